From an optimization exercise on the open Yosys and OpenROAD flow, aimed at small area; shortcuts taken in it are not production practice.
In this exercise RTL edits were held to simulation tests only and were not proved equivalent to the original.
The runs stand in the order in which they began. Some may have run side by side, so a run need not build on the results above it, and the first need not be the original design.
The series may have gaps, and a smaller design here may also do less where the tests do not look.
Power and IR drop assume default switching activity.

`design.v`:
```
module lima_vm (
    input  wire        clk,
    input  wire        rst,           
    input  wire [15:0] entry,         
    output reg         mem_valid,
    output reg         mem_we,
    output wire [15:0] mem_addr,
    output wire [31:0] mem_wdata,
    input  wire        mem_ready,
    input  wire [31:0] mem_rdata,
    output wire        in_req,
    output wire        in_float,
    input  wire        in_valid,
    input  wire        in_fail,
    input  wire [31:0] in_data,
    output wire        out_valid,
    output wire        out_float,
    output wire [31:0] out_data,
    input  wire        out_ready,
    output wire        halted,
    output wire [2:0]  err_code,
    output wire [15:0] ip,
    output wire [3:0]  flags,         
    output wire [31:0] r0,
    output wire [31:0] r1
);
    localparam [2:0] E_OOB = 3'd1, E_OPC = 3'd3, E_REG = 3'd4, E_DIV = 3'd5, E_IO = 3'd6;
    localparam [5:0]
        S_FETCH = 6'd0,  S_DEC  = 6'd1,  S_CHK2 = 6'd2,  S_WR   = 6'd3,
        S_NEXT  = 6'd4,  S_WBR  = 6'd5,  S_RR2  = 6'd6,  S_RDL  = 6'd7,
        S_RDO   = 6'd8,  S_OUT  = 6'd9,  S_IN   = 6'd10, S_HALT = 6'd11,
        S_IRA   = 6'd12, S_IRB  = 6'd13,
        S_IM1   = 6'd14, S_IM2  = 6'd15, S_IM4  = 6'd16, S_IM5  = 6'd17, S_IM8 = 6'd18,
        S_ID1   = 6'd19, S_ID2  = 6'd20, S_ID3  = 6'd21, S_ID4  = 6'd22,
        S_MV    = 6'd23, S_ML   = 6'd24, S_NEG  = 6'd25,
        S_FRA   = 6'd26, S_FRB  = 6'd27, S_FSPEC = 6'd28, S_CLRB = 6'd29,
        S_A1    = 6'd30, S_A2   = 6'd31, S_A3   = 6'd32, S_A4   = 6'd33,
        S_A5    = 6'd34, S_A6   = 6'd35, S_A7   = 6'd36,
        S_M1    = 6'd37, S_M2   = 6'd38,
        S_V1    = 6'd39, S_V2   = 6'd40, S_V3   = 6'd41, S_V4   = 6'd42,
        S_V5    = 6'd43, S_V6   = 6'd44,
        S_NORM  = 6'd45, S_RND  = 6'd46, S_POST = 6'd47, S_PACK = 6'd48;
    localparam [1:0] AS_IP = 2'd0, AS_E1 = 2'd1, AS_E2 = 2'd2;
    localparam [1:0] XS_0 = 2'd0, XS_A = 2'd1, XS_SH = 2'd2;
    localparam [2:0] YS_0 = 3'd0, YS_M = 3'd1, YS_MA = 3'd2, YS_MT = 3'd3,
                     YS_IN = 3'd4, YS_R = 3'd5, YS_A = 3'd6;
    localparam [1:0] SP_NONE = 2'd0, SP_NAN = 2'd1, SP_INF = 2'd2, SP_ZERO = 2'd3;
    reg [5:0]  st;
    reg [15:0] ip_q;
    reg [31:0] x0, x1;
    reg [3:0]  fl;                
    reg [2:0]  err_q;
    reg [5:0]  op;
    reg [1:0]  bb;
    reg [11:0] a1;
    reg [9:0]  a2;
    reg [31:0] A, B;
    reg [9:0]  E;
    reg [4:0]  cnt;
    reg        t_sa, t_sb, t_sw, t_sgn, t_m1;
    reg [1:0]  ca, spec;
    assign halted    = (err_q != 3'd0);
    assign err_code  = err_q;
    assign ip        = ip_q;
    assign flags     = fl;
    assign r0        = x0;
    assign r1        = x1;
    assign mem_wdata = A;
    assign out_data  = A;
    wire [2:0] cls = op[5:3];
    wire [2:0] lo  = op[2:0];
    wire is_m2   = (cls == 3'd0) || (cls == 3'd2);
    wire is_fp   = (cls == 3'd2);
    wire [1:0] aop = lo[1:0] - 2'd1;           
    wire is_io   = (cls == 3'd1) || (cls == 3'd3);
    wire is_in   = is_io && (lo == 3'd1);
    wire is_out  = is_io && (lo == 3'd2);
    wire is_rr   = (cls == 3'd1) && lo[2];
    wire is_mov  = is_rr && (lo == 3'd6);
    wire is_ldst = (cls == 3'd4) && lo[2];
    wire is_load = is_ldst && !lo[0];
    wire is_jmp  = (cls == 3'd4) && !lo[2];
    wire is_iadd = (cls == 3'd0) && (lo == 3'd1);
    wire is_isub = ((cls == 3'd0) && (lo == 3'd2)) || (is_rr && (lo == 3'd5));
    wire is_imul = (cls == 3'd0) && (lo == 3'd3);
    wire is_idiv = (cls == 3'd0) && (lo == 3'd4);
    assign in_float  = op[4];
    assign out_float = op[4];
    wire r_bad      = a1[2:1] != 2'b00;
    wire s_bad      = a2[2:1] != 2'b00;
    wire ea_reg_bad = bb[1] && r_bad;
    wire fw_zero = !(fl[3] || fl[2] || fl[1] || fl[0]);
    wire taken   = (lo == 3'd1) ? fw_zero :
                   (lo == 3'd2) ? (!fl[3] && (fl[2] || fl[1] || fl[0])) :
                                  fl[3];
    function legal_op(input [7:0] o);
        case (o)
            8'h01, 8'h02, 8'h03, 8'h04, 8'h11, 8'h12, 8'h14, 8'h15, 8'h16,
            8'h21, 8'h22, 8'h23, 8'h24, 8'h31, 8'h32,
            8'h41, 8'h42, 8'h43, 8'h44, 8'h45: legal_op = 1'b1;
            default: legal_op = 1'b0;
        endcase
    endfunction
    reg [1:0] asel;
    reg       ea_cin;
    reg [1:0] xsel;
    reg [2:0] ysel;
    reg       inv, cin;
    reg       ridx;
    wire        zext  = is_ldst;
    wire [15:0] rr16  = a1[0] ? x1[15:0] : x0[15:0];
    wire [15:0] ea_x  = (asel == AS_IP) ? ip_q :
                        (!zext && bb == 2'b10) ? 16'd0 :
                        (asel == AS_E1) ? {4'd0, a1} : {6'd0, a2};
    wire [15:0] ea_y  = (asel == AS_IP || zext || bb == 2'b00) ? 16'd0 :
                        (bb == 2'b01) ? x0[15:0] : rr16;
    wire [15:0] ea_out = ea_x + ea_y + {15'd0, ea_cin};
    wire        ea_oob = (&ea_out[15:2]) && (|ea_out[1:0]);
    assign mem_addr = ea_out;
    wire [31:0] ash  = {A[30:0], B[31]};
    wire [31:0] X    = (xsel == XS_A) ? A : (xsel == XS_SH) ? ash : 32'd0;
    wire        r_e0 = ~|mem_rdata[30:23];
    wire        r_e1 = &mem_rdata[30:23];
    wire        r_f0 = ~|mem_rdata[22:0];
    wire        r_nan  = r_e1 && !r_f0;
    wire        r_inf  = r_e1 && r_f0;
    wire        r_zero = r_e0 && r_f0;
    wire [31:0] mant = {8'd0, !r_e0, mem_rdata[22:0]};
    wire [7:0]  expv = r_e0 ? 8'd1 : mem_rdata[30:23];
    wire [31:0] rsx  = ridx ? x1 : x0;
    reg  [31:0] Yr;
    always @* begin
        case (ysel)
            YS_M:    Yr = mem_rdata;
            YS_MA:   Yr = {1'b0, mem_rdata[30:0]};
            YS_MT:   Yr = mant;
            YS_IN:   Yr = in_data;
            YS_R:    Yr = rsx;
            YS_A:    Yr = A;
            default: Yr = 32'd0;
        endcase
    end
    wire [32:0] sum  = {1'b0, X} + {1'b0, Yr ^ {32{inv}}} + {32'd0, cin};
    wire        cout = sum[32];
    wire [31:0] shr  = {cout, sum[31:1]};
    wire zAm   = (A[30:1] == 30'd0);
    wire z31   = zAm && !A[0];
    wire zA    = z31 && !A[31];
    wire a_is1 = zAm && A[0] && !A[31];
    wire zB    = (B[30:0] == 31'd0);
    wire v_add = (A[31] == Yr[31]) && (sum[31] != A[31]);
    wire v_sub = (A[31] != Yr[31]) && (sum[31] != A[31]) && !zA;
    wire c_as  = is_isub ? !cout : sum[31];
    wire v_as  = is_isub ? v_sub : v_add;
    wire e_le0  = E[9] || (E == 10'd0);
    wire e_gt1  = !E[9] && (E > 10'd1);
    wire e_ovf  = !E[9] && (E >= 10'd255);
    wire       eff_sub = t_sa ^ t_sb;
    wire [1:0] as_big  = t_sw ? AS_E2 : AS_E1;
    wire [1:0] as_sml  = t_sw ? AS_E1 : AS_E2;
    wire a_nan  = (ca == 2'd3);
    wire a_inf  = (ca == 2'd2);
    wire a_zero = (ca == 2'd1);
    wire sbe    = mem_rdata[31] ^ (aop == 2'd1);
    reg  [1:0] sp_new;
    reg        sg_new;
    always @* begin
        sp_new = SP_NONE;
        sg_new = t_sa ^ sbe;
        case (aop)
            2'd0, 2'd1: begin
                if (a_nan || r_nan || (a_inf && r_inf && (t_sa ^ sbe))) sp_new = SP_NAN;
                else if (a_inf || r_inf) sp_new = SP_INF;
                sg_new = a_inf ? t_sa : sbe;
            end
            2'd2: begin
                if (a_nan || r_nan || (a_inf && r_zero) || (a_zero && r_inf)) sp_new = SP_NAN;
                else if (a_inf || r_inf) sp_new = SP_INF;
                else if (a_zero || r_zero) sp_new = SP_ZERO;
            end
            default: begin
                if (a_nan || r_nan || (a_inf && r_inf)) sp_new = SP_NAN;
                else if (a_inf) sp_new = SP_INF;
                else if (r_inf || a_zero) sp_new = SP_ZERO;
            end
        endcase
        if (sp_new == SP_NAN) sg_new = 1'b0;
    end
    wire rnd_inc = B[31] && (A[0] || !zB);
    always @* begin
        asel      = AS_IP;
        ea_cin    = 1'b0;
        xsel      = XS_0;
        ysel      = YS_0;
        inv       = 1'b0;
        cin       = 1'b0;
        ridx      = a2[0];
        mem_valid = 1'b0;
        mem_we    = 1'b0;
        case (st)
            S_FETCH: begin
                mem_valid = !ea_oob;
            end
            S_DEC: begin
                if (is_jmp) begin
                    asel   = taken ? AS_E1 : AS_IP;
                    ea_cin = 1'b1;
                end else begin
                    asel = AS_E1;
                end
                ysel = YS_R;
                ridx = (is_rr && !is_mov) ? a1[0] : a2[0];
            end
            S_CHK2: asel = AS_E2;
            S_IRA: begin
                asel = AS_E1; mem_valid = 1'b1; ysel = YS_M;
            end
            S_IRB: begin
                asel = AS_E2; mem_valid = 1'b1; xsel = XS_A; ysel = YS_M;
                inv = is_isub; cin = is_isub;
            end
            S_RR2: begin
                xsel = XS_A; ysel = YS_R; ridx = a2[0];
                inv = is_isub; cin = is_isub;
            end
            S_WBR, S_OUT, S_NEXT: begin
                asel = AS_IP; ea_cin = 1'b1;
            end
            S_RDL: begin
                asel = AS_E2; mem_valid = 1'b1; ysel = YS_M;
            end
            S_RDO: begin
                asel = AS_E1; mem_valid = 1'b1; ysel = YS_M;
            end
            S_IN: begin
                asel = AS_E1; ysel = YS_IN;
            end
            S_WR: begin
                asel = AS_E1; mem_valid = 1'b1; mem_we = 1'b1;
            end
            S_IM1: begin
                asel = AS_E2; mem_valid = 1'b1; ysel = YS_M;
                inv = mem_rdata[31]; cin = mem_rdata[31];
            end
            S_MV: begin
                xsel = XS_A;
            end
            S_IM4: begin
                asel = AS_E1; mem_valid = 1'b1; xsel = XS_A;
                ysel = B[0] ? YS_M : YS_0;
                inv = B[0] && mem_rdata[31]; cin = B[0] && mem_rdata[31];
            end
            S_ML: begin
                xsel = XS_SH;
            end
            S_NEG: begin
                ysel = YS_A; inv = 1'b1; cin = 1'b1;
            end
            S_ID1: begin
                asel = AS_E2; mem_valid = 1'b1; ysel = YS_M;
            end
            S_ID3: begin
                asel = AS_E1; mem_valid = 1'b1; ysel = YS_M;
                inv = mem_rdata[31]; cin = mem_rdata[31];
            end
            S_ID4: begin
                asel = AS_E2; mem_valid = 1'b1; xsel = XS_SH; ysel = YS_M;
                inv = !mem_rdata[31]; cin = !mem_rdata[31];
            end
            S_FRA: begin
                asel = AS_E1; mem_valid = 1'b1; ysel = YS_MA;
            end
            S_FRB: begin
                asel = AS_E2; mem_valid = 1'b1; xsel = XS_A; ysel = YS_MA;
                inv = 1'b1; cin = 1'b1;
            end
            S_A1: begin
                asel = as_sml; mem_valid = 1'b1; ysel = YS_MT;
            end
            S_A2, S_V2: begin
                xsel = XS_A; ysel = YS_A;
            end
            S_A3: begin
                xsel = XS_A;
            end
            S_A4: begin
                asel = as_big; mem_valid = 1'b1; xsel = XS_A; ysel = YS_MT;
                inv = eff_sub; cin = eff_sub;
            end
            S_A5: begin
                ysel = YS_A; inv = 1'b1; cin = 1'b1;
            end
            S_A7: begin
                asel = as_big; mem_valid = 1'b1;
            end
            S_M1: begin
                asel = AS_E2; mem_valid = 1'b1; ysel = YS_MT;
            end
            S_M2: begin
                asel = AS_E1; mem_valid = 1'b1; xsel = XS_A;
                ysel = B[0] ? YS_MT : YS_0;
            end
            S_V1: begin
                asel = AS_E1; mem_valid = 1'b1; ysel = YS_MT;
            end
            S_V3: begin
                asel = AS_E2; mem_valid = 1'b1; xsel = XS_A; ysel = YS_MT;
                inv = 1'b1; cin = 1'b1;
            end
            S_V4: begin
                xsel = XS_A;
            end
            S_V5: begin
                asel = AS_E2; mem_valid = 1'b1; xsel = XS_SH; ysel = YS_MT;
                inv = 1'b1; cin = 1'b1;
            end
            S_NORM: begin
                xsel = (A[31:24] != 8'd0 || e_le0) ? XS_A : XS_SH;
            end
            S_RND: begin
                xsel = XS_A; cin = rnd_inc;
            end
            S_POST: begin
                xsel = XS_A;
            end
            default: ;
        endcase
    end
    assign in_req    = (st == S_IN);
    assign out_valid = (st == S_OUT);
    always @(posedge clk) begin
        if (rst) begin
            st    <= S_FETCH;
            ip_q  <= entry;
            x0    <= 32'd0;
            x1    <= 32'd0;
            fl    <= 4'd0;
            err_q <= 3'd0;
        end else begin
            case (st)
                S_FETCH: begin
                    if (ea_oob) begin
                        err_q <= E_OOB; st <= S_HALT;
                    end else if (mem_ready) begin
                        if (!legal_op(mem_rdata[31:24])) begin
                            err_q <= E_OPC; st <= S_HALT;
                        end else begin
                            op <= {mem_rdata[30:28], mem_rdata[26:24]};
                            bb <= mem_rdata[23:22];
                            a1 <= mem_rdata[21:10];
                            a2 <= mem_rdata[9:0];
                            st <= S_DEC;
                        end
                    end
                end
                S_DEC: begin
                    if (is_jmp) begin
                        if (taken && ea_reg_bad) begin
                            err_q <= E_REG; st <= S_HALT;
                        end else begin
                            ip_q <= ea_out; st <= S_FETCH;
                        end
                    end else if (is_rr) begin
                        if (r_bad || s_bad) begin
                            err_q <= E_REG; st <= S_HALT;
                        end else begin
                            A  <= sum[31:0];
                            st <= is_mov ? S_WBR : S_RR2;
                        end
                    end else if (is_ldst) begin
                        if (is_load ? r_bad : s_bad) begin
                            err_q <= E_REG; st <= S_HALT;
                        end else if (is_load) begin
                            st <= S_RDL;
                        end else begin
                            A  <= sum[31:0];
                            st <= S_WR;
                        end
                    end else if (is_in) begin
                        if (ea_reg_bad) begin
                            err_q <= E_REG; st <= S_HALT;
                        end else begin
                            st <= S_IN;
                        end
                    end else begin
                        if (ea_reg_bad) begin
                            err_q <= E_REG; st <= S_HALT;
                        end else if (ea_oob) begin
                            err_q <= E_OOB; st <= S_HALT;
                        end else begin
                            st <= is_out ? S_RDO : S_CHK2;
                        end
                    end
                end
                S_CHK2: begin
                    if (ea_oob) begin
                        err_q <= E_OOB; st <= S_HALT;
                    end else if (is_fp) begin
                        st <= S_FRA;
                    end else if (is_imul) begin
                        st <= S_IM1;
                    end else if (is_idiv) begin
                        st <= S_ID1;
                    end else begin
                        st <= S_IRA;
                    end
                end
                S_IRA: if (mem_ready) begin
                    A <= sum[31:0]; st <= S_IRB;
                end
                S_IRB: if (mem_ready) begin
                    A <= sum[31:0]; fl[2] <= v_as; fl[0] <= c_as; st <= S_WR;
                end
                S_RR2: begin
                    A <= sum[31:0]; fl[2] <= v_as; fl[0] <= c_as; st <= S_WBR;
                end
                S_WBR: begin
                    if (a1[0]) x1 <= A; else x0 <= A;
                    if (is_rr && !is_mov) begin
                        fl[3] <= A[31];
                        fl[1] <= zA;
                        if (!is_isub) fl[2] <= fl[2] && !zA;
                    end
                    ip_q <= ea_out;
                    st   <= S_FETCH;
                end
                S_RDL: if (mem_ready) begin
                    A <= sum[31:0]; st <= S_WBR;
                end
                S_RDO: if (mem_ready) begin
                    A <= sum[31:0]; st <= S_OUT;
                end
                S_OUT: if (out_ready) begin
                    ip_q <= ea_out; st <= S_FETCH;
                end
                S_IN: if (in_valid) begin
                    if (in_fail) begin
                        err_q <= E_IO; st <= S_HALT;
                    end else if (ea_oob) begin
                        err_q <= E_OOB; st <= S_HALT;
                    end else begin
                        A <= sum[31:0]; st <= S_WR;
                    end
                end
                S_WR: if (mem_ready) begin
                    if (is_m2) begin
                        fl[3] <= A[31] && !(is_fp && z31);
                        fl[1] <= is_fp ? z31 : zA;
                        if (is_fp || is_idiv) begin
                            fl[2] <= 1'b0; fl[0] <= 1'b0;
                        end else if (is_iadd) begin
                            fl[2] <= fl[2] && !zA;
                        end
                    end
                    st <= S_NEXT;
                end
                S_NEXT: begin
                    ip_q <= ea_out; st <= S_FETCH;
                end
                S_IM1: if (mem_ready) begin
                    A <= sum[31:0]; t_sgn <= mem_rdata[31]; st <= S_IM2;
                end
                S_IM2: begin
                    t_m1 <= t_sgn && a_is1; cnt <= 5'd31; st <= S_MV;
                end
                S_MV: begin
                    A <= shr; B <= {sum[0], B[31:1]};
                    cnt <= cnt - 5'd1;
                    if (cnt == 5'd0) begin
                        cnt <= is_fp ? 5'd23 : 5'd31;
                        st  <= is_fp ? S_M2 : is_idiv ? S_ID4 : S_IM4;
                    end
                end
                S_IM4: if (mem_ready) begin
                    A <= shr; B <= {sum[0], B[31:1]};
                    cnt <= cnt - 5'd1;
                    if (cnt == 5'd0) begin
                        t_sgn <= t_sgn ^ mem_rdata[31];
                        st    <= S_IM5;
                    end
                end
                S_IM5: begin
                    fl[2] <= !zA; fl[0] <= 1'b0; cnt <= 5'd31; st <= S_ML;
                end
                S_ML: begin
                    A <= sum[31:0]; B <= {B[30:0], 1'b0};
                    cnt <= cnt - 5'd1;
                    if (cnt == 5'd0) st <= S_NEG;
                end
                S_NEG: begin
                    if (t_sgn) A <= sum[31:0];
                    st <= is_imul ? S_IM8 : S_WR;
                end
                S_IM8: begin
                    fl[2] <= (fl[2] || (!zA && (A[31] != t_sgn))) && !t_m1;
                    st <= S_WR;
                end
                S_ID1: if (mem_ready) begin
                    A <= sum[31:0]; t_sgn <= mem_rdata[31]; st <= S_ID2;
                end
                S_ID2: begin
                    if (zA) begin
                        err_q <= E_DIV; st <= S_HALT;
                    end else begin
                        st <= S_ID3;
                    end
                end
                S_ID3: if (mem_ready) begin
                    A <= sum[31:0]; t_sgn <= t_sgn ^ mem_rdata[31];
                    cnt <= 5'd31; st <= S_MV;
                end
                S_ID4: if (mem_ready) begin
                    A <= cout ? sum[31:0] : ash;
                    B <= {B[30:0], cout};
                    cnt <= cnt - 5'd1;
                    if (cnt == 5'd0) begin
                        cnt <= 5'd31; st <= S_ML;
                    end
                end
                S_FRA: if (mem_ready) begin
                    A    <= sum[31:0];
                    t_sa <= mem_rdata[31];
                    ca   <= r_nan ? 2'd3 : r_inf ? 2'd2 : r_zero ? 2'd1 : 2'd0;
                    E    <= ((aop == 2'd2) ? 10'h382 : (aop == 2'd3) ? 10'd150 : 10'd0)
                            + {2'b00, expv};
                    st   <= S_FRB;
                end
                S_FRB: if (mem_ready) begin
                    if (aop == 2'd3 && r_zero) begin
                        err_q <= E_DIV; st <= S_HALT;
                    end else begin
                        t_sw  <= !cout;
                        t_sb  <= sbe;
                        E     <= (aop == 2'd2) ? E + {2'b00, expv} : E - {2'b00, expv};
                        spec  <= sp_new;
                        t_sgn <= sg_new;
                        cnt   <= 5'd31;
                        if (sp_new != SP_NONE) st <= S_FSPEC;
                        else if (aop == 2'd2)  st <= S_M1;
                        else                   st <= S_CLRB;
                    end
                end
                S_FSPEC: begin
                    A  <= {t_sgn, (spec == SP_ZERO) ? 8'h00 : 8'hFF,
                           (spec == SP_NAN) ? 23'h400000 : 23'd0};
                    st <= S_WR;
                end
                S_CLRB: begin
                    B   <= {1'b0, B[31:1]};
                    cnt <= cnt - 5'd1;
                    if (cnt == 5'd0) st <= (aop == 2'd3) ? S_V1 : S_A1;
                end
                S_A1: if (mem_ready) begin
                    A <= sum[31:0]; cnt <= 5'd2; st <= S_A2;
                end
                S_A2: begin
                    A <= sum[31:0]; cnt <= cnt - 5'd1;
                    if (cnt == 5'd0) st <= S_A3;
                end
                S_A3: begin
                    if (E == 10'd0) begin
                        cnt <= 5'd7; st <= S_A4;
                    end else begin
                        A <= {1'b0, sum[31:2], sum[1] | sum[0]};
                        E <= t_sw ? E + 10'd1 : E - 10'd1;
                    end
                end
                S_A4: if (mem_ready) begin
                    A <= sum[31:0]; cnt <= cnt - 5'd1;
                    if (cnt == 5'd0) st <= S_A5;
                end
                S_A5: begin
                    if (eff_sub) A <= sum[31:0];
                    st <= S_A6;
                end
                S_A6: begin
                    t_sgn <= zA ? (t_sa && t_sb) : (t_sw ? t_sb : t_sa);
                    st <= S_A7;
                end
                S_A7: if (mem_ready) begin
                    E  <= {2'b00, expv} - 10'd3;
                    st <= S_NORM;
                end
                S_M1: if (mem_ready) begin
                    A <= sum[31:0]; cnt <= 5'd31; st <= S_MV;
                end
                S_M2: if (mem_ready) begin
                    A <= shr; B <= {sum[0], B[31:1]};
                    cnt <= cnt - 5'd1;
                    if (cnt == 5'd0) st <= S_NORM;
                end
                S_V1: if (mem_ready) begin
                    A <= sum[31:0]; st <= S_V2;
                end
                S_V2: begin
                    if (A[23]) begin
                        st <= S_V3;
                    end else begin
                        A <= sum[31:0]; E <= E - 10'd1;
                    end
                end
                S_V3: if (mem_ready) begin
                    if (cout) begin
                        st <= S_V4;
                    end else begin
                        cnt <= 5'd31; st <= S_V5;
                    end
                end
                S_V4: begin
                    A <= shr; B <= {sum[0], B[31:1]}; E <= E + 10'd1; st <= S_V3;
                end
                S_V5: if (mem_ready) begin
                    A <= cout ? sum[31:0] : ash;
                    B <= {B[30:0], cout};
                    cnt <= cnt - 5'd1;
                    if (cnt == 5'd0) st <= S_V6;
                end
                S_V6: begin
                    A <= 32'd0; B[0] <= B[0] | !zA; st <= S_NORM;
                end
                S_NORM: begin
                    if (A[31:24] != 8'd0 || e_le0) begin
                        A <= shr;
                        B <= {sum[0], B[31:2], B[1] | B[0]};
                        E <= E + 10'd1;
                    end else if (!A[23] && e_gt1) begin
                        A <= sum[31:0];
                        B <= {B[30:0], 1'b0};
                        E <= E - 10'd1;
                    end else begin
                        st <= S_RND;
                    end
                end
                S_RND: begin
                    A <= sum[31:0]; st <= S_POST;
                end
                S_POST: begin
                    if (A[24]) begin
                        A <= shr; E <= E + 10'd1;
                    end
                    st <= S_PACK;
                end
                S_PACK: begin
                    A  <= {t_sgn, e_ovf ? 8'hFF : (A[23] ? E[7:0] : 8'h00),
                           e_ovf ? 23'd0 : A[22:0]};
                    st <= S_WR;
                end
                default: st <= S_HALT;
            endcase
        end
    end
endmodule
```
`constraint.sdc`:
```
create_clock -name core_clock -period 22.0 [get_ports {clk}]
set_input_delay 4.4000 -clock core_clock [delete_from_list [all_inputs] [get_ports {clk}]]
set_output_delay 4.4000 -clock core_clock [all_outputs]
set_load 0.01 [all_outputs]
```
`config.mk`:
```
export PLATFORM = sky130hd
export DESIGN_NAME = lima_vm
export DESIGN_NICKNAME = lima_vm
export VERILOG_FILES = /design/flow/design.v
export SDC_FILE = /design/flow/constraint.sdc
export NUM_CORES = 4
export LEC_CHECK = 0
export CAP_MARGIN = 20
export CORE_MARGIN = 2
export CORE_UTILIZATION = 30
export PLACE_DENSITY = 0.55
export SLEW_MARGIN = 20
```
`run.sh`:
```
#!/bin/bash
# synth_recipe.tcl (not shown) runs the flow's synth.tcl, then flattens the netlist and writes it again
# the make line also repeats each setting of config.mk as NAME=value (left out here)
make -C /OpenROAD-flow-scripts/flow DESIGN_CONFIG=/design/flow/config.mk WORK_HOME=/design/flow/orfs CLKGATE_MAP_FILE= SYNTH_SCRIPT=/design/flow/synth_recipe.tcl finish
```
==> impl_metrics.toml, run 1 <==
[setup_path]
critical_path_class = "reg -> out"
cp-startpoint = "st[1]$_SDFFE_PP0P_"
ff2ff_setup_slack_ns = 14.08
worstPathRequired_ns = 17.60
cp-start-kind = "flop"
worstRegToRegCells = 20
crit_fanout = 64
r2r_start = "st[1]$_SDFFE_PP0P_"
cp.arrival_ns = 7.65
critPathCaptureType = "output pin"
r2r_end = "A[28]$_DFFE_PP_"

[logic_synthesis]
synth_seq_cells = 211
syn_nets = 2414
ys.flop_type = "edfxtp_1"
synthCells = 2251
mappedNetlistArea_sq_um = 18400
synth-simple-area-share = 0.190
syn_area_per_cell_sq_um = 8.17
ys_seq_area_frac = 0.303
synth_cell_type_count = 98
synth-adder-area-share = 0.0549
synthMuxAreaShare = 0.0554
yosysWarnings = 1
synth-edff-count = 134
synth_comb_area_leader = "compound AO/OA/AOI/OAI gates"
synth_xor_area_frac = 0.0523
async_reset_ff_frac = 0
synth-compound-area-share = 0.284

[clock_tree]
cts_max_level = 1
clock-sinks = 211
cts_setup_buffers = 0
cts_hold_buf = 0
cts.path.max_buffers = 3
clk_latency_ns = 0.59
ctsResizeCount = 0
tritoncts = "done"
clk_pin_slew_ns = 0.06
cts_buffers = 28
cts.root.buffer_cell = "clkbuf_16"

[floorplanning]
die_h_um = 252
ios = 260
start_util = 0.304
core_area_sq_um = 60500
die_x_um = 252
design.die.area_sq_um = 63300
row_count = 90

[sta]
setup_viol = 0
slew_viol_final = 0
hold_viol = 0
finClkSkew_ns = 0.0242
fin_setup_tns_ns = 0
max_freq_mhz = 83.0
slew_headroom = 0.342
rsz0062_at_grt = "no"
tightest_slew_ns = 0.982
period_share = 0.548
fin_crit_ns = 12.05

[grt]
grt_max_degree = 71
grt_pass1_wl_mm = 120
antenna_found_initial = 3
grt_pass1_vias = 18200
grt_usage = 0.245
grt.overflow.total = 0

[placement]
gp_congestion = 0.971
portBuffers = 259
placed_cells = 3141
dp_hpwl_mm = 60.0

[hold_path]
min_to = "x1[28]$_SDFFE_PP0P_"
hold_start = "x1[28]$_SDFFE_PP0P_"
worstHoldPathCells = 2
hp-class = "reg -> reg"

[power_and_ir_drop]
power_density_nw_per_um2 = 135
p_leak_nw = 8.11
peakVddDrop_v = 0.0000648

[final_layout]
area_delta_synth_final_pct = 21.9
fin_util = 0.371
finalNetCount = 2553
instances_no_fill = 3197
drive_gt1_frac = 0.0800

[run]
maxCapViolations = 0

[detailed_routing]
drtPass1Iterations = 7
wl_per_cell_um = 25.4
viasPerCell = 6.01
wirelength_mm = 81.1
drt_iter0_markers = 2213
ant_nets = 0
drc = 0
vias = 19200

[outcome]
status = "timing/DRC/antenna clean"
-- Yosys cell counts, types with 18 or more instances --
cell      number  area share
a211oi_1      18      0.0073
a21o_1        49       0.020
a21oi_1      212       0.058
a221o_1       24       0.013
a22o_1        40       0.019
a22oi_1       71       0.029
a31oi_1       24      0.0082
and3_1        23      0.0078
buf_2         19      0.0052
buf_4         36       0.015
clkbuf_1     118       0.024
dfxtp_1       77       0.084
edfxtp_1     134        0.22
ha_1          71       0.048
inv_1         44      0.0090
mux2_2        38       0.023
mux2i_1       59       0.032
nand2_1      290       0.059
nand2b_1      28      0.0095
nand3_1       38       0.010
nor2_1       160       0.033
nor2b_1       22      0.0075
nor3_1        47       0.013
nor4_1        35       0.012
o21ai_0      158       0.043
xnor2_1       43       0.020
xor2_1        65       0.031
-- routing by layer --
metal	share of wire	global-route usage	vias up
met5	0.00012	0	-
met4	0.032	0.0767	2
met3	0.082	0.0442	142
met2	0.44	0.380	974
met1	0.44	0.345	9436
li1	-	-	8671
-- state kept, by name, indices dropped and copies added, names as in the netlist --
register  cells
t_sw          1
st            6
x0           32
x1           32
spec          2
err_q         3
ca            2
a2           10
ip_q         16
cnt           5
t_sgn         1
t_sb          1
a1           12
op            6
t_m1          1
t_sa          1
bb            2
B            32
fl            4
E            10
A            32
-- through the flow --
step | instance area [sq um] | power, W | hold slack, ns | setup WS, ns
3_3_place_gp | 21400 | 0.00251 | 0.458 | 10.78
2_1_floorplan | 18400 | 0.00185 | 0.492 | 12.50
4_1_cts | 22400 | 0.00300 | 0.471 | 9.99
6_report | 22400 | 0.00303 | 0.469 | 9.95
5_1_grt | 22400 | 0.00320 | 0.496 | 9.55
3_5_place_dp | 21500 | 0.00252 | 0.463 | 10.66
-- cell usage in the layout, fill, tap and decap left out, types with 15 or more instances in the layout --
cell,instances
and2_1,16
nor2_1,160
xor2_1,65
nand2b_1,28
a22o_1,40
nor2b_1,22
mux2i_1,58
buf_4,42
a221o_1,24
dfxtp_1,75
a31oi_1,24
mux2_2,38
nand3_1,38
clkbuf_16,29
a22oi_1,71
nor4_1,34
nand4_1,16
edfxtp_1,134
clkdlybuf4s50_1,258
a21o_1,49
a211oi_1,17
xnor2_1,43
inv_1,44
a21oi_1,212
o221ai_1,17
ha_1,71
o21a_1,15
o21ai_0,157
nand2_1,288
nor3_1,45
and3_1,23
-- worst max path at each step --
stage | to | slack, ns | cells after the start
global placement | mem_valid | 10.78 | 19
finish | mem_valid | 9.95 | 19
floorplan | mem_valid | 12.50 | 20
CTS | mem_valid | 9.99 | 19
global route | mem_valid | 9.55 | 19
detailed placement | mem_valid | 10.66 | 19
-- report_power, final --
group	internal, W	total, W	switching, W
Clock	0.000282	0.000475	0.000193
Combinational	0.000749	0.00186	0.00111
Sequential	0.000552	0.000695	0.000143
Total	0.00158	0.00303	0.00144
-- cells by family (layout without fill, tap and decap cells) --
logic type,Yosys count,after routing
compound gates,782,782
simple gates,733,733
buf+inv,242,403
flops,211,211
xor+xnor,109,109
mux,97,97
fa+ha+maj,77,77
other cells,0,3
-- worst max-delay path: stages (launching register included) --
cell and delay [ns]:
dfxtp_2 0.31, buf_4 0.53, clkinv_1 0.49, a21oi_1 0.26, o22a_1 0.16, o221a_1 0.73
and2_1 0.27, a211o_1 0.38, nor2_1 0.13, fa_1 0.47, fa_1 0.48, a21o_1 0.22
a2bb2oi_1 0.29, nor2_1 0.09, a211oi_1 0.48, nand4_1 0.21, nor4_2 0.42, and4b_1 0.42
o21ai_0 0.14, clkdlybuf4s50_1 0.51
-- final cells by class --
| cell class | instances | area [sq um] |
|---|---|---|
| repair buffers | 302 | 2910 |
| diodes | 3 | 7.51 |
| multi-input cells | 1798 | 11800 |
| fillers | 6221 | 38100 |
| clock buffers | 34 | 764 |
| well taps | 782 | 978 |
| inverters | 49 | 184 |
| clock inverters | 18 | 178 |
| flip-flops and latches | 211 | 5570 |
==> inputs of run 2 (changes only) <==
--- a/config.mk
+++ b/config.mk
@@ -6,4 +6,5 @@
 export NUM_CORES = 4
 export LEC_CHECK = 0
+export ABC_AREA = 1
 export CAP_MARGIN = 20
 export CORE_MARGIN = 2
==> run 2 against run 1 <==
Synthesized cell count up 16%. Still clean. Combinational power down 23%. Critical endpoint unchanged. Die area down 2.4%. Highest routed layer unchanged. Non-clock buffer count down 21. Sequential power down 14%. Final cell count up 12%. Sequential share of layout area up 0.36 points. Critical path depth up 6.
==> impl_metrics.toml, run 2 <==
[sta]
fin_crit_ns = 11.77
rsz0062_at_grt = "no"
slew_viol_final = 0
setup_viol = 0
fin_setup_tns_ns = 0
finClkSkew_ns = 0.0213
tightest_slew_ns = 1.10
slew_headroom = 0.266
period_share = 0.535
hold_ws_ns = 0.496
hold_viol = 0
max_freq_mhz = 85.0

[logic_synthesis]
synth_cell_type_count = 60
synth_area_leader_cell = "edfxtp_1"
synth-edff-count = 134
yosysWarnings = 1
yosys.area.top_type_share = 0.224
synth_seq_cells = 211
async_reset_ff_frac = 0
mappedNetlistArea_sq_um = 17900
synthTopCellsByArea = "edfxtp_1, nand2_1, dfxtp_1"
synthTopCellsByCount = "nand2_1, inv_1, nor2_1"
ys.flop_type = "edfxtp_1"
syn_nets = 2783
yosysMostFrequentCell = "nand2_1"
syn_area_per_cell_sq_um = 6.85
ys_seq_area_frac = 0.310
synthCells = 2620

[setup_path]
cp-startpoint = "st[2]$_SDFFE_PP0P_"
critical_path_class = "reg -> out"
r2r_start = "st[4]$_SDFFE_PP0P_"
crit_fanout = 15
critPathSlowestCell = "nor2_2"
crit_top_cell = "nand2_1"
crit_buf_inv = 3
worstPathRequired_ns = 17.60
critPathCaptureType = "output pin"
path_delay_family = "simple AND/OR/NAND/NOR gates"
max_stage_delay_ns = 0.60
cp.arrival_ns = 7.37
cp-start-kind = "flop"

[final_layout]
mostFrequentLayoutCells = "nand2_1, inv_1, nor2_1"
instances_no_fill = 3594
multi_input_area_sq_um = 10500
fin_util = 0.374
area_delta_synth_final_pct = 23.1
finalNetCount = 2962
final_common_cell = "nand2_1"
regArea_sq_um = 5570
fillers = 6282
drive_gt1_frac = 0.0468
antenna_cells = 0

[outcome]
status = "timing/DRC/antenna clean"

[hold_path]
hp-class = "reg -> reg"
hold_start = "err_q[1]$_SDFFE_PP0P_"

[clock_tree]
ctsResizeCount = 0
clk_latency_ns = 0.59
cts.root.buffer_cell = "clkbuf_16"
clk_pin_slew_ns = 0.05
cts.path.max_buffers = 3
cts_max_level = 1
cts_setup_buffers = 0
tritoncts = "done"
cts_buffers = 28
clock-sinks = 211
cts_hold_buf = 0

[grt]
grt.overflow.total = 0
grt_pass1_vias = 19200
grt_pass1_wl_mm = 126
antenna_found_initial = 3
grt_max_degree = 86
grt_usage = 0.264

[power_and_ir_drop]
power_density_nw_per_um2 = 115
peakVddDrop_v = 0.000105
p_leak_nw = 9.76

[floorplanning]
design.die.area_sq_um = 61800
die_x_um = 249
die_h_um = 249
start_util = 0.304
row_count = 89
core_area_sq_um = 59000
ios = 260

[detailed_routing]
wl_per_cell_um = 23.9
drt_iter0_markers = 2188
drc = 0
ant_nets = 0
drtPass1Iterations = 6
viasPerCell = 5.63
vias = 20200
wirelength_mm = 85.7

[placement]
placed_cells = 3541
gp_congestion = 0.984
dp_hpwl_mm = 67.4
portBuffers = 259

[run]
maxCapViolations = 0
run 2: cell types whose count changed after synthesis, sizes merged, moves of 54 or more:
cell   previous run  this run
a22oi            71        15
inv              46       343
mux2i            59         0
nand2           290       583
nand3            41       119
nor2            162       281
o21ai           163       217
run 2: final timing paths:
| kind | end | depth (start not counted) | slack, ns |
|---|---|---|---|
| max reg2reg | A[14]$_DFFE_PP_ | 26 | 14.14 |
| min | err_q[1]$_SDFFE_PP0P_ | 2 | 0.50 |
| min reg2reg | err_q[1]$_SDFFE_PP0P_ | 2 | 0.50 |
| max | mem_valid | 25 | 10.23 |
run 2: report_power, final:
part,switching (W),internal (W)
registers,0.0000834,0.000512
logic,0.000905,0.000538
clock network,0.000196,0.000301
total,0.00118,0.00135
run 2: cell type report:
cell class / instances / area share
Multi-Input combinational cell: 1931 / 0.474
Sequential cell: 211 / 0.252
Clock buffer: 39 / 0.0363
Tap cell: 773 / 0.0438
Clock inverter: 13 / 0.00839
Timing Repair Buffer: 281 / 0.127
Inverter: 346 / 0.0588
run 2: routing by layer:
layer | up-vias | GRT usage | part of all wire
li1 | 9308 | - | -
met1 | 9716 | 0.368 | 0.44
met2 | 1053 | 0.420 | 0.44
met3 | 163 | 0.0415 | 0.085
met4 | 6 | 0.0773 | 0.032
met5 | - | 0 | 0.00043
run 2: tightest hold or removal path: stages, from the launching register on:
cell and delay, ns:
dfxtp_1 0.32, nand2_1 0.07, a21oi_1 0.06
run 2: per-stage QoR:
stage / power, W / cell area [sq um] / setup slack (ns)
2_1_floorplan: 0.00142 / 17900 / 13.20
3_3_place_gp: 0.00202 / 21000 / 11.07
3_5_place_dp: 0.00202 / 21100 / 10.92
4_1_cts: 0.00252 / 22100 / 10.29
5_1_grt: 0.00267 / 22100 / 9.76
6_report: 0.00254 / 22100 / 10.23
run 2: cells by family after synthesis:
group	count (synthesis)	synth area share
AO/OA/AOI/OAI	643	0.216
XOR/XNOR	87	0.0425
adder cells (fa/ha/maj)	77	0.0562
buffers and inverters	478	0.109
flip-flops	211	0.310
multiplexers	1	0.000628
AND/OR/NAND/NOR	1123	0.266
==> inputs of run 3 (changes only) <==
==> design.v (replaced) <==
module lima_vm (
    input  wire        clk,
    input  wire        rst,           
    input  wire [15:0] entry,         
    output reg         mem_valid,
    output reg         mem_we,
    output wire [15:0] mem_addr,
    output wire [31:0] mem_wdata,
    input  wire        mem_ready,
    input  wire [31:0] mem_rdata,
    output wire        in_req,
    output wire        in_float,
    input  wire        in_valid,
    input  wire        in_fail,
    input  wire [31:0] in_data,
    output wire        out_valid,
    output wire        out_float,
    output wire [31:0] out_data,
    input  wire        out_ready,
    output wire        halted,
    output wire [2:0]  err_code,
    output wire [15:0] ip,
    output wire [3:0]  flags,         
    output wire [31:0] r0,
    output wire [31:0] r1
);
    localparam [2:0] E_OOB = 3'd1, E_OPC = 3'd3, E_REG = 3'd4, E_DIV = 3'd5, E_IO = 3'd6;
    localparam [5:0]
        S_FETCH = 6'd0,  S_DEC  = 6'd1,  S_CHK2 = 6'd2,  S_WR   = 6'd3,
        S_NEXT  = 6'd4,  S_WBR  = 6'd5,  S_RR2  = 6'd6,  S_RDL  = 6'd7,
        S_RDO   = 6'd8,  S_OUT  = 6'd9,  S_IN   = 6'd10, S_HALT = 6'd11,
        S_IRA   = 6'd12, S_IRB  = 6'd13,
        S_IM1   = 6'd14, S_IM2  = 6'd15, S_MUL  = 6'd16, S_IM5  = 6'd17, S_IM8 = 6'd18,
        S_ID1   = 6'd19, S_ID2  = 6'd20, S_ID3  = 6'd21, S_DSH  = 6'd22, S_DT   = 6'd23,
        S_MV    = 6'd24, S_ML   = 6'd25, S_NEG  = 6'd26,
        S_FRA   = 6'd27, S_FRB  = 6'd28, S_FSPEC = 6'd29, S_CLRB = 6'd30,
        S_A1    = 6'd31, S_A2   = 6'd32, S_A3   = 6'd33, S_A4   = 6'd34,
        S_A6    = 6'd35, S_A7   = 6'd36, S_M1   = 6'd37,
        S_V1    = 6'd38, S_V2   = 6'd39, S_V3   = 6'd40, S_V4   = 6'd41, S_V6   = 6'd42,
        S_NORM  = 6'd43, S_RND  = 6'd44, S_POST = 6'd45, S_PACK = 6'd46;
    localparam [1:0] AS_IP = 2'd0, AS_E1 = 2'd1, AS_E2 = 2'd2;
    localparam [2:0] YS_0 = 3'd0, YS_M = 3'd1, YS_MA = 3'd2, YS_MT = 3'd3,
                     YS_IN = 3'd4, YS_R = 3'd5, YS_A = 3'd6, YS_PK = 3'd7;
    localparam [1:0] AO_HOLD = 2'd0, AO_SUM = 2'd1, AO_SHR = 2'd2, AO_SHL = 2'd3;
    localparam [1:0] BO_HOLD = 2'd0, BO_SHR = 2'd1, BO_SHL = 2'd2, BO_OR0 = 2'd3;
    localparam [1:0] SP_NONE = 2'd0, SP_NAN = 2'd1, SP_INF = 2'd2, SP_ZERO = 2'd3;
    reg [5:0]  st;
    reg [15:0] ip_q;
    reg [31:0] x0, x1;
    reg [3:0]  fl;                
    reg [2:0]  err_q;
    reg [5:0]  op;
    reg [1:0]  bb;
    reg [11:0] a1;
    reg [9:0]  a2;
    reg [31:0] A, B;
    reg [9:0]  E;
    reg [4:0]  cnt;
    reg        t_sa, t_sb, t_sw, t_sgn, t_m1;
    reg [1:0]  ca, spec;
    assign halted    = (err_q != 3'd0);
    assign err_code  = err_q;
    assign ip        = ip_q;
    assign flags     = fl;
    assign r0        = x0;
    assign r1        = x1;
    assign mem_wdata = A;
    assign out_data  = A;
    wire [2:0] cls = op[5:3];
    wire [2:0] lo  = op[2:0];
    wire is_m2   = (cls == 3'd0) || (cls == 3'd2);
    wire is_fp   = (cls == 3'd2);
    wire [1:0] aop = lo[1:0] - 2'd1;           
    wire is_io   = (cls == 3'd1) || (cls == 3'd3);
    wire is_in   = is_io && (lo == 3'd1);
    wire is_out  = is_io && (lo == 3'd2);
    wire is_rr   = (cls == 3'd1) && lo[2];
    wire is_mov  = is_rr && (lo == 3'd6);
    wire is_ldst = (cls == 3'd4) && lo[2];
    wire is_load = is_ldst && !lo[0];
    wire is_jmp  = (cls == 3'd4) && !lo[2];
    wire is_iadd = (cls == 3'd0) && (lo == 3'd1);
    wire is_isub = ((cls == 3'd0) && (lo == 3'd2)) || (is_rr && (lo == 3'd5));
    wire is_imul = (cls == 3'd0) && (lo == 3'd3);
    wire is_idiv = (cls == 3'd0) && (lo == 3'd4);
    assign in_float  = op[4];
    assign out_float = op[4];
    wire r_bad      = a1[2:1] != 2'b00;
    wire s_bad      = a2[2:1] != 2'b00;
    wire ea_reg_bad = bb[1] && r_bad;
    wire fw_zero = !(fl[3] || fl[2] || fl[1] || fl[0]);
    wire taken   = (lo == 3'd1) ? fw_zero :
                   (lo == 3'd2) ? (!fl[3] && (fl[2] || fl[1] || fl[0])) :
                                  fl[3];
    function legal_op(input [7:0] o);
        case (o)
            8'h01, 8'h02, 8'h03, 8'h04, 8'h11, 8'h12, 8'h14, 8'h15, 8'h16,
            8'h21, 8'h22, 8'h23, 8'h24, 8'h31, 8'h32,
            8'h41, 8'h42, 8'h43, 8'h44, 8'h45: legal_op = 1'b1;
            default: legal_op = 1'b0;
        endcase
    endfunction
    reg [1:0] asel;
    reg       ea_cin;
    reg       x_hi, x_lo;         
    reg [2:0] ysel;
    reg       inv, cin;
    reg       ridx;
    reg [1:0] a_op;
    reg       jam_a;
    reg [1:0] b_op;
    reg       b_rin, jam_b, b_orv;
    reg       e_we, e_ldk, e_yx, e_inv, e_cin;
    reg [1:0] e_k;
    wire        zext  = is_ldst;
    wire [15:0] rr16  = a1[0] ? x1[15:0] : x0[15:0];
    wire [15:0] ea_x  = (asel == AS_IP) ? ip_q :
                        (!zext && bb == 2'b10) ? 16'd0 :
                        (asel == AS_E1) ? {4'd0, a1} : {6'd0, a2};
    wire [15:0] ea_y  = (asel == AS_IP || zext || bb == 2'b00) ? 16'd0 :
                        (bb == 2'b01) ? x0[15:0] : rr16;
    wire [15:0] ea_out;
    lima_vm_rca #(16) u_ea (.a(ea_x), .b(ea_y), .ci(ea_cin), .s(ea_out), .co());
    wire        ea_oob = (&ea_out[15:2]) && (|ea_out[1:0]);
    assign mem_addr = ea_out;
    wire        r_e0 = ~|mem_rdata[30:23];
    wire        r_e1 = &mem_rdata[30:23];
    wire        r_f0 = ~|mem_rdata[22:0];
    wire        r_nan  = r_e1 && !r_f0;
    wire        r_inf  = r_e1 && r_f0;
    wire        r_zero = r_e0 && r_f0;
    wire [7:0]  expv = r_e0 ? 8'd1 : mem_rdata[30:23];
    wire zAm   = (A[30:1] == 30'd0);
    wire z31   = zAm && !A[0];
    wire zA    = z31 && !A[31];
    wire a_is1 = zAm && A[0] && !A[31];
    wire zB    = (B[30:0] == 31'd0);
    wire e_le0 = E[9] || (E == 10'd0);
    wire e_gt1 = !E[9] && (E > 10'd1);
    wire e_ovf = !E[9] && (E >= 10'd255);
    wire [7:0]  pk_field = (st == S_FSPEC) ? ((spec == SP_ZERO) ? 8'h00 : 8'hFF) :
                           e_ovf ? 8'hFF : (A[23] ? E[7:0] : 8'h00);
    wire        pk_nan   = (st == S_FSPEC) && (spec == SP_NAN);
    wire [31:0] X   = {A[31:23] & {9{x_hi}}, A[22:0] & {23{x_lo}}};
    wire [31:0] rsx = ridx ? x1 : x0;
    reg  [31:0] Yr;
    always @* begin
        case (ysel)
            YS_M:    Yr = mem_rdata;
            YS_MA:   Yr = {1'b0, mem_rdata[30:0]};
            YS_MT:   Yr = {8'd0, !r_e0, mem_rdata[22:0]};
            YS_IN:   Yr = in_data;
            YS_R:    Yr = rsx;
            YS_A:    Yr = A;
            YS_PK:   Yr = {t_sgn, pk_field, pk_nan, 22'd0};
            default: Yr = 32'd0;
        endcase
    end
    wire [32:0] sum;
    lima_vm_rca #(32) u_add (.a(X), .b(Yr ^ {32{inv}}), .ci(cin), .s(sum[31:0]), .co(sum[32]));
    wire        cout = sum[32];
    wire v_add = (A[31] == Yr[31]) && (sum[31] != A[31]);
    wire v_sub = (A[31] != Yr[31]) && (sum[31] != A[31]) && !zA;
    wire c_as  = is_isub ? !cout : sum[31];
    wire v_as  = is_isub ? v_sub : v_add;
    wire       eff_sub = t_sa ^ t_sb;
    wire [1:0] as_big  = t_sw ? AS_E2 : AS_E1;
    wire [1:0] as_sml  = t_sw ? AS_E1 : AS_E2;
    wire a_nan  = (ca == 2'd3);
    wire a_inf  = (ca == 2'd2);
    wire a_zero = (ca == 2'd1);
    wire sbe    = mem_rdata[31] ^ (aop == 2'd1);
    reg  [1:0] sp_new;
    reg        sg_new;
    always @* begin
        sp_new = SP_NONE;
        sg_new = t_sa ^ sbe;
        case (aop)
            2'd0, 2'd1: begin
                if (a_nan || r_nan || (a_inf && r_inf && (t_sa ^ sbe))) sp_new = SP_NAN;
                else if (a_inf || r_inf) sp_new = SP_INF;
                sg_new = a_inf ? t_sa : sbe;
            end
            2'd2: begin
                if (a_nan || r_nan || (a_inf && r_zero) || (a_zero && r_inf)) sp_new = SP_NAN;
                else if (a_inf || r_inf) sp_new = SP_INF;
                else if (a_zero || r_zero) sp_new = SP_ZERO;
            end
            default: begin
                if (a_nan || r_nan || (a_inf && r_inf)) sp_new = SP_NAN;
                else if (a_inf) sp_new = SP_INF;
                else if (r_inf || a_zero) sp_new = SP_ZERO;
            end
        endcase
        if (sp_new == SP_NAN) sg_new = 1'b0;
    end
    wire rnd_inc  = B[31] && (A[0] || !zB);
    wire norm_r   = (A[31:24] != 8'd0) || e_le0;
    wire norm_l   = !A[23] && e_gt1;
    wire cnt_last = (cnt == 5'd0);
    always @* begin
        asel = AS_IP; ea_cin = 1'b0;
        mem_valid = 1'b0; mem_we = 1'b0;
        x_hi = 1'b0; x_lo = 1'b0;
        ysel = YS_0; inv = 1'b0; cin = 1'b0;
        ridx = a2[0];
        a_op = AO_HOLD; jam_a = 1'b0;
        b_op = BO_HOLD; b_rin = 1'b1; jam_b = 1'b0; b_orv = 1'b0;
        e_we = 1'b0; e_ldk = 1'b0; e_k = 2'd0; e_yx = 1'b0; e_inv = 1'b0; e_cin = 1'b0;
        case (st)
            S_FETCH: mem_valid = !ea_oob;
            S_DEC: begin
                if (is_jmp) begin
                    asel   = taken ? AS_E1 : AS_IP;
                    ea_cin = 1'b1;
                end else begin
                    asel = AS_E1;
                end
                ysel = YS_R;
                ridx = (is_rr && !is_mov) ? a1[0] : a2[0];
                a_op = AO_SUM;
            end
            S_CHK2: asel = AS_E2;
            S_IRA, S_RDO: begin
                asel = AS_E1; mem_valid = 1'b1; ysel = YS_M; a_op = AO_SUM;
            end
            S_IRB: begin
                asel = AS_E2; mem_valid = 1'b1; x_hi = 1'b1; x_lo = 1'b1; ysel = YS_M;
                inv = is_isub; cin = is_isub; a_op = AO_SUM;
            end
            S_RR2: begin
                x_hi = 1'b1; x_lo = 1'b1; ysel = YS_R;
                inv = is_isub; cin = is_isub; a_op = AO_SUM;
            end
            S_WBR, S_OUT, S_NEXT: begin
                asel = AS_IP; ea_cin = 1'b1;
            end
            S_RDL: begin
                asel = AS_E2; mem_valid = 1'b1; ysel = YS_M; a_op = AO_SUM;
            end
            S_IN: begin
                asel = AS_E1; ysel = YS_IN; a_op = AO_SUM;
            end
            S_WR: begin
                asel = AS_E1; mem_valid = 1'b1; mem_we = 1'b1;
            end
            S_IM1, S_ID3: begin
                asel = (st == S_IM1) ? AS_E2 : AS_E1; mem_valid = 1'b1; ysel = YS_M;
                inv = mem_rdata[31]; cin = mem_rdata[31]; a_op = AO_SUM;
            end
            S_ID1: begin
                asel = AS_E2; mem_valid = 1'b1; ysel = YS_M; a_op = AO_SUM;
            end
            S_MV: begin
                x_hi = 1'b1; x_lo = 1'b1; a_op = AO_SHR; b_op = BO_SHR;
            end
            S_MUL: begin
                asel = AS_E1; mem_valid = 1'b1; x_hi = 1'b1; x_lo = 1'b1;
                ysel = !B[0] ? YS_0 : is_fp ? YS_MT : YS_M;
                inv = B[0] && !is_fp && mem_rdata[31]; cin = inv;
                a_op = AO_SHR; b_op = BO_SHR;
            end
            S_ML, S_DSH: begin
                x_hi = 1'b1; x_lo = 1'b1; ysel = YS_A; cin = B[31];
                a_op = AO_SUM; b_op = BO_SHL;
            end
            S_DT: begin
                asel = AS_E2; mem_valid = 1'b1; x_hi = 1'b1; x_lo = 1'b1;
                ysel = is_fp ? YS_MT : YS_M;
                inv = is_fp || !mem_rdata[31]; cin = inv;
                a_op = cout ? AO_SUM : AO_HOLD; b_op = BO_OR0; b_orv = cout;
            end
            S_NEG: begin
                ysel = YS_A; inv = 1'b1; cin = 1'b1;
                a_op = (is_fp ? eff_sub : t_sgn) ? AO_SUM : AO_HOLD;
            end
            S_FRA: begin
                asel = AS_E1; mem_valid = 1'b1; ysel = YS_MA; a_op = AO_SUM;
                e_we = 1'b1; e_ldk = 1'b1; e_yx = 1'b1;
                e_k = (aop == 2'd2) ? 2'd1 : (aop == 2'd3) ? 2'd2 : 2'd0;
            end
            S_FRB: begin
                asel = AS_E2; mem_valid = 1'b1; x_hi = 1'b1; x_lo = 1'b1; ysel = YS_MA;
                inv = 1'b1; cin = 1'b1;
                e_we = 1'b1; e_yx = 1'b1; e_inv = (aop != 2'd2); e_cin = (aop != 2'd2);
            end
            S_FSPEC, S_PACK: begin
                x_lo = (st == S_PACK) && !e_ovf; ysel = YS_PK; a_op = AO_SUM;
            end
            S_CLRB: begin
                b_op = BO_SHR; b_rin = 1'b0;
            end
            S_A1, S_V1, S_M1: begin
                asel = (st == S_A1) ? as_sml : (st == S_V1) ? AS_E1 : AS_E2;
                mem_valid = 1'b1; ysel = YS_MT; a_op = AO_SUM;
            end
            S_A2: begin
                x_hi = 1'b1; x_lo = 1'b1; ysel = YS_A; cin = B[31]; a_op = AO_SUM;
            end
            S_A3: if (E != 10'd0) begin
                x_hi = 1'b1; x_lo = 1'b1; a_op = AO_SHR; jam_a = 1'b1;
                e_we = 1'b1; e_inv = !t_sw; e_cin = t_sw;
            end
            S_A4: begin
                asel = as_big; mem_valid = 1'b1; x_hi = 1'b1; x_lo = 1'b1; ysel = YS_MT;
                inv = eff_sub; cin = eff_sub; a_op = AO_SUM;
            end
            S_A7: begin
                asel = as_big; mem_valid = 1'b1;
                e_we = 1'b1; e_ldk = 1'b1; e_k = 2'd3; e_yx = 1'b1;
            end
            S_V2: if (!A[23]) begin
                x_hi = 1'b1; x_lo = 1'b1; ysel = YS_A; cin = B[31]; a_op = AO_SUM;
                e_we = 1'b1; e_inv = 1'b1;
            end
            S_V3: begin
                asel = AS_E2; mem_valid = 1'b1; x_hi = 1'b1; x_lo = 1'b1; ysel = YS_MT;
                inv = 1'b1; cin = 1'b1;
            end
            S_V4: begin
                x_hi = 1'b1; x_lo = 1'b1; a_op = AO_SHR; b_op = BO_SHR;
                e_we = 1'b1; e_cin = 1'b1;
            end
            S_V6: begin
                a_op = AO_SUM; b_op = BO_OR0; b_orv = !zA;
            end
            S_NORM: begin
                x_hi = 1'b1; x_lo = 1'b1;
                if (norm_r) begin
                    a_op = AO_SHR; b_op = BO_SHR; jam_b = 1'b1;
                    e_we = 1'b1; e_cin = 1'b1;
                end else if (norm_l) begin
                    ysel = YS_A; cin = B[31]; a_op = AO_SUM; b_op = BO_SHL;
                    e_we = 1'b1; e_inv = 1'b1;
                end
            end
            S_RND: begin
                x_hi = 1'b1; x_lo = 1'b1; cin = rnd_inc; a_op = AO_SUM;
            end
            S_POST: begin
                x_hi = 1'b1; x_lo = 1'b1;
                if (A[24]) begin
                    a_op = AO_SHR; e_we = 1'b1; e_cin = 1'b1;
                end
            end
            default: ;
        endcase
    end
    assign in_req    = (st == S_IN);
    assign out_valid = (st == S_OUT);
    wire go = !mem_valid || mem_ready;
    wire ok = (st == S_IN) ? in_valid : (st == S_OUT) ? out_ready : go;
    wire [9:0] e_base = e_ldk ? ((e_k == 2'd1) ? 10'h382 : (e_k == 2'd2) ? 10'd150 :
                                 (e_k == 2'd3) ? 10'h3FD : 10'd0) : E;
    wire [9:0] e_sum;
    lima_vm_rca #(10) u_e (.a(e_base), .b((e_yx ? {2'b00, expv} : 10'd0) ^ {10{e_inv}}), .ci(e_cin),
                           .s(e_sum), .co());
    always @(posedge clk) begin
        if (ok && st != S_FETCH && st != S_HALT) begin
            case (a_op)
                AO_SUM:  A <= sum[31:0];
                AO_SHR:  A <= {cout, sum[31:2], sum[1] | (jam_a & sum[0])};
                default: ;
            endcase
            case (b_op)
                BO_SHR:  B <= {b_rin & sum[0], B[31:2], B[1] | (jam_b & B[0])};
                BO_SHL:  B <= {B[30:0], 1'b0};
                BO_OR0:  B[0] <= B[0] | b_orv;
                default: ;
            endcase
            if (e_we) E <= e_sum;
        end
    end
    always @(posedge clk) begin
        if (rst) begin
            st    <= S_FETCH;
            ip_q  <= entry;
            x0    <= 32'd0;
            x1    <= 32'd0;
            fl    <= 4'd0;
            err_q <= 3'd0;
        end else begin
            case (st)
                S_FETCH: begin
                    if (ea_oob) begin
                        err_q <= E_OOB; st <= S_HALT;
                    end else if (mem_ready) begin
                        if (!legal_op(mem_rdata[31:24])) begin
                            err_q <= E_OPC; st <= S_HALT;
                        end else begin
                            op <= {mem_rdata[30:28], mem_rdata[26:24]};
                            bb <= mem_rdata[23:22];
                            a1 <= mem_rdata[21:10];
                            a2 <= mem_rdata[9:0];
                            st <= S_DEC;
                        end
                    end
                end
                S_DEC: begin
                    if (is_jmp) begin
                        if (taken && ea_reg_bad) begin
                            err_q <= E_REG; st <= S_HALT;
                        end else begin
                            ip_q <= ea_out; st <= S_FETCH;
                        end
                    end else if (is_rr) begin
                        if (r_bad || s_bad) begin
                            err_q <= E_REG; st <= S_HALT;
                        end else begin
                            st <= is_mov ? S_WBR : S_RR2;
                        end
                    end else if (is_ldst) begin
                        if (is_load ? r_bad : s_bad) begin
                            err_q <= E_REG; st <= S_HALT;
                        end else begin
                            st <= is_load ? S_RDL : S_WR;
                        end
                    end else if (is_in) begin
                        if (ea_reg_bad) begin
                            err_q <= E_REG; st <= S_HALT;
                        end else begin
                            st <= S_IN;
                        end
                    end else begin
                        if (ea_reg_bad) begin
                            err_q <= E_REG; st <= S_HALT;
                        end else if (ea_oob) begin
                            err_q <= E_OOB; st <= S_HALT;
                        end else begin
                            st <= is_out ? S_RDO : S_CHK2;
                        end
                    end
                end
                S_CHK2: begin
                    if (ea_oob) begin
                        err_q <= E_OOB; st <= S_HALT;
                    end else if (is_fp) begin
                        st <= S_FRA;
                    end else if (is_imul) begin
                        st <= S_IM1;
                    end else if (is_idiv) begin
                        st <= S_ID1;
                    end else begin
                        st <= S_IRA;
                    end
                end
                S_IRA: if (mem_ready) st <= S_IRB;
                S_IRB: if (mem_ready) begin
                    fl[2] <= v_as; fl[0] <= c_as; st <= S_WR;
                end
                S_RR2: begin
                    fl[2] <= v_as; fl[0] <= c_as; st <= S_WBR;
                end
                S_WBR: begin
                    if (a1[0]) x1 <= A; else x0 <= A;
                    if (is_rr && !is_mov) begin
                        fl[3] <= A[31];
                        fl[1] <= zA;
                        if (!is_isub) fl[2] <= fl[2] && !zA;
                    end
                    ip_q <= ea_out;
                    st   <= S_FETCH;
                end
                S_RDL: if (mem_ready) st <= S_WBR;
                S_RDO: if (mem_ready) st <= S_OUT;
                S_OUT: if (out_ready) begin
                    ip_q <= ea_out; st <= S_FETCH;
                end
                S_IN: if (in_valid) begin
                    if (in_fail) begin
                        err_q <= E_IO; st <= S_HALT;
                    end else if (ea_oob) begin
                        err_q <= E_OOB; st <= S_HALT;
                    end else begin
                        st <= S_WR;
                    end
                end
                S_WR: if (mem_ready) begin
                    if (is_m2) begin
                        fl[3] <= A[31] && !(is_fp && z31);
                        fl[1] <= is_fp ? z31 : zA;
                        if (is_fp || is_idiv) begin
                            fl[2] <= 1'b0; fl[0] <= 1'b0;
                        end else if (is_iadd) begin
                            fl[2] <= fl[2] && !zA;
                        end
                    end
                    st <= S_NEXT;
                end
                S_NEXT: begin
                    ip_q <= ea_out; st <= S_FETCH;
                end
                S_IM1: if (mem_ready) begin
                    t_sgn <= mem_rdata[31]; st <= S_IM2;
                end
                S_IM2: begin
                    t_m1 <= t_sgn && a_is1; cnt <= 5'd31; st <= S_MV;
                end
                S_MV: begin
                    cnt <= cnt - 5'd1;
                    if (cnt_last) begin
                        cnt <= is_fp ? 5'd23 : 5'd31;
                        st  <= is_idiv ? S_DSH : S_MUL;
                    end
                end
                S_MUL: if (mem_ready) begin
                    cnt <= cnt - 5'd1;
                    if (cnt_last) begin
                        if (!is_fp) t_sgn <= t_sgn ^ mem_rdata[31];
                        st    <= is_fp ? S_NORM : S_IM5;
                    end
                end
                S_IM5: begin
                    fl[2] <= !zA; fl[0] <= 1'b0; cnt <= 5'd31; st <= S_ML;
                end
                S_ML: begin
                    cnt <= cnt - 5'd1;
                    if (cnt_last) st <= S_NEG;
                end
                S_NEG: st <= is_fp ? S_A6 : is_imul ? S_IM8 : S_WR;
                S_IM8: begin
                    fl[2] <= (fl[2] || (!zA && (A[31] != t_sgn))) && !t_m1;
                    st <= S_WR;
                end
                S_ID1: if (mem_ready) begin
                    t_sgn <= mem_rdata[31]; st <= S_ID2;
                end
                S_ID2: begin
                    if (zA) begin
                        err_q <= E_DIV; st <= S_HALT;
                    end else begin
                        st <= S_ID3;
                    end
                end
                S_ID3: if (mem_ready) begin
                    t_sgn <= t_sgn ^ mem_rdata[31];
                    cnt <= 5'd31; st <= S_MV;
                end
                S_DSH: st <= S_DT;
                S_DT: if (mem_ready) begin
                    cnt <= cnt - 5'd1;
                    if (cnt_last) begin
                        cnt <= 5'd31;
                        st  <= is_fp ? S_V6 : S_ML;
                    end else begin
                        st  <= S_DSH;
                    end
                end
                S_FRA: if (mem_ready) begin
                    t_sa <= mem_rdata[31];
                    ca   <= r_nan ? 2'd3 : r_inf ? 2'd2 : r_zero ? 2'd1 : 2'd0;
                    st   <= S_FRB;
                end
                S_FRB: if (mem_ready) begin
                    if (aop == 2'd3 && r_zero) begin
                        err_q <= E_DIV; st <= S_HALT;
                    end else begin
                        t_sw  <= !cout;
                        t_sb  <= sbe;
                        spec  <= sp_new;
                        t_sgn <= sg_new;
                        cnt   <= 5'd31;
                        if (sp_new != SP_NONE) st <= S_FSPEC;
                        else if (aop == 2'd2)  st <= S_M1;
                        else                   st <= S_CLRB;
                    end
                end
                S_FSPEC: st <= S_WR;
                S_CLRB: begin
                    cnt <= cnt - 5'd1;
                    if (cnt_last) st <= (aop == 2'd3) ? S_V1 : S_A1;
                end
                S_A1: if (mem_ready) begin
                    cnt <= 5'd2; st <= S_A2;
                end
                S_A2: begin
                    cnt <= cnt - 5'd1;
                    if (cnt_last) st <= S_A3;
                end
                S_A3: begin
                    if (E == 10'd0) begin
                        cnt <= 5'd7; st <= S_A4;
                    end
                end
                S_A4: if (mem_ready) begin
                    cnt <= cnt - 5'd1;
                    if (cnt_last) st <= S_NEG;
                end
                S_A6: begin
                    t_sgn <= zA ? (t_sa && t_sb) : (t_sw ? t_sb : t_sa);
                    st <= S_A7;
                end
                S_A7: if (mem_ready) st <= S_NORM;
                S_M1: if (mem_ready) begin
                    cnt <= 5'd31; st <= S_MV;
                end
                S_V1: if (mem_ready) st <= S_V2;
                S_V2: if (A[23]) st <= S_V3;
                S_V3: if (mem_ready) begin
                    if (cout) begin
                        st <= S_V4;
                    end else begin
                        cnt <= 5'd31; st <= S_DSH;
                    end
                end
                S_V4: st <= S_V3;
                S_V6: st <= S_NORM;
                S_NORM: if (!norm_r && !norm_l) st <= S_RND;
                S_RND:  st <= S_POST;
                S_POST: st <= S_PACK;
                S_PACK: st <= S_WR;
                default: st <= S_HALT;
            endcase
        end
    end
endmodule
module lima_vm_rca #(parameter W = 32) (
    input  wire [W-1:0] a,
    input  wire [W-1:0] b,
    input  wire         ci,
    output wire [W-1:0] s,
    output wire         co
);
    wire [W:0] c;
    assign c[0] = ci;
    genvar i;
    generate
        for (i = 0; i < W; i = i + 1) begin : g_bit
            assign s[i]   = a[i] ^ b[i] ^ c[i];
            assign c[i+1] = (a[i] & b[i]) | (c[i] & (a[i] ^ b[i]));
        end
    endgenerate
    assign co = c[W];
endmodule
==> flow/run.sh (new file) <==
#!/bin/bash
# The standard layout, with the smallest buffer cell on the port buffers
# (every input and output port still gets its own buffer).
set -euo pipefail
cd "$(dirname "$0")/.."
export BUFFER_PORTS_ARGS="-buffer_cell sky130_fd_sc_hd__buf_1"
bash standard.sh > standard.log 2>&1
==> standard.sh (new file) <==
#!/bin/bash
# synth_recipe.tcl (not shown) runs the flow's synth.tcl, then flattens the netlist and writes it again
# the make line also repeats each setting of config.mk as NAME=value (left out here)
make -C /OpenROAD-flow-scripts/flow DESIGN_CONFIG=/design/flow/config.mk WORK_HOME=/design/flow/orfs CLKGATE_MAP_FILE= SYNTH_SCRIPT=/design/flow/synth_recipe.tcl "${@:-finish}"
--- a/config.mk
+++ b/config.mk
@@ -10,4 +10,5 @@
 export CORE_MARGIN = 2
 export CORE_UTILIZATION = 30
+export CTS_BUF_LIST = sky130_fd_sc_hd__clkbuf_8
 export PLACE_DENSITY = 0.55
 export SLEW_MARGIN = 20
removed: run.sh
==> run 3 against run 2 <==
Still clean. Register-to-register slack got worse by 12 ns. Final cell count shrank 17%. Critical path depth is 21 higher. Sequential power increased by 8.1%.
==> impl_metrics.toml, run 3 <==
[sta]
slew_viol_final = 0
period_share = 0.960
slew_headroom = 0.245
finClkSkew_ns = 0.0350
max_freq_mhz = 47.3
setup_viol = 0
hold_viol = 0
fin_setup_tns_ns = 0
hold_ws_ns = 0.498
rsz0062_at_grt = "no"
fin_crit_ns = 21.13
tightest_slew_ns = 1.12

[setup_path]
critical_path_class = "in -> reg"
ff2ff_setup_slack_ns = 2.41
critPathCaptureType = "flop"
crit_top_cell = "fa_1"
r2r_start = "st[4]$_SDFFE_PP0P_"
worstPathRequired_ns = 22.46
worstRegToRegCells = 56
critPathSlowestCell = "fa_1"
cp-start-kind = "primary input"
cp-startpoint = "mem_rdata[31]"
r2r_end = "A[0]$_DFFE_PP_"
crit_fanout = 22
max_stage_delay_ns = 0.55
cp.arrival_ns = 21.59

[detailed_routing]
viasPerCell = 5.27
drt_iter0_markers = 1506
drc = 0
ant_nets = 0
drtPass1Iterations = 6
vias = 15700
wl_per_cell_um = 21.7
wirelength_mm = 64.6

[grt]
grt_max_degree = 87
grt_pass1_wl_mm = 94.4
antenna_found_initial = 1
grt_usage = 0.238
grt.overflow.total = 0
grt_pass1_vias = 14500

[clock_tree]
clock-sinks = 211
cts_buffers = 41
ctsResizeCount = 0
cts_hold_buf = 0
cts.root.buffer_cell = "clkbuf_8"
clk_pin_slew_ns = 0.06
clk_latency_ns = 0.64
cts_setup_buffers = 0
cts_max_level = 2
tritoncts = "done"
cts.path.max_buffers = 3

[logic_synthesis]
ys.flop_type = "edfxtp_1"
synthTopCellsByCount = "nand2_1, nor2_1, inv_1"
ys_seq_area_frac = 0.366
syn_nets = 2212
yosysMostFrequentCell = "nand2_1"
async_reset_ff_frac = 0
syn_area_per_cell_sq_um = 7.40
synth-edff-count = 134
synthTopCellsByArea = "edfxtp_1, nand2_1, dfxtp_1"
yosysWarnings = 1
synth_area_leader_cell = "edfxtp_1"
synthCells = 2054
synth_cell_type_count = 58
mappedNetlistArea_sq_um = 15200
synth_seq_cells = 211
yosys.area.top_type_share = 0.265

[final_layout]
finalNetCount = 2431
instances_no_fill = 2977
mostFrequentLayoutCells = "nand2_1, buf_1, inv_1"
area_delta_synth_final_pct = 15.3
antenna_cells = 0
final_common_cell = "nand2_1"
drive_gt1_frac = 0.0603

[hold_path]
worstHoldPathCells = 2
hold_start = "x1[15]$_SDFFE_PP0P_"
min_to = "x1[15]$_SDFFE_PP0P_"
hp-class = "reg -> reg"

[floorplanning]
die_h_um = 229
ios = 260
row_count = 82
die_x_um = 229
design.die.area_sq_um = 52500
start_util = 0.303
core_area_sq_um = 50100

[power_and_ir_drop]
p_leak_nw = 7.25
power_w = 0.00214
peakVddDrop_v = 0.0000497
power_density_nw_per_um2 = 122

[outcome]
status = "timing/DRC/antenna clean"

[placement]
dp_hpwl_mm = 50.3
portBuffers = 259
gp_congestion = 0.983
placed_cells = 2902

[run]
maxCapViolations = 0
[run 3: cell types whose count changed after synthesis, sizes merged, moves of 30 or more]
cell and delta:
o22ai -36, a21oi -68, ha -55, clkbuf -30
xor2 -31, fa +50, nor2 -38, nand2 -66
inv -97
[run 3: critical path: cells and delay by family]
kind / cells / cell delay [ns]
adder cells (fa/ha/maj): 32 / 14.71
AO/OA/AOI/OAI: 4 / 0.47
buffers and inverters: 6 / 1.08
AND/OR/NAND/NOR: 3 / 0.68
XOR/XNOR: 1 / 0.23
[run 3: layout make-up]
cell class | instances | area (sq um)
Multi-Input combinational cell | 1484 | 8150
Clock inverter | 34 | 262
Tap cell | 672 | 841
Inverter | 249 | 935
Fill cell | 5519 | 32600
Sequential cell | 211 | 5570
Timing Repair Buffer | 286 | 1200
Clock buffer | 41 | 564
[run 3: power breakdown]
part           switching, W  leakage (nW)  internal, W  total (W)
combinational      0.000745          4.93     0.000327    0.00107
sequential         0.000115          1.86     0.000528   0.000643
clock              0.000196         0.459     0.000224   0.000420
[run 3: layer usage]
metal  GRT usage  vias up  part of all wire
met5           0        -                 0
met4      0.0726        0             0.026
met3      0.0439      102             0.081
met2       0.366      720              0.44
met1       0.339     7621              0.45
li1            -     7258                 -
[run 3: logic make-up after synthesis]
| kind of cell | synth area share |
|---|---|
| simple gates | 0.266 |
| fa+ha+maj | 0.0870 |
| buf+inv | 0.0995 |
| mux | 0.00132 |
| xor+xnor | 0.0265 |
| compound gates | 0.154 |
| flops | 0.366 |
[run 3: how the worst max path moves through the flow]
stage | endpoint | slack (ns) | cells after the start
floorplan | A[0]$_DFFE_PP_ | 0.38 | 44
global placement | A[12]$_DFFE_PP_ | 0.37 | 44
detailed placement | A[20]$_DFFE_PP_ | 0.17 | 45
CTS | A[0]$_DFFE_PP_ | 0.83 | 46
global route | A[0]$_DFFE_PP_ | 0.18 | 46
finish | A[0]$_DFFE_PP_ | 0.87 | 46
[run 3: metrics by stage]
step / util / area (sq um) / setup slack [ns]
6_report: 0.350 / 17500 / 0.870
4_1_cts: 0.350 / 17500 / 0.835
5_1_grt: 0.350 / 17500 / 0.177
3_3_place_gp: 0.333 / 16700 / 0.375
2_1_floorplan: - / 15200 / 0.384
3_5_place_dp: 0.333 / 16700 / 0.169
==> inputs of run 4 (changes only) <==
==> run.sh (new file) <==
#!/bin/bash
# synth_recipe.tcl (not shown) runs the flow's synth.tcl, then flattens the netlist and writes it again
# the make line also repeats each setting of config.mk as NAME=value (left out here)
make -C /OpenROAD-flow-scripts/flow DESIGN_CONFIG=/design/flow/config.mk WORK_HOME=/design/flow/orfs CLKGATE_MAP_FILE= SYNTH_SCRIPT=/design/flow/synth_recipe.tcl finish
--- a/config.mk
+++ b/config.mk
@@ -10,5 +10,4 @@
 export CORE_MARGIN = 2
 export CORE_UTILIZATION = 30
-export CTS_BUF_LIST = sky130_fd_sc_hd__clkbuf_8
 export PLACE_DENSITY = 0.55
 export SLEW_MARGIN = 20
removed: flow/run.sh
removed: standard.sh
==> run 4 against run 3 <==
Non-clock buffer count up 5. Count of clock-buffer cells in the layout fell by 6. Synthesized area did not move.
==> impl_metrics.toml, run 4 <==
[floorplanning]
ios = 260
row_count = 82
core_area_sq_um = 50100
start_util = 0.303
die_h_um = 229
die_x_um = 229
design.die.area_sq_um = 52500

[setup_path]
critPathSlowestCell = "fa_1"
critical_path_class = "in -> reg"
cp.arrival_ns = 21.53
max_stage_delay_ns = 0.55
crit_fanout = 32
r2r_end = "A[23]$_DFFE_PP_"
critPathCaptureType = "flop"
ff2ff_setup_slack_ns = 2.67
crit_top_cell = "fa_1"
cp-start-kind = "primary input"
worstRegToRegCells = 53
path_delay_family = "adder cells"
crit_buf_inv = 4
r2r_start = "st[5]$_SDFFE_PP0P_"
worstPathRequired_ns = 22.25

[clock_tree]
clk_pin_slew_ns = 0.06
cts_buffers = 27
cts.root.buffer_cell = "clkbuf_16"
tritoncts = "done"
ctsResizeCount = 0
cts_max_level = 1
clk_latency_ns = 0.57
clock-sinks = 211
cts.path.max_buffers = 3
cts_hold_buf = 0
cts_setup_buffers = 0

[grt]
antenna_found_initial = 2
grtUsageMet3 = 0.0390
grt_max_degree = 87
grt_pass1_vias = 15100
grt.overflow.total = 0
grt_usage = 0.250
busiest_layer = "met2"
met2_usage = 0.383
grt_pass1_wl_mm = 99.3
grtUsageMet1 = 0.367

[detailed_routing]
wirelength_mm = 67.0
wl_per_cell_um = 22.6
ant_nets = 0
drt_iter0_markers = 1692
drtPass1Iterations = 6
vias = 15500
viasPerCell = 5.24
drc = 0

[final_layout]
multi_input_area_sq_um = 8150
regArea_sq_um = 5570
mostFrequentLayoutCells = "nand2_1, clkdlybuf4s50_1, inv_1"
fin_util = 0.386
drive_gt1_frac = 0.0608
fillers = 5193
instances_no_fill = 2959
final_common_cell = "nand2_1"
area_delta_synth_final_pct = 27.2
finalNetCount = 2422

[power_and_ir_drop]
p_leak_nw = 7.97
peakVddDrop_v = 0.0000594
seqPwrFrac = 0.270
power.share.clock = 0.201
power.internal_w = 0.00132
power_density_nw_per_um2 = 124
comb_power_share = 0.529
switching_share = 0.447
switchingPower_w = 0.00107

[logic_synthesis]
async_reset_ff_frac = 0
yosysWarnings = 1
synth_area_leader_cell = "edfxtp_1"
ys_seq_area_frac = 0.366
mappedNetlistArea_sq_um = 15200
syn_area_per_cell_sq_um = 7.40
synth_cell_type_count = 58
ys.flop_type = "edfxtp_1"
synthCells = 2054
synth_seq_cells = 211
yosysMostFrequentCell = "nand2_1"
synthTopCellsByArea = "edfxtp_1, nand2_1, dfxtp_1"
yosys.area.top_type_share = 0.265
syn_nets = 2212
synth-edff-count = 134
synthTopCellsByCount = "nand2_1, nor2_1, inv_1"

[hold_path]
hp-class = "reg -> reg"
min_to = "err_q[1]$_SDFFE_PP0P_"
worstHoldPathCells = 2
hold_start = "err_q[1]$_SDFFE_PP0P_"

[sta]
slew_viol_final = 0
fin_crit_ns = 21.28
max_freq_mhz = 47.0
slew_headroom = 0.313
hold_viol = 0
tightest_slew_ns = 1.02
finClkSkew_ns = 0.0202
period_share = 0.967
rsz0062_at_grt = "no"
setup_viol = 0

[placement]
gp_congestion = 0.977
placed_cells = 2906
dp_hpwl_mm = 52.1
portBuffers = 259

[run]
maxCapViolations = 0

[outcome]
status = "timing/DRC/antenna clean"
==> run 4: worst max path at each step <==
stage               slack [ns]                  to  depth (start not counted)     startpoint
floorplan                 0.38      A[0]$_DFFE_PP_                         44  mem_rdata[31]
detailed placement       -0.03     A[16]$_DFFE_PP_                         44  mem_rdata[31]
global placement          0.13     A[16]$_DFFE_PP_                         44  mem_rdata[31]
global route              0.07  st[4]$_SDFFE_PP0P_                         47  mem_rdata[31]
CTS                       0.52     A[27]$_DFFE_PP_                         44  mem_rdata[31]
finish                    0.72     A[23]$_DFFE_PP_                         44  mem_rdata[31]
==> run 4: power by group through the flow <==
| stage | Sequential, W | Clock (W) | Combinational [W] |
|---|---|---|---|
| after floorplan | 0.000623 | 0 | 0.000697 |
| after detailed placement | 0.000650 | 0 | 0.00126 |
| after global placement | 0.000652 | 0 | 0.00126 |
| after global routing | 0.000655 | 0.000504 | 0.00137 |
| after CTS | 0.000645 | 0.000489 | 0.00127 |
| final | 0.000647 | 0.000482 | 0.00127 |
==> run 4: metal layers <==
metal	vias up	wire length [um]
met5	-	0
li1	7219	-
met2	709	29500
met4	0	1360
met3	76	5260
met1	7487	30900
==> run 4: metrics by stage <==
step                      cell area [sq um]  power (W)  hold slack, ns  TNS [ns]  setup WS (ns)
after floorplan                       15200    0.00132           0.495         0          0.384
final                                 19300    0.00240           0.492         0          0.720
after detailed placement              18300    0.00191           0.484     -1.07        -0.0350
after CTS                             19300    0.00240           0.493         0          0.515
after global placement                18300    0.00191           0.474         0          0.135
after global routing                  19300    0.00253           0.504         0         0.0725
==> run 4: final cells by class <==
type | instances | share of cell area
tap | 672 | 0.0435
timing repair buffer | 291 | 0.149
multi-input combinational | 1484 | 0.422
clock buffer | 35 | 0.0402
clock inverter | 15 | 0.00887
inverter | 249 | 0.0484
antenna | 2 | 0.000259
sequential | 211 | 0.288
==> run 4: worst reg2reg max path, delay by kind of cell, from the launching register on <==
| family | cells | cell delay [ns] |
|---|---|---|
| xor gates and xnor gates | 1 | 0.19 |
| adders and majority gates | 33 | 15.06 |
| buffers and inverters | 8 | 1.56 |
| DFF | 1 | 0.38 |
| and+or+nand+nor | 11 | 1.82 |
==> run 4: cells by family (layout without fill, tap and decap cells) <==
group | Yosys count | count (layout) | share of synthesized area
and+or+nand+nor | 953 | 953 | 0.266
other | 0 | 2 | 0
adders and majority gates | 72 | 72 | 0.0870
muxes | 2 | 2 | 0.00132
buffers and inverters | 359 | 590 | 0.0995
xor gates and xnor gates | 46 | 46 | 0.0265
DFF | 211 | 211 | 0.366
AOI/OAI and AO/OA | 411 | 411 | 0.154

-- what the ideal ports hide --
In the flow no input, the clock included, has a driving cell. The finished layouts below were timed again as built, in two steps.
Step 1 assumes that a clkbuf_16 drives the clock port and a buf_2 every other input.
Step 2, shift: input delay + t, output delay - t, t = (earliest + latest rising clock arrival at the registers) / 2. This alone moves slack from input paths to output paths.
a / b / c = ideal / step 1 / step 2; a / b = the first two.
run | t (ns) | slack for setup (ns) | hold WS [ns] | worst setup path after step 2 | worst slew at a driven data input, ns
run 1 | 0.633 | 9.950 / 9.892 / 10.524 | 0.469 / 0.469 / 0.469 | register to output | 0.10
run 2 | 0.631 | 10.232 / 10.176 / 10.807 | 0.496 / 0.496 / 0.496 | register to output | 0.10
run 3 | 0.669 | 0.870 / 0.863 / 0.194 | 0.498 / 0.498 / 0.498 | input to register | 0.06
run 4 | 0.621 | 0.720 / 0.720 / 0.099 | 0.492 / 0.492 / 0.492 | input to register | 0.08
After both steps setup and hold are still met in every run listed. The setup slack of run 3, which loses most, moves by -0.007 ns with the drivers and by -0.676 ns with both steps.
